Context: an optimization exercise on an open-source flow, tuned for a short achievable clock period and few clock cycles per item. The choices shown serve that exercise and are no tape-out recipe.
In this exercise RTL edits were held to simulation tests only and were not proved equivalent to the original.
The runs stand in the order in which they began. Some may have run side by side, so a run need not build on the results above it, and the first need not be the original design.
Not every run is shown, and edits may drop behaviour that the tests do not exercise.
Power is estimated from default activity; no workload was simulated.

==> design/flow/design.v <==
module y86_decode_one (
    input  wire [79:0] bytes,
    input  wire [3:0]  avail,
    output reg  [2:0]  outcome,      
    output wire [3:0]  icode,
    output wire [3:0]  ifun,
    output wire [3:0]  ra,
    output wire [3:0]  rb,
    output wire [63:0] valc,
    output reg  [3:0]  len,          
    output wire [79:0] raw,          
    output reg  [3:0]  fail_offset,
    output reg  [3:0]  fail_nbytes,
    output wire [71:0] fail_bytes    
);
    wire [7:0] b0 = bytes[7:0];
    wire [7:0] b1 = bytes[15:8];
    assign icode = b0[7:4];
    assign ifun  = b0[3:0];
    reg       need_reg;
    reg       need_imm;
    reg [3:0] fnmax;
    reg       opcode_ok;
    always @(*) begin
        need_reg  = 1'b0;
        need_imm  = 1'b0;
        fnmax     = 4'd0;
        opcode_ok = 1'b1;
        case (icode)
            4'h0: ;                                           
            4'h1: ;                                           
            4'h2: begin need_reg = 1'b1; fnmax = 4'd6; end    
            4'h3: begin need_reg = 1'b1; need_imm = 1'b1; end  
            4'h4: begin need_reg = 1'b1; need_imm = 1'b1; end  
            4'h5: begin need_reg = 1'b1; need_imm = 1'b1; end  
            4'h6: begin need_reg = 1'b1; fnmax = 4'd6; end    
            4'h7: begin need_imm = 1'b1; fnmax = 4'd6; end    
            4'h8: begin need_imm = 1'b1; end                  
            4'h9: ;                                           
            4'hA: begin need_reg = 1'b1; end                  
            4'hB: begin need_reg = 1'b1; end                  
            default: opcode_ok = 1'b0;
        endcase
    end
    wire [3:0] sel_a = b1[7:4];
    wire [3:0] sel_b = b1[3:0];
    wire       real_a = (sel_a != 4'hF);
    wire       real_b = (sel_b != 4'hF);
    reg slots_ok;
    always @(*) begin
        case (icode)
            4'h3:       slots_ok = !real_a &&  real_b;
            4'hA, 4'hB: slots_ok =  real_a && !real_b;
            default:    slots_ok =  real_a &&  real_b;
        endcase
    end
    assign ra = need_reg ? sel_a : 4'hF;
    assign rb = need_reg ? sel_b : 4'hF;
    wire [63:0] imm_at1 = bytes[71:8];
    wire [63:0] imm_at2 = bytes[79:16];
    assign valc = !need_imm ? 64'd0 : (need_reg ? imm_at2 : imm_at1);
    always @(*) begin
        len = 4'd1 + {3'd0, need_reg} + (need_imm ? 4'd8 : 4'd0);
    end
    always @(*) begin
        outcome     = 3'd0;
        fail_offset = 4'd0;
        fail_nbytes = 4'd1;
        if (avail == 4'd0) begin
            outcome     = 3'd1;
            fail_nbytes = 4'd0;
        end else if (!opcode_ok) begin
            outcome = 3'd2;
        end else if (ifun > fnmax) begin
            outcome = 3'd3;
        end else if (need_reg && avail < 4'd2) begin
            outcome     = 3'd5;
            fail_offset = 4'd1;
        end else if (need_reg && !slots_ok) begin
            outcome     = 3'd4;
            fail_offset = 4'd1;
            fail_nbytes = 4'd2;
        end else if (avail < len) begin
            outcome     = 3'd5;
            fail_offset = avail;
            fail_nbytes = avail;
        end
    end
    genvar i;
    generate
        for (i = 0; i < 10; i = i + 1) begin : g_raw
            assign raw[8*i +: 8] = (i < len) ? bytes[8*i +: 8] : 8'd0;
        end
        for (i = 0; i < 9; i = i + 1) begin : g_fail
            assign fail_bytes[8*i +: 8] = (i < fail_nbytes) ? bytes[8*i +: 8] : 8'd0;
        end
    endgenerate
endmodule
module y86_decoder (
    input  wire        clk,
    input  wire        rst,
    input  wire [63:0] start_addr,
    input  wire [63:0] stream_len,
    output wire        mem_req_valid,
    input  wire        mem_req_ready,
    output wire [60:0] mem_req_addr,
    input  wire        mem_resp_valid,
    input  wire [63:0] mem_resp_data,
    output wire        out_valid,
    input  wire        out_ready,
    output wire [63:0] out_addr,
    output wire [3:0]  out_icode,
    output wire [3:0]  out_ifun,
    output wire [3:0]  out_ra,
    output wire [3:0]  out_rb,
    output wire [63:0] out_valc,
    output wire [3:0]  out_len,
    output wire [79:0] out_bytes,
    output reg  [1:0]  status,       
    output reg  [2:0]  fail_reason,
    output reg  [3:0]  fail_offset,
    output reg  [3:0]  fail_nbytes,
    output reg  [71:0] fail_bytes,
    output wire [63:0] stop_addr
);
    localparam S_CHECK = 3'd0,    
               S_REQ   = 3'd1,    
               S_WAIT  = 3'd2,    
               S_DEC   = 3'd3,    
               S_OUT   = 3'd4,    
               S_DONE  = 3'd5;    
    reg [2:0]   state;
    reg [63:0]  cur;
    reg [191:0] win;       
    reg [1:0]   nwords;    
    wire        has_byte = (cur < stream_len);
    wire [63:0] rem      = stream_len - cur;
    wire [3:0]  avail    = !has_byte ? 4'd0 : (rem >= 64'd10) ? 4'd10 : rem[3:0];
    wire [2:0]   off    = cur[2:0];
    /*verilator lint_off UNUSEDSIGNAL*/
    wire [191:0] win_sh = win >> {off, 3'b000};
    /*verilator lint_on UNUSEDSIGNAL*/
    wire [79:0]  bytes  = win_sh[79:0];
    wire [2:0]  dec_outcome;
    wire [3:0]  dec_len;
    wire [3:0]  dec_fail_offset;
    wire [3:0]  dec_fail_nbytes;
    wire [71:0] dec_fail_bytes;
    y86_decode_one u_dec (
        .bytes       (bytes),
        .avail       (avail),
        .outcome     (dec_outcome),
        .icode       (out_icode),
        .ifun        (out_ifun),
        .ra          (out_ra),
        .rb          (out_rb),
        .valc        (out_valc),
        .len         (dec_len),
        .raw         (out_bytes),
        .fail_offset (dec_fail_offset),
        .fail_nbytes (dec_fail_nbytes),
        .fail_bytes  (dec_fail_bytes)
    );
    wire [3:0] b0_icode = bytes[7:4];
    reg  [3:0] need_len;
    always @(*) begin
        case (b0_icode)
            4'h0, 4'h1, 4'h9:       need_len = 4'd1;
            4'h2, 4'h6, 4'hA, 4'hB: need_len = 4'd2;
            4'h3, 4'h4, 4'h5:       need_len = 4'd10;
            4'h7, 4'h8:             need_len = 4'd9;
            default:                need_len = 4'd1;
        endcase
    end
    wire [3:0] need    = (avail < need_len) ? avail : need_len;
    wire [4:0] fetched = {nwords, 3'b000} - {2'b00, off};
    wire       enough  = (fetched >= {1'b0, need});
    assign mem_req_valid = (state == S_REQ);
    assign mem_req_addr  = cur[63:3] + {59'd0, nwords};
    assign out_valid   = (state == S_OUT);
    assign out_addr    = cur;
    assign out_len     = dec_len;
    assign stop_addr   = cur;
    always @(posedge clk) begin
        if (rst) begin
            state  <= S_CHECK;
            cur    <= start_addr;
            nwords <= 2'd0;
            status <= 2'd0;
        end else begin
            case (state)
                S_CHECK: begin
                    nwords <= 2'd0;
                    if (!has_byte) begin
                        status <= 2'd1;
                        state  <= S_DONE;
                    end else begin
                        state <= S_REQ;
                    end
                end
                S_REQ: begin
                    if (mem_req_ready)
                        state <= S_WAIT;
                end
                S_WAIT: begin
                    if (mem_resp_valid) begin
                        case (nwords)
                            2'd0:    win[63:0]    <= mem_resp_data;
                            2'd1:    win[127:64]  <= mem_resp_data;
                            default: win[191:128] <= mem_resp_data;
                        endcase
                        nwords <= nwords + 2'd1;
                        state  <= S_DEC;
                    end
                end
                S_DEC: begin
                    if (!enough) begin
                        state <= S_REQ;
                    end else if (dec_outcome == 3'd0) begin
                        state <= S_OUT;
                    end else begin
                        status      <= 2'd2;
                        fail_reason <= dec_outcome;
                        fail_offset <= dec_fail_offset;
                        fail_nbytes <= dec_fail_nbytes;
                        fail_bytes  <= dec_fail_bytes;
                        state       <= S_DONE;
                    end
                end
                S_OUT: begin
                    if (out_ready) begin
                        cur   <= cur + {60'd0, dec_len};
                        state <= S_CHECK;
                    end
                end
                default: ;
            endcase
        end
    end
endmodule
==> design/flow/run.sh <==
#!/bin/bash
# synth_recipe.tcl (not shown) runs the flow's synth.tcl, then flattens the netlist and writes it again
# the make line also repeats each setting of config.mk as NAME=value (left out here)
make -C /OpenROAD-flow-scripts/flow DESIGN_CONFIG=/design/flow/config.mk WORK_HOME=/design/flow/orfs CLKGATE_MAP_FILE= SYNTH_SCRIPT=/design/flow/synth_recipe.tcl finish
==> design/flow/config.mk <==
export PLATFORM = sky130hd
export DESIGN_NAME = y86_decoder
export DESIGN_NICKNAME = y86_decoder
export VERILOG_FILES = /design/flow/design.v
export SDC_FILE = /design/flow/constraint.sdc
export NUM_CORES = 4
export LEC_CHECK = 0
export CAP_MARGIN = 20
export CORE_MARGIN = 2
export CORE_UTILIZATION = 40
export PLACE_DENSITY = 0.6
export SLEW_MARGIN = 20
==> design/flow/constraint.sdc <==
create_clock -name core_clock -period 9.0 [get_ports {clk}]
set_input_delay 1.8000 -clock core_clock [delete_from_list [all_inputs] [get_ports {clk}]]
set_output_delay 1.8000 -clock core_clock [all_outputs]
set_load 0.01 [all_outputs]
==> results.toml, run 1 <==
[status]
status = "complete, no violations"

[die]
die_area_mm2 = 0.0611
initial_utilization = 0.402
die_w_um = 247
io-pin-count = 637
row_count = 89
core_area_mm2 = 0.0588
fp.dieH_um = 247

[synthesis]
synth_top_area_frac = 0.359
synth_seq_cells = 290
yosysSeqAreaShare = 0.365
yosysWarnings = 2
syn_inst = 2728
synth.most_common_cell = "nand2_1"
synth_area_leader_cell = "edfxtp_1"
synth-edff-count = 283
synth_area_per_cell_um2 = 8.67
synth_common_cells = "387 x nand2_1, 335 x nor2_1, 283 x edfxtp_1"
ys.flop_type = "edfxtp_1"
synth_area_leaders = "edfxtp_1 36%, nand2_1 6.1%, nor2_1 5.3%, xnor2_1 5.2%, mux2i_1 4.6%"
ys_types = 94
async_reset_ff_frac = 0
syn_area_mm2 = 0.0237

[critical_path]
slowest_delay_ns = 0.56
cp-start-kind = "primary input"
cp-end-kind = "flop"
path_buf_inv = 4
cp.required_ns = 9.30
arrival_ns = 8.77
crit_type = "in2reg"
crit_slowest_cell = "a2bb2oi_1"
cp_top_family = "compound AO/OA/AOI/OAI gates"
cp_max_fo = 32

[finish]
fin_nets = 3621
final_area_mm2 = 0.0323
top_register = "win"
utilization = 0.549
syn_to_final_growth_pct = 36.4
drive_gt1_frac = 0.105
largest_reg_flops = 136

[global_routing]
gr-usage-met3 = 0.0603
track_usage = 0.345
grt.overflow.total = 0
use_met1 = 0.499
grt-busiest-layer = "met2"
first_global_vias = 23100
grtUsageMet2 = 0.532
grt_pass1_wl_mm = 156
grt_start_max_net_pins = 137
antenna_found_initial = 6

[pwr]
p_leak_nw = 12.0
total_power_mw = 9.85
ir_drop_mv = 0.332
cellPowerDensity_mw_per_mm2 = 305

[detailed_routing]
vias = 24500
first_iter_violations = 2938
ant_nets = 0
dr.pass1.iters = 6
avgRoutedWirePerCell_um = 26.3
remaining_drc_errors = 0
via_per_inst = 5.91
drt-total-wl_mm = 109

[clock_tree]
numClockSinks = 290
insertion_delay_ns = 0.56
path_clk_slew_ns = 0.06
cts_hold_buf = 0
clockBufferDepth = 3
h-tree-depth = 2
cts-root-buf = "clkbuf_16"
numCtsBuffers = 34
cts_tree = "done"

[placement]
hpwl_mm = 88.8
gp_congestion = 0.973
dpl_cell_area_mm2 = 0.0312
io_buffer_count = 635

[timing]
finalMaxSlewViolations = 0
fin_setup_tns_ns = 0
grt_setup_unrepaired = "no"
relSlewSlack = 0.182
timing.fmax_ghz = 0.118
min_period_ns = 8.47
fin_skew_ns = 0.0332
max_slew.worst_pin.slew_ns = 1.23
period_share = 0.941
hold_violations = 0
setup_violations = 0

[min_path]
hold_path.class = "reg2reg"

[run]
maxCapViolCount = 0
==> report_power, final <==
part	switching [mW]	internal [mW]	total [mW]	leakage, nW
combinational	3.99	2.82	6.81	8.63
clock	0.583	0.800	1.38	0.536
sequential	0.0865	1.57	1.66	2.79
==> final cells by class <==
| class | instances | area [um2] |
|---|---|---|
| Clock inverter | 21 | 196 |
| Clock buffer | 40 | 895 |
| Timing Repair Buffer | 811 | 7750 |
| Tap cell | 773 | 967 |
| Multi-Input combinational cell | 2102 | 13400 |
| Inverter | 102 | 383 |
| Sequential cell | 290 | 8640 |
| Fill cell | 5483 | 26500 |
| Antenna cell | 3 | 7.51 |
==> cells by family (layout without fill, tap and decap cells) <==
logic type | after synthesis | in the layout | share of synthesized area
simple gates | 1063 | 1063 | 0.203
compound gates | 607 | 607 | 0.160
buf+inv | 336 | 974 | 0.0695
flops | 290 | 290 | 0.365
mux | 194 | 194 | 0.101
xor+xnor | 154 | 154 | 0.0570
fa+ha+maj | 83 | 83 | 0.0448
other cells | 1 | 4 | 0.000159
==> worst reg2reg max path, delay by kind of cell, from the launching register on <==
| family | cells | cell delay [ns] |
|---|---|---|
| simple gates | 14 | 2.41 |
| flops | 1 | 0.55 |
| fa+ha+maj | 3 | 0.90 |
| buf+inv | 4 | 0.81 |
| mux | 1 | 0.15 |
| compound gates | 11 | 2.54 |
==> metal layers <==
metal | share of wire | vias up | wire, um
li1 | - | 11100 | -
met1 | 0.43 | 11900 | 47100
met2 | 0.45 | 1367 | 48500
met3 | 0.094 | 179 | 10300
met4 | 0.028 | 2 | 3040
met5 | 0.00012 | - | 13
==> per-stage QoR <==
stage,hold slack (ns),instances,setup slack (ns)
3_3_place_gp,0.474,4078,0.170
2_1_floorplan,0.453,2728,0.0360
4_1_cts,0.484,4139,0.636
6_report,0.490,4142,0.532
3_5_place_dp,0.476,4078,0.0751
5_1_grt,0.513,4139,0.00443
==> placed cells by master (no fill, tap or decap), types with 24 or more instances in the layout <==
cell	n
o21a_1	24
nand4_1	66
edfxtp_1	283
and3_1	36
xnor2_1	141
a21oi_1	179
nand2_1	387
inv_1	99
ha_1	80
nor3_1	67
o21ai_0	174
clkbuf_16	35
mux4_2	30
nand3_1	45
buf_4	171
a211oi_1	53
clkdlybuf4s50_1	634
nor2_1	334
mux2_2	56
nor4_1	26
mux2i_1	107
==> final timing paths <==
check                      from              to  depth (start not counted)  slack [ns]
setup / recovery  stream_len[6]  fail_bytes[28]                         33        0.53
hold / removal        status[1]       status[1]                          2        0.49
setup reg to reg         cur[8]  fail_bytes[28]                         33        1.42
hold reg to reg       status[1]       status[1]                          2        0.49
==> repair_timing <==
action / in CTS / in global routing
setup endpoints to repair: 0 / 83
setup buffers: 0 / 0
gates resized for setup: 0 / 1
Testbench counts, summed over its fixed seeds: cycles 86,760, items 9,152.
==> inputs of run 2 (changes only) <==
--- a/design/flow/design.v
+++ b/design/flow/design.v
@@ -123,118 +123,197 @@
     output reg  [71:0] fail_bytes,
     output wire [63:0] stop_addr
 );
-    localparam S_CHECK = 3'd0,    
-               S_REQ   = 3'd1,    
-               S_WAIT  = 3'd2,    
-               S_DEC   = 3'd3,    
-               S_OUT   = 3'd4,    
-               S_DONE  = 3'd5;    
-    reg [2:0]   state;
-    reg [63:0]  cur;
-    reg [191:0] win;       
-    reg [1:0]   nwords;    
-    wire        has_byte = (cur < stream_len);
-    wire [63:0] rem      = stream_len - cur;
-    wire [3:0]  avail    = !has_byte ? 4'd0 : (rem >= 64'd10) ? 4'd10 : rem[3:0];
-    wire [2:0]   off    = cur[2:0];
-    /*verilator lint_off UNUSEDSIGNAL*/
-    wire [191:0] win_sh = win >> {off, 3'b000};
-    /*verilator lint_on UNUSEDSIGNAL*/
-    wire [79:0]  bytes  = win_sh[79:0];
+    reg  [60:0]  fw;         
+    reg          rq_v;
+    reg  [3:0]   nalloc;     
+    reg  [2:0]   rp;         
+    reg  [2:0]   ptw;        
+    reg  [511:0] buff;       
+    reg  [7:0]   ld;         
+    reg  [5:0]   pa;         
+    reg          vT;
+    reg  [5:0]   q;          
+    reg  [57:0]  hiT;        
+    reg  [63:0]  RT;         
+    reg  [1:0]   spT;        
+    reg          ini;        
+    reg  [63:0]  sn;         
+    reg          vW;
+    reg  [79:0]  win;
+    reg  [3:0]   avW;
+    reg  [63:0]  curW;
+    reg          o_valid;
+    reg  [63:0]  o_addr;
+    reg  [3:0]   o_icode, o_ifun, o_ra, o_rb, o_len;
+    reg  [63:0]  o_valc;
+    reg  [79:0]  o_bytes;
+    reg  [63:0]  o_stop;
+    reg          done;
+    wire [5:0] nxt_a [0:63];
+    wire [1:0] spn_a [0:63];
+    genvar i;
+    generate
+        for (i = 0; i < 64; i = i + 1) begin : g_pos
+            wire [3:0] ic = buff[8*i+4 +: 4];
+            reg  [3:0] ln;
+            always @(*) begin
+                case (ic)
+                    4'h2, 4'h6, 4'hA, 4'hB: ln = 4'd2;
+                    4'h3, 4'h4, 4'h5:       ln = 4'd10;
+                    4'h7, 4'h8:             ln = 4'd9;
+                    default:                ln = 4'd1;
+                endcase
+            end
+            wire [5:0] pos  = i;
+            wire [4:0] last = {2'b00, pos[2:0]} + {1'b0, ln} - 5'd1;
+            assign nxt_a[i] = pos + {2'b00, ln};
+            assign spn_a[i] = last[4:3];
+        end
+    endgenerate
+    wire adv   = !o_valid || out_ready;               
+    wire [2:0] qw = q[5:3];
+    wire t_ok  = ld[qw] && (spT == 2'd0 || ld[qw + 3'd1]) && (spT != 2'd2 || ld[qw + 3'd2]);
+    wire go    = !done && adv && ld[pa[5:3]] && (!vT || t_ok);
+    wire t_mv  = vT && t_ok && adv && !done;          
+    wire [5:0]  delta = pa - q;                      
+    wire [63:0] RT_n  = RT - {58'd0, delta};
+    wire        wrap  = (pa < q);
+    wire [63:0] curT  = {hiT, q};
+    wire [591:0] buf2 = {buff[79:0], buff};
+    wire [79:0]  winT = buf2[{q, 3'b000} +: 80];
+    wire [3:0]   avT  = (RT[63:4] != 60'd0) ? 4'd10 : (RT[3:0] > 4'd10) ? 4'd10 : RT[3:0];
+    wire       acc   = rq_v && mem_req_ready;
+    wire [2:0] nfree = qw - ptw;
+    wire [3:0] base  = nalloc - {1'b0, nfree};
+    assign mem_req_valid = rq_v;
+    assign mem_req_addr  = fw;
+    integer k;
+    always @(posedge clk) begin
+        if (mem_resp_valid)
+            buff[64*rp +: 64] <= mem_resp_data;
+        if (rst) begin
+            fw     <= start_addr[63:3];
+            rq_v   <= 1'b1;
+            nalloc <= 4'd1;
+            rp     <= start_addr[5:3];
+            ptw    <= start_addr[5:3];
+            ld     <= 8'd0;
+        end else begin
+            if (acc)
+                fw <= fw + 61'd1;
+            if (rq_v && !acc) begin
+                nalloc <= base;
+            end else if (base[3] == 1'b0) begin
+                rq_v   <= 1'b1;
+                nalloc <= base + 4'd1;
+            end else begin
+                rq_v   <= 1'b0;
+                nalloc <= base;
+            end
+            ptw <= qw;
+            for (k = 0; k < 8; k = k + 1) begin
+                if (((k[2:0] - ptw) < nfree))
+                    ld[k] <= 1'b0;
+                if (mem_resp_valid && rp == k[2:0])
+                    ld[k] <= 1'b1;
+            end
+            if (mem_resp_valid)
+                rp <= rp + 3'd1;
+        end
+    end
+    always @(posedge clk) begin
+        if (rst) begin
+            pa   <= start_addr[5:0];
+            vT   <= 1'b0;
+            q    <= start_addr[5:0];
+            hiT  <= start_addr[63:6];
+            sn   <= stream_len;
+            ini  <= 1'b1;
+            vW   <= 1'b0;
+            o_valid <= 1'b0;
+            done    <= 1'b0;
+            status  <= 2'd0;
+        end else begin
+            ini <= 1'b0;
+            if (ini)
+                RT <= (curT >= sn) ? 64'd0 : sn - curT;
+            if (go) begin
+                pa  <= nxt_a[pa];
+                vT  <= 1'b1;
+                q   <= pa;
+                spT <= spn_a[pa];
+                if (wrap)
+                    hiT <= hiT + 58'd1;
+                RT  <= RT_n;
+            end else if (t_mv) begin
+                vT  <= 1'b0;
+            end
+            if (adv && !done) begin
+                vW   <= t_mv;
+                win  <= winT;
+                avW  <= avT;
+                curW <= curT;
+            end
+            if (adv && !done) begin
+                o_valid <= 1'b0;
+                if (vW) begin
+                    if (dec_outcome == 3'd0) begin
+                        o_valid <= 1'b1;
+                    end else begin
+                        done        <= 1'b1;
+                        status      <= (dec_outcome == 3'd1) ? 2'd1 : 2'd2;
+                        fail_reason <= dec_outcome;
+                        fail_offset <= dec_fail_offset;
+                        fail_nbytes <= dec_fail_nbytes;
+                        fail_bytes  <= dec_fail_bytes;
+                    end
+                end
+            end
+        end
+    end
     wire [2:0]  dec_outcome;
-    wire [3:0]  dec_len;
+    wire [3:0]  dec_icode, dec_ifun, dec_ra, dec_rb, dec_len;
+    wire [63:0] dec_valc;
+    wire [79:0] dec_raw;
     wire [3:0]  dec_fail_offset;
     wire [3:0]  dec_fail_nbytes;
     wire [71:0] dec_fail_bytes;
     y86_decode_one u_dec (
-        .bytes       (bytes),
-        .avail       (avail),
+        .bytes       (win),
+        .avail       (avW),
         .outcome     (dec_outcome),
-        .icode       (out_icode),
-        .ifun        (out_ifun),
-        .ra          (out_ra),
-        .rb          (out_rb),
-        .valc        (out_valc),
+        .icode       (dec_icode),
+        .ifun        (dec_ifun),
+        .ra          (dec_ra),
+        .rb          (dec_rb),
+        .valc        (dec_valc),
         .len         (dec_len),
-        .raw         (out_bytes),
+        .raw         (dec_raw),
         .fail_offset (dec_fail_offset),
         .fail_nbytes (dec_fail_nbytes),
         .fail_bytes  (dec_fail_bytes)
     );
-    wire [3:0] b0_icode = bytes[7:4];
-    reg  [3:0] need_len;
-    always @(*) begin
-        case (b0_icode)
-            4'h0, 4'h1, 4'h9:       need_len = 4'd1;
-            4'h2, 4'h6, 4'hA, 4'hB: need_len = 4'd2;
-            4'h3, 4'h4, 4'h5:       need_len = 4'd10;
-            4'h7, 4'h8:             need_len = 4'd9;
-            default:                need_len = 4'd1;
-        endcase
-    end
-    wire [3:0] need    = (avail < need_len) ? avail : need_len;
-    wire [4:0] fetched = {nwords, 3'b000} - {2'b00, off};
-    wire       enough  = (fetched >= {1'b0, need});
-    assign mem_req_valid = (state == S_REQ);
-    assign mem_req_addr  = cur[63:3] + {59'd0, nwords};
-    assign out_valid   = (state == S_OUT);
-    assign out_addr    = cur;
-    assign out_len     = dec_len;
-    assign stop_addr   = cur;
     always @(posedge clk) begin
-        if (rst) begin
-            state  <= S_CHECK;
-            cur    <= start_addr;
-            nwords <= 2'd0;
-            status <= 2'd0;
-        end else begin
-            case (state)
-                S_CHECK: begin
-                    nwords <= 2'd0;
-                    if (!has_byte) begin
-                        status <= 2'd1;
-                        state  <= S_DONE;
-                    end else begin
-                        state <= S_REQ;
-                    end
-                end
-                S_REQ: begin
-                    if (mem_req_ready)
-                        state <= S_WAIT;
-                end
-                S_WAIT: begin
-                    if (mem_resp_valid) begin
-                        case (nwords)
-                            2'd0:    win[63:0]    <= mem_resp_data;
-                            2'd1:    win[127:64]  <= mem_resp_data;
-                            default: win[191:128] <= mem_resp_data;
-                        endcase
-                        nwords <= nwords + 2'd1;
-                        state  <= S_DEC;
-                    end
-                end
-                S_DEC: begin
-                    if (!enough) begin
-                        state <= S_REQ;
-                    end else if (dec_outcome == 3'd0) begin
-                        state <= S_OUT;
-                    end else begin
-                        status      <= 2'd2;
-                        fail_reason <= dec_outcome;
-                        fail_offset <= dec_fail_offset;
-                        fail_nbytes <= dec_fail_nbytes;
-                        fail_bytes  <= dec_fail_bytes;
-                        state       <= S_DONE;
-                    end
-                end
-                S_OUT: begin
-                    if (out_ready) begin
-                        cur   <= cur + {60'd0, dec_len};
-                        state <= S_CHECK;
-                    end
-                end
-                default: ;
-            endcase
-        end
-    end
+        if (adv && !done && vW) begin
+            o_addr  <= curW;
+            o_icode <= dec_icode;
+            o_ifun  <= dec_ifun;
+            o_ra    <= dec_ra;
+            o_rb    <= dec_rb;
+            o_valc  <= dec_valc;
+            o_len   <= dec_len;
+            o_bytes <= dec_raw;
+            o_stop  <= curW;
+        end
+    end
+    assign out_valid = o_valid;
+    assign out_addr  = o_addr;
+    assign out_icode = o_icode;
+    assign out_ifun  = o_ifun;
+    assign out_ra    = o_ra;
+    assign out_rb    = o_rb;
+    assign out_valc  = o_valc;
+    assign out_len   = o_len;
+    assign out_bytes = o_bytes;
+    assign stop_addr = o_stop;
 endmodule
==> results.toml, run 2 <==
[timing]
min_period_ns = 5.19
fin_skew_ns = 0.0433
relSlewSlack = 0.0882
max_slew.worst_pin.slew_ns = 1.33
grt_setup_unrepaired = "no"
setup_violations = 0
whs_ns = 0.400
timing.fmax_ghz = 0.193
period_share = 0.576
fin_ws_ns = 3.81
finalMaxSlewViolations = 0
fin_setup_tns_ns = 0
hold_violations = 0

[global_routing]
track_usage = 0.308
first_global_vias = 66700
grt_start_max_net_pins = 160
grt.overflow.total = 0
antenna_found_initial = 29
grt_pass1_wl_mm = 512

[finish]
layout_commonest_cell = "edfxtp_1"
drive_gt1_frac = 0.166
largest_reg_flops = 512
fin_nets = 8397
top_register = "buff"
utilization = 0.466
final_area_mm2 = 0.105
syn_to_final_growth_pct = 15.7
layout_common_cells = "1226 x edfxtp_1, 633 x clkdlybuf4s50_1, 568 x nor2_1"

[synthesis]
yosysSeqAreaShare = 0.454
async_reset_ff_frac = 0
yosys.area_share.simple = 0.0949
synthAdderAreaFrac = 0.0257
ys_types = 84
synth_top_area_frac = 0.406
synth_mux_area_frac = 0.222
syn_area_mm2 = 0.0907
synth_common_cells = "1226 x edfxtp_1, 576 x nor2_1, 544 x mux4_2"
synth_area_leaders = "edfxtp_1 41%, mux4_2 14%, dfxtp_1 4.8%, mux2i_1 4.8%, a22o_1 4.7%"
synth_compound_area_frac = 0.136
synth_area_leader_cell = "edfxtp_1"
syn_inst = 7745
synth_comb_area_leader = "multiplexers"
synth_area_per_cell_um2 = 11.7
synth_xor_area_frac = 0.0227
ys.flop_type = "edfxtp_1"
synth_seq_cells = 1445
synth.most_common_cell = "edfxtp_1"
yosysWarnings = 2
synth-edff-count = 1226

[detailed_routing]
dr.pass1.iters = 8
ant_nets = 0
vias = 72100
drt-total-wl_mm = 368
avgRoutedWirePerCell_um = 33.0
remaining_drc_errors = 0
first_iter_violations = 9989
via_per_inst = 6.47

[placement]
io_buffer_count = 635
hpwl_mm = 276
gp_congestion = 1.03
dpl_cell_area_mm2 = 0.0994
dp_slack_ns = 3.74

[critical_path]
cp_max_fo = 34
r2r_start = "rp[0]"
crit_cells = 11
timing.rr.end = "g_pos[41].ln[1]"
crit_chain = "inv_1, ha_1, ha_1, inv_1, ha_2, buf_4, nor2b_1, a22o_1, mux2i_1, mux2i_1, inv_1"
r2r_slack_ns = 3.81
path_buf_inv = 4
slowest_delay_ns = 0.88
cp.required_ns = 9.67
crit_top_cell = "inv_1"
arrival_ns = 5.85
endpoint = "g_pos[41].ln[1]"
cp_top_family = "adder cells"
timing.reg2reg.worst_path_depth = 11
crit_slowest_cell = "ha_2"
crit_type = "reg2reg"
crit_start = "rp[0]"
cp-start-kind = "flop"
cp-end-kind = "flop"

[clock_tree]
insertion_delay_ns = 0.85
cts_setup_buffers = 0
h-tree-depth = 4
cts_hold_buf = 0
numCtsBuffers = 164
numClockSinks = 1445
cts-root-buf = "clkbuf_16"
cts_tree = "done"
clockBufferDepth = 3
cts_resized = 0
path_clk_slew_ns = 0.06

[run]
maxCapViolCount = 0

[die]
initial_utilization = 0.403
row_count = 174
io-pin-count = 637
die_area_mm2 = 0.231
fp.dieH_um = 480
core_area_mm2 = 0.225
die_w_um = 480

[pwr]
p_leak_nw = 38.0
cellPowerDensity_mw_per_mm2 = 242
ir_drop_mv = 0.174

[status]
status = "complete, no violations"

[min_path]
hold_path.class = "reg2reg"
==> run 2: cell count changes after synthesis, sizes merged, moves of 212 or more <==
cell    change
a21oi     +246
a22o      +490
clkbuf    +336
dfxtp     +212
edfxtp    +943
mux2      +262
mux2i     +324
mux4      +514
nor2      +241
==> run 2: final cells by class <==
cell class                      instances  area (um2)
Clock buffer                          213        4530
Inverter                              288        1100
Sequential cell                      1445       41200
Antenna cell                            9        22.5
Multi-Input combinational cell       5339       45800
Clock inverter                         91         900
Tap cell                             2992        3740
Timing Repair Buffer                  779        7610
Fill cell                           20200      120000
==> run 2: metrics by stage <==
| step | power [mW] | instances |
|---|---|---|
| final | 25.3 | 11200 |
| after global routing | 26.2 | 11200 |
| after CTS | 25.2 | 11100 |
| after detailed placement | 18.3 | 10800 |
| after global placement | 18.2 | 10800 |
| after floorplan | 14.8 | 7745 |
==> run 2: power by group <==
part	internal, mW	switching, mW	leakage (nW)
clock network	3.88	2.99	2.66
logic	3.57	5.16	21.7
registers	8.48	1.26	13.6
==> run 2: worst register-to-register path, cell delays in order, from the launching register on <==
cell      delay (ns)
edfxtp_1        0.61
inv_1           0.23
ha_1            0.21
ha_1            0.44
inv_1           0.14
ha_2            0.88
buf_4           0.64
nor2b_1         0.43
a22o_1          0.33
mux2i_1         0.25
mux2i_1         0.79
inv_1           0.09
==> run 2: kinds of logic after synthesis <==
family | after synthesis
DFF | 1445
adders and majority gates | 183
muxes | 1294
other | 1
AOI/OAI and AO/OA | 1813
buffers and inverters | 961
and+or+nand+nor | 1813
xor gates and xnor gates | 235
==> run 2: how the worst min path moves through the flow <==
stage	from	to	slack (ns)	depth (start not counted)
3_3_place_gp	curW[26]	o_addr[26]	0.40	0
3_5_place_dp	curW[17]	o_addr[17]	0.40	0
2_1_floorplan	curW[0]	o_addr[0]	0.40	0
4_1_cts	curW[8]	o_addr[8]	0.40	0
6_report	curW[8]	o_addr[8]	0.40	0
5_1_grt	curW[8]	o_addr[8]	0.41	0
==> run 2: metal layers <==
layer / global-route usage / wire [um] / up-vias
li1: - / - / 30500
met1: 0.424 / 149000 / 36500
met2: 0.456 / 159000 / 4482
met3: 0.0851 / 42100 / 708
met4: 0.129 / 17800 / 16
met5: 0 / 101 / -
Testbench counts for the RTL of run 2, summed over its fixed seeds: cycles 10,215, items 9,152.
==> inputs of run 3 (changes only) <==
--- a/design/flow/design.v
+++ b/design/flow/design.v
@@ -121,7 +121,7 @@
     output reg  [3:0]  fail_offset,
     output reg  [3:0]  fail_nbytes,
     output reg  [71:0] fail_bytes,
-    output wire [63:0] stop_addr
+    output reg  [63:0] stop_addr
 );
     reg  [60:0]  fw;         
     reg          rq_v;
@@ -134,10 +134,12 @@
     reg          vT;
     reg  [5:0]   q;          
     reg  [57:0]  hiT;        
-    reg  [63:0]  RT;         
     reg  [1:0]   spT;        
     reg          ini;        
-    reg  [63:0]  sn;         
+    reg  [57:0]  nh;         
+    reg  [5:0]   nl;         
+    reg  [57:0]  nh1;        
+    reg          empty;      
     reg          vW;
     reg  [79:0]  win;
     reg  [3:0]   avW;
@@ -147,7 +149,13 @@
     reg  [3:0]   o_icode, o_ifun, o_ra, o_rb, o_len;
     reg  [63:0]  o_valc;
     reg  [79:0]  o_bytes;
-    reg  [63:0]  o_stop;
+    reg          sk_v;
+    reg  [63:0]  s_addr;
+    reg  [3:0]   s_icode, s_ifun, s_ra, s_rb, s_len;
+    reg  [63:0]  s_valc;
+    reg  [79:0]  s_bytes;
+    reg          tpend;      
+    reg          tend;       
     reg          done;
     wire [5:0] nxt_a [0:63];
     wire [1:0] spn_a [0:63];
@@ -170,18 +178,21 @@
             assign spn_a[i] = last[4:3];
         end
     endgenerate
-    wire adv   = !o_valid || out_ready;               
-    wire [2:0] qw = q[5:3];
-    wire t_ok  = ld[qw] && (spT == 2'd0 || ld[qw + 3'd1]) && (spT != 2'd2 || ld[qw + 3'd2]);
-    wire go    = !done && adv && ld[pa[5:3]] && (!vT || t_ok);
-    wire t_mv  = vT && t_ok && adv && !done;          
-    wire [5:0]  delta = pa - q;                      
-    wire [63:0] RT_n  = RT - {58'd0, delta};
-    wire        wrap  = (pa < q);
-    wire [63:0] curT  = {hiT, q};
+    wire       adv  = !sk_v;                          
+    wire [2:0] qw   = q[5:3];
+    wire       t_ok = ld[qw] && (spT == 2'd0 || ld[qw + 3'd1]) && (spT != 2'd2 || ld[qw + 3'd2]);
+    wire       go   = adv && ld[pa[5:3]] && (!vT || t_ok);
+    wire       t_mv = adv && vT && t_ok;              
+    wire        wrap = (pa < q);
+    wire [63:0] curT = {hiT, q};
+    wire        eq0  = (hiT == nh);
+    wire        eq1  = (hiT == nh1);
+    wire [6:0]  rem7 = {eq1, nl} - {1'b0, q};
+    wire [3:0]  avT  = empty ? 4'd0 :
+                       (!eq0 && !eq1) ? 4'd10 :
+                       (rem7 >= 7'd10) ? 4'd10 : rem7[3:0];
     wire [591:0] buf2 = {buff[79:0], buff};
     wire [79:0]  winT = buf2[{q, 3'b000} +: 80];
-    wire [3:0]   avT  = (RT[63:4] != 60'd0) ? 4'd10 : (RT[3:0] > 4'd10) ? 4'd10 : RT[3:0];
     wire       acc   = rq_v && mem_req_ready;
     wire [2:0] nfree = qw - ptw;
     wire [3:0] base  = nalloc - {1'b0, nfree};
@@ -221,22 +232,54 @@
                 rp <= rp + 3'd1;
         end
     end
+    wire [2:0]  dec_outcome;
+    wire [3:0]  dec_icode, dec_ifun, dec_ra, dec_rb, dec_len;
+    wire [63:0] dec_valc;
+    wire [79:0] dec_raw;
+    wire [3:0]  dec_fail_offset;
+    wire [3:0]  dec_fail_nbytes;
+    wire [71:0] dec_fail_bytes;
+    y86_decode_one u_dec (
+        .bytes       (win),
+        .avail       (avW),
+        .outcome     (dec_outcome),
+        .icode       (dec_icode),
+        .ifun        (dec_ifun),
+        .ra          (dec_ra),
+        .rb          (dec_rb),
+        .valc        (dec_valc),
+        .len         (dec_len),
+        .raw         (dec_raw),
+        .fail_offset (dec_fail_offset),
+        .fail_nbytes (dec_fail_nbytes),
+        .fail_bytes  (dec_fail_bytes)
+    );
+    wire live   = !tpend && !done;
+    wire rec_v  = adv && vW && live && (dec_outcome == 3'd0);    
+    wire term   = adv && vW && live && (dec_outcome != 3'd0);    
+    wire o_free = !o_valid || out_ready;
     always @(posedge clk) begin
         if (rst) begin
-            pa   <= start_addr[5:0];
-            vT   <= 1'b0;
-            q    <= start_addr[5:0];
-            hiT  <= start_addr[63:6];
-            sn   <= stream_len;
-            ini  <= 1'b1;
-            vW   <= 1'b0;
+            pa    <= start_addr[5:0];
+            vT    <= 1'b0;
+            q     <= start_addr[5:0];
+            hiT   <= start_addr[63:6];
+            nh    <= stream_len[63:6];
+            nl    <= stream_len[5:0];
+            ini   <= 1'b1;
+            vW    <= 1'b0;
             o_valid <= 1'b0;
+            sk_v    <= 1'b0;
+            tpend   <= 1'b0;
+            tend    <= 1'b0;
             done    <= 1'b0;
             status  <= 2'd0;
         end else begin
             ini <= 1'b0;
-            if (ini)
-                RT <= (curT >= sn) ? 64'd0 : sn - curT;
+            if (ini) begin
+                nh1   <= nh - 58'd1;
+                empty <= (curT >= {nh, nl});
+            end
             if (go) begin
                 pa  <= nxt_a[pa];
                 vT  <= 1'b1;
@@ -244,66 +287,74 @@
                 spT <= spn_a[pa];
                 if (wrap)
                     hiT <= hiT + 58'd1;
-                RT  <= RT_n;
             end else if (t_mv) begin
                 vT  <= 1'b0;
             end
-            if (adv && !done) begin
+            if (adv) begin
                 vW   <= t_mv;
                 win  <= winT;
                 avW  <= avT;
                 curW <= curT;
             end
-            if (adv && !done) begin
-                o_valid <= 1'b0;
-                if (vW) begin
-                    if (dec_outcome == 3'd0) begin
-                        o_valid <= 1'b1;
-                    end else begin
-                        done        <= 1'b1;
-                        status      <= (dec_outcome == 3'd1) ? 2'd1 : 2'd2;
-                        fail_reason <= dec_outcome;
-                        fail_offset <= dec_fail_offset;
-                        fail_nbytes <= dec_fail_nbytes;
-                        fail_bytes  <= dec_fail_bytes;
-                    end
+            if (sk_v) begin
+                if (o_free) begin
+                    o_valid <= 1'b1;
+                    sk_v    <= 1'b0;
                 end
+            end else begin
+                if (o_free)
+                    o_valid <= rec_v;
+                else
+                    sk_v    <= rec_v;
+            end
+            if (term) begin
+                fail_reason <= dec_outcome;
+                fail_offset <= dec_fail_offset;
+                fail_nbytes <= dec_fail_nbytes;
+                fail_bytes  <= dec_fail_bytes;
+                stop_addr   <= curW;
+                tend        <= (dec_outcome == 3'd1);
+            end
+            if ((term || tpend) && !sk_v && o_free) begin
+                done   <= 1'b1;
+                tpend  <= 1'b0;
+                status <= (term ? (dec_outcome == 3'd1) : tend) ? 2'd1 : 2'd2;
+            end else if (term) begin
+                tpend  <= 1'b1;
             end
         end
     end
-    wire [2:0]  dec_outcome;
-    wire [3:0]  dec_icode, dec_ifun, dec_ra, dec_rb, dec_len;
-    wire [63:0] dec_valc;
-    wire [79:0] dec_raw;
-    wire [3:0]  dec_fail_offset;
-    wire [3:0]  dec_fail_nbytes;
-    wire [71:0] dec_fail_bytes;
-    y86_decode_one u_dec (
-        .bytes       (win),
-        .avail       (avW),
-        .outcome     (dec_outcome),
-        .icode       (dec_icode),
-        .ifun        (dec_ifun),
-        .ra          (dec_ra),
-        .rb          (dec_rb),
-        .valc        (dec_valc),
-        .len         (dec_len),
-        .raw         (dec_raw),
-        .fail_offset (dec_fail_offset),
-        .fail_nbytes (dec_fail_nbytes),
-        .fail_bytes  (dec_fail_bytes)
-    );
     always @(posedge clk) begin
-        if (adv && !done && vW) begin
-            o_addr  <= curW;
-            o_icode <= dec_icode;
-            o_ifun  <= dec_ifun;
-            o_ra    <= dec_ra;
-            o_rb    <= dec_rb;
-            o_valc  <= dec_valc;
-            o_len   <= dec_len;
-            o_bytes <= dec_raw;
-            o_stop  <= curW;
+        if (o_free) begin
+            if (sk_v) begin
+                o_addr  <= s_addr;
+                o_icode <= s_icode;
+                o_ifun  <= s_ifun;
+                o_ra    <= s_ra;
+                o_rb    <= s_rb;
+                o_valc  <= s_valc;
+                o_len   <= s_len;
+                o_bytes <= s_bytes;
+            end else begin
+                o_addr  <= curW;
+                o_icode <= dec_icode;
+                o_ifun  <= dec_ifun;
+                o_ra    <= dec_ra;
+                o_rb    <= dec_rb;
+                o_valc  <= dec_valc;
+                o_len   <= dec_len;
+                o_bytes <= dec_raw;
+            end
+        end
+        if (!sk_v) begin
+            s_addr  <= curW;
+            s_icode <= dec_icode;
+            s_ifun  <= dec_ifun;
+            s_ra    <= dec_ra;
+            s_rb    <= dec_rb;
+            s_valc  <= dec_valc;
+            s_len   <= dec_len;
+            s_bytes <= dec_raw;
         end
     end
     assign out_valid = o_valid;
@@ -315,5 +366,4 @@
     assign out_valc  = o_valc;
     assign out_len   = o_len;
     assign out_bytes = o_bytes;
-    assign stop_addr = o_stop;
 endmodule
--- a/design/flow/config.mk
+++ b/design/flow/config.mk
@@ -5,8 +5,10 @@
 export SDC_FILE = /design/flow/constraint.sdc
 export NUM_CORES = 4
 export LEC_CHECK = 0
+export ABC_CLOCK_PERIOD_IN_PS = 3000
 export CAP_MARGIN = 20
 export CORE_MARGIN = 2
 export CORE_UTILIZATION = 40
 export PLACE_DENSITY = 0.6
+export SETUP_SLACK_MARGIN = 5
 export SLEW_MARGIN = 20
==> results.toml, run 3 <==
[finish]
syn_to_final_growth_pct = 17.5
largest_reg_flops = 512
fin_nets = 8544
top_register = "buff"
drive_gt1_frac = 0.188
layout_common_cells = "1294 x edfxtp_1, 634 x clkdlybuf4s50_1, 608 x nand2_1"
layout_commonest_cell = "edfxtp_1"
layout.cells.non_filler = 11500

[detailed_routing]
vias = 73700
remaining_drc_errors = 0
avgRoutedWirePerCell_um = 34.5
dr.pass1.iters = 9
drt-total-wl_mm = 398
ant_nets = 0
via_per_inst = 6.39
first_iter_violations = 10100

[status]
status = "complete, no violations"

[clock_tree]
cts_hold_buf = 0
cts_tree = "done"
numClockSinks = 1744
path_clk_slew_ns = 0.06
numCtsBuffers = 193
insertion_delay_ns = 0.91
cts-root-buf = "clkbuf_16"
clockBufferDepth = 3
h-tree-depth = 4

[timing]
min_period_ns = 4.11
setup_violations = 0
fin_ws_ns = 4.89
hold_violations = 0
period_share = 0.457
grt_setup_unrepaired = "yes"
fin_setup_tns_ns = 0
timing.fmax_ghz = 0.243
finalMaxSlewViolations = 0
max_slew.worst_pin.slew_ns = 1.25
relSlewSlack = 0.165
fin_skew_ns = 0.0852

[synthesis]
ys.flop_type = "edfxtp_1"
async_reset_ff_frac = 0
synth-edff-count = 1294
yosysSeqAreaShare = 0.495
synth_area_leaders = "edfxtp_1 40%, mux4_2 13%, dfxtp_1 9.3%, a22o_1 5.2%, mux2_2 4.8%"
syn_area_mm2 = 0.0966
synth.most_common_cell = "edfxtp_1"
synth_seq_cells = 1744
synth_common_cells = "1294 x edfxtp_1, 613 x nand2_1, 574 x mux4_2"
synth_area_per_cell_um2 = 12.5
synth_top_area_frac = 0.402
synth_area_leader_cell = "edfxtp_1"
yosysWarnings = 2
ys_types = 79
syn_inst = 7742

[critical_path]
crit_top_cell = "buf_4"
crit_type = "reg2reg"
cp_max_fo = 57
slowest_delay_ns = 0.63
crit_slowest_cell = "mux2i_2"
crit_chain = "buf_4, or3_1, ha_2, buf_6, nor2b_1, buf_4, a22o_1, mux2i_2, inv_1, a21oi_1, mux2i_1"
cp-end-kind = "flop"
cp.required_ns = 9.72
arrival_ns = 4.83
cp-start-kind = "flop"

[pwr]
cellPowerDensity_mw_per_mm2 = 265
ir_drop_mv = 0.211
p_leak_nw = 41.8

[global_routing]
grt_pass1_wl_mm = 546
antenna_found_initial = 55
first_global_vias = 68500
track_usage = 0.313
grt_start_max_net_pins = 183
grt.overflow.total = 0

[die]
die_w_um = 496
initial_utilization = 0.402
core_area_mm2 = 0.240
row_count = 180
die_area_mm2 = 0.246
fp.dieH_um = 496
io-pin-count = 637

[run]
maxCapViolCount = 0

[placement]
gp_congestion = 0.992
hpwl_mm = 288
dp.cells = 11100
dp_slack_ns = 4.16
io_buffer_count = 636

[min_path]
hold_path.class = "reg2reg"
==> run 3: cell type report <==
type | instances | area (um2)
Multi-Input combinational cell | 5170 | 45800
Tap cell | 3185 | 3990
Fill cell | 21200 | 127000
Inverter | 255 | 986
Clock inverter | 73 | 1010
Sequential cell | 1744 | 47900
Clock buffer | 293 | 5640
Timing Repair Buffer | 802 | 8180
Antenna cell | 13 | 32.5
==> run 3: worst max-delay path, delay by kind of cell, from the launching register on <==
family | cells | cell delay (ns)
adders and majority gates | 1 | 0.40
muxes | 2 | 0.74
DFF | 1 | 0.41
and+or+nand+nor | 2 | 0.69
buffers and inverters | 4 | 1.18
AOI/OAI and AO/OA | 2 | 0.50
==> run 3: what timing repair did <==
item	4_1_cts	5_1_grt
setup buffers	17	2
gates resized for setup	41	39
pin swaps	10	3
endpoints found under the setup margin	342	139
gates cloned	10	4
==> run 3: routing by layer <==
layer  wire length (um)  GRT usage  part of all wire  up-vias
li1                   -          -                 -    30800
met1             159000      0.429              0.40    37400
met5                264    0.00212           0.00066        -
met3              45800     0.0884              0.11      819
met2             173000      0.466              0.43     4632
met4              19900      0.132             0.050       22
==> run 3: where the power goes <==
part	switching (mW)	internal (mW)	total, mW
sequential	1.67	10.4	12.1
combinational	5.56	4.24	9.80
clock	3.55	4.72	8.27
total	10.8	19.3	30.1
==> run 3: cells by family (layout without fill, tap and decap cells) <==
logic type | count (synthesis) | after routing | synth area share
compound gates | 1632 | 1632 | 0.118
xor+xnor | 238 | 238 | 0.0216
fa+ha+maj | 181 | 181 | 0.0237
buf+inv | 835 | 1423 | 0.0357
flops | 1744 | 1744 | 0.495
mux | 1378 | 1378 | 0.222
other cells | 0 | 13 | 0
simple gates | 1734 | 1741 | 0.0836
==> run 3: final timing paths <==
kind	start	endpoint	cells past startpoint	slack, ns
hold / removal	curW[50]	stop_addr[50]	0	0.44
hold reg to reg	curW[50]	stop_addr[50]	0	0.44
setup / recovery	rp[0]	g_pos[8].ln[0]	11	4.89
setup reg to reg	rp[0]	g_pos[8].ln[0]	11	4.89
==> run 3: metrics by stage <==
stage | hold slack, ns | area, um2 | power (mW) | utilization
floorplan | 0.418 | 96800 | 17.2 | -
global placement | 0.426 | 106000 | 21.4 | 0.441
detailed placement | 0.431 | 106000 | 21.5 | 0.441
CTS | 0.445 | 113000 | 29.9 | 0.471
global route | 0.458 | 113000 | 31.1 | 0.472
finish | 0.444 | 113000 | 30.1 | 0.472
Testbench counts for the RTL of run 3, summed over its fixed seeds: cycles 10,215, items 9,152.
==> inputs of run 4 (changes only) <==
--- a/design/flow/design.v
+++ b/design/flow/design.v
@@ -17,43 +17,20 @@
     wire [7:0] b1 = bytes[15:8];
     assign icode = b0[7:4];
     assign ifun  = b0[3:0];
-    reg       need_reg;
-    reg       need_imm;
-    reg [3:0] fnmax;
-    reg       opcode_ok;
-    always @(*) begin
-        need_reg  = 1'b0;
-        need_imm  = 1'b0;
-        fnmax     = 4'd0;
-        opcode_ok = 1'b1;
-        case (icode)
-            4'h0: ;                                           
-            4'h1: ;                                           
-            4'h2: begin need_reg = 1'b1; fnmax = 4'd6; end    
-            4'h3: begin need_reg = 1'b1; need_imm = 1'b1; end  
-            4'h4: begin need_reg = 1'b1; need_imm = 1'b1; end  
-            4'h5: begin need_reg = 1'b1; need_imm = 1'b1; end  
-            4'h6: begin need_reg = 1'b1; fnmax = 4'd6; end    
-            4'h7: begin need_imm = 1'b1; fnmax = 4'd6; end    
-            4'h8: begin need_imm = 1'b1; end                  
-            4'h9: ;                                           
-            4'hA: begin need_reg = 1'b1; end                  
-            4'hB: begin need_reg = 1'b1; end                  
-            default: opcode_ok = 1'b0;
-        endcase
-    end
+    wire is2 = (icode == 4'h2), is3 = (icode == 4'h3), is4 = (icode == 4'h4),
+         is5 = (icode == 4'h5), is6 = (icode == 4'h6), is7 = (icode == 4'h7),
+         is8 = (icode == 4'h8), isA = (icode == 4'hA), isB = (icode == 4'hB);
+    wire       need_reg  = is2 | is3 | is4 | is5 | is6 | isA | isB;
+    wire       need_imm  = is3 | is4 | is5 | is7 | is8;
+    wire [3:0] fnmax     = (is2 | is6 | is7) ? 4'd6 : 4'd0;
+    wire       opcode_ok = (icode < 4'hC);
     wire [3:0] sel_a = b1[7:4];
     wire [3:0] sel_b = b1[3:0];
     wire       real_a = (sel_a != 4'hF);
     wire       real_b = (sel_b != 4'hF);
-    reg slots_ok;
-    always @(*) begin
-        case (icode)
-            4'h3:       slots_ok = !real_a &&  real_b;
-            4'hA, 4'hB: slots_ok =  real_a && !real_b;
-            default:    slots_ok =  real_a &&  real_b;
-        endcase
-    end
+    wire slots_ok = is3        ? (!real_a &&  real_b) :
+                    (isA | isB) ? ( real_a && !real_b) :
+                                  ( real_a &&  real_b);
     assign ra = need_reg ? sel_a : 4'hF;
     assign rb = need_reg ? sel_b : 4'hF;
     wire [63:0] imm_at1 = bytes[71:8];
@@ -131,14 +108,15 @@
     reg  [511:0] buff;       
     reg  [7:0]   ld;         
     reg  [5:0]   pa;         
-    reg          vT;
-    reg  [5:0]   q;          
-    reg  [57:0]  hiT;        
-    reg  [1:0]   spT;        
+    reg  [57:0]  hia;        
+    reg          inc;        
     reg          ini;        
+    reg          ini2;       
+    reg          c_gt, c_eq, c_ge;    
     reg  [57:0]  nh;         
     reg  [5:0]   nl;         
     reg  [57:0]  nh1;        
+    reg  [57:0]  nh2;        
     reg          empty;      
     reg          vW;
     reg  [79:0]  win;
@@ -155,44 +133,44 @@
     reg  [63:0]  s_valc;
     reg  [79:0]  s_bytes;
     reg          tpend;      
+    reg  [79:0]  tw_win;     
+    reg  [3:0]   tw_av;      
     reg          tend;       
     reg          done;
     wire [5:0] nxt_a [0:63];
-    wire [1:0] spn_a [0:63];
+    wire       ok_a  [0:63];
+    wire       wrp_a [0:63];
     genvar i;
     generate
         for (i = 0; i < 64; i = i + 1) begin : g_pos
             wire [3:0] ic = buff[8*i+4 +: 4];
-            reg  [3:0] ln;
-            always @(*) begin
-                case (ic)
-                    4'h2, 4'h6, 4'hA, 4'hB: ln = 4'd2;
-                    4'h3, 4'h4, 4'h5:       ln = 4'd10;
-                    4'h7, 4'h8:             ln = 4'd9;
-                    default:                ln = 4'd1;
-                endcase
-            end
+            wire       l2 = (ic == 4'h2) | (ic == 4'h6) | (ic == 4'hA) | (ic == 4'hB);
+            wire       l9 = (ic == 4'h7) | (ic == 4'h8);
+            wire       lA = (ic == 4'h3) | (ic == 4'h4) | (ic == 4'h5);
+            wire [3:0] ln = lA ? 4'd10 : l9 ? 4'd9 : l2 ? 4'd2 : 4'd1;
             wire [5:0] pos  = i;
             wire [4:0] last = {2'b00, pos[2:0]} + {1'b0, ln} - 5'd1;
-            assign nxt_a[i] = pos + {2'b00, ln};
-            assign spn_a[i] = last[4:3];
+            wire [2:0] w0   = pos[5:3];
+            wire [6:0] nx   = {1'b0, pos} + {3'b000, ln};
+            assign nxt_a[i] = nx[5:0];
+            assign wrp_a[i] = nx[6];
+            assign ok_a[i]  = ld[w0] && (last[4:3] == 2'd0 || ld[w0 + 3'd1]) &&
+                              (last[4:3] != 2'd2 || ld[w0 + 3'd2]);
         end
     endgenerate
     wire       adv  = !sk_v;                          
-    wire [2:0] qw   = q[5:3];
-    wire       t_ok = ld[qw] && (spT == 2'd0 || ld[qw + 3'd1]) && (spT != 2'd2 || ld[qw + 3'd2]);
-    wire       go   = adv && ld[pa[5:3]] && (!vT || t_ok);
-    wire       t_mv = adv && vT && t_ok;              
-    wire        wrap = (pa < q);
-    wire [63:0] curT = {hiT, q};
-    wire        eq0  = (hiT == nh);
-    wire        eq1  = (hiT == nh1);
-    wire [6:0]  rem7 = {eq1, nl} - {1'b0, q};
+    wire [2:0] qw   = pa[5:3];                        
+    wire       go   = adv && ok_a[pa];
+    wire [57:0] hia1 = hia + 58'd1;
+    wire [63:0] curT = {inc ? hia1 : hia, pa};
+    wire        eq0  = inc ? (hia == nh1) : (hia == nh);
+    wire        eq1  = inc ? (hia == nh2) : (hia == nh1);
+    wire [6:0]  rem7 = {eq1, nl} - {1'b0, pa};
     wire [3:0]  avT  = empty ? 4'd0 :
                        (!eq0 && !eq1) ? 4'd10 :
                        (rem7 >= 7'd10) ? 4'd10 : rem7[3:0];
     wire [591:0] buf2 = {buff[79:0], buff};
-    wire [79:0]  winT = buf2[{q, 3'b000} +: 80];
+    wire [79:0]  winT = buf2[{pa, 3'b000} +: 80];
     wire       acc   = rq_v && mem_req_ready;
     wire [2:0] nfree = qw - ptw;
     wire [3:0] base  = nalloc - {1'b0, nfree};
@@ -236,9 +214,10 @@
     wire [3:0]  dec_icode, dec_ifun, dec_ra, dec_rb, dec_len;
     wire [63:0] dec_valc;
     wire [79:0] dec_raw;
-    wire [3:0]  dec_fail_offset;
-    wire [3:0]  dec_fail_nbytes;
-    wire [71:0] dec_fail_bytes;
+    wire [2:0]  f_outcome;
+    wire [3:0]  f_offset;
+    wire [3:0]  f_nbytes;
+    wire [71:0] f_bytes;
     y86_decode_one u_dec (
         .bytes       (win),
         .avail       (avW),
@@ -250,9 +229,24 @@
         .valc        (dec_valc),
         .len         (dec_len),
         .raw         (dec_raw),
-        .fail_offset (dec_fail_offset),
-        .fail_nbytes (dec_fail_nbytes),
-        .fail_bytes  (dec_fail_bytes)
+        .fail_offset (),
+        .fail_nbytes (),
+        .fail_bytes  ()
+    );
+    y86_decode_one u_fail (
+        .bytes       (tw_win),
+        .avail       (tw_av),
+        .outcome     (f_outcome),
+        .icode       (),
+        .ifun        (),
+        .ra          (),
+        .rb          (),
+        .valc        (),
+        .len         (),
+        .raw         (),
+        .fail_offset (f_offset),
+        .fail_nbytes (f_nbytes),
+        .fail_bytes  (f_bytes)
     );
     wire live   = !tpend && !done;
     wire rec_v  = adv && vW && live && (dec_outcome == 3'd0);    
@@ -261,12 +255,12 @@
     always @(posedge clk) begin
         if (rst) begin
             pa    <= start_addr[5:0];
-            vT    <= 1'b0;
-            q     <= start_addr[5:0];
-            hiT   <= start_addr[63:6];
+            hia   <= start_addr[63:6];
+            inc   <= 1'b0;
             nh    <= stream_len[63:6];
             nl    <= stream_len[5:0];
             ini   <= 1'b1;
+            ini2  <= 1'b0;
             vW    <= 1'b0;
             o_valid <= 1'b0;
             sk_v    <= 1'b0;
@@ -275,23 +269,24 @@
             done    <= 1'b0;
             status  <= 2'd0;
         end else begin
-            ini <= 1'b0;
+            ini  <= 1'b0;
+            ini2 <= ini;
             if (ini) begin
-                nh1   <= nh - 58'd1;
-                empty <= (curT >= {nh, nl});
+                nh1  <= nh - 58'd1;
+                nh2  <= nh - 58'd2;
+                c_gt <= (curT[63:32] >  {nh, nl[5:0]} >> 32);
+                c_eq <= (curT[63:32] == {nh, nl[5:0]} >> 32);
+                c_ge <= (curT[31:0]  >= {nh[25:0], nl});
             end
-            if (go) begin
+            if (ini2)
+                empty <= c_gt || (c_eq && c_ge);
+            if (inc)
+                hia <= hia1;
+            inc <= go && wrp_a[pa];
+            if (go)
                 pa  <= nxt_a[pa];
-                vT  <= 1'b1;
-                q   <= pa;
-                spT <= spn_a[pa];
-                if (wrap)
-                    hiT <= hiT + 58'd1;
-            end else if (t_mv) begin
-                vT  <= 1'b0;
-            end
             if (adv) begin
-                vW   <= t_mv;
+                vW   <= go;
                 win  <= winT;
                 avW  <= avT;
                 curW <= curT;
@@ -308,23 +303,25 @@
                     sk_v    <= rec_v;
             end
             if (term) begin
-                fail_reason <= dec_outcome;
-                fail_offset <= dec_fail_offset;
-                fail_nbytes <= dec_fail_nbytes;
-                fail_bytes  <= dec_fail_bytes;
-                stop_addr   <= curW;
-                tend        <= (dec_outcome == 3'd1);
+                tw_win    <= win;
+                tw_av     <= avW;
+                stop_addr <= curW;
+                tend      <= (dec_outcome == 3'd1);
             end
-            if ((term || tpend) && !sk_v && o_free) begin
+            if (((term && dec_outcome == 3'd1) || tpend) && !sk_v && o_free) begin
                 done   <= 1'b1;
                 tpend  <= 1'b0;
-                status <= (term ? (dec_outcome == 3'd1) : tend) ? 2'd1 : 2'd2;
+                status <= (term || tend) ? 2'd1 : 2'd2;
             end else if (term) begin
                 tpend  <= 1'b1;
             end
         end
     end
     always @(posedge clk) begin
+        fail_reason <= f_outcome;
+        fail_offset <= f_offset;
+        fail_nbytes <= f_nbytes;
+        fail_bytes  <= f_bytes;
         if (o_free) begin
             if (sk_v) begin
                 o_addr  <= s_addr;
==> results.toml, run 4 <==
[timing]
min_period_ns = 4.05
finalMaxSlewViolations = 0
max_slew.worst_pin.slew_ns = 1.24
hold_violations = 0
period_share = 0.450
fin_setup_tns_ns = 0
relSlewSlack = 0.172
fin_skew_ns = 0.0500
timing.fmax_ghz = 0.247
grt_setup_unrepaired = "yes"
setup_violations = 0
whs_ns = 0.439

[global_routing]
track_usage = 0.356
grt_pass1_wl_mm = 595
first_global_vias = 70300
grt_start_max_net_pins = 184
grt.overflow.total = 0
antenna_found_initial = 53

[pwr]
cellPowerDensity_mw_per_mm2 = 292
p_leak_nw = 40.4
p_int_mw = 19.6
combPwrFrac = 0.373
p_sw_mw = 12.7
ir_drop_mv = 0.164
power_frac_clock = 0.254
seq_power_share = 0.373
switching_share = 0.393

[critical_path]
r2r_slack_ns = 4.95
timing.reg2reg.worst_path_depth = 9
cp_max_fo = 164
cp-end-kind = "flop"
cp.required_ns = 9.54
cp-start-kind = "flop"
crit_type = "reg2reg"
arrival_ns = 4.59

[synthesis]
syn_inst = 8131
synth.most_common_cell = "edfxtp_1"
synth_top_area_frac = 0.408
synth_common_cells = "1282 x edfxtp_1, 817 x nand2_1, 571 x nor2_1"
synthAdderAreaFrac = 0.0178
synth_xor_area_frac = 0.0379
synth_seq_cells = 1678
yosys.area_share.simple = 0.111
synth_area_leader_cell = "edfxtp_1"
synth_area_leaders = "edfxtp_1 41%, mux4_2 9.9%, dfxtp_1 8.4%, a22o_1 5.0%, mux2_2 4.1%"
synth_area_per_cell_um2 = 11.6
async_reset_ff_frac = 0
yosysSeqAreaShare = 0.492
synth_comb_area_leader = "multiplexers"
synth-edff-count = 1282
synth_compound_area_frac = 0.131
synth_mux_area_frac = 0.172
ys_types = 101
yosysWarnings = 2
ys.flop_type = "edfxtp_1"
syn_area_mm2 = 0.0943

[min_path]
hold_path.class = "reg2reg"
hold_depth = 1

[finish]
fillers = 21200
utilization = 0.472
drive_gt1_frac = 0.163
layout_commonest_cell = "edfxtp_1"
final_area_mm2 = 0.111
syn_to_final_growth_pct = 17.4
top_register = "buff"
layout_common_cells = "1282 x edfxtp_1, 808 x nand2_1, 634 x clkdlybuf4s50_1"
layout.cells.non_filler = 11700
largest_reg_flops = 512
fin_nets = 8716

[die]
initial_utilization = 0.402
io-pin-count = 637
die_w_um = 490
core_area_mm2 = 0.235
die_area_mm2 = 0.240
row_count = 178
fp.dieH_um = 490

[placement]
gp_congestion = 1.08
dpl_cell_area_mm2 = 0.103
io_buffer_count = 636
dp.cells = 11300
hpwl_mm = 327

[clock_tree]
numCtsBuffers = 186
clockBufferDepth = 3
path_clk_slew_ns = 0.06
cts_tree = "done"
h-tree-depth = 4
numClockSinks = 1678
insertion_delay_ns = 0.89
cts-root-buf = "clkbuf_16"

[detailed_routing]
remaining_drc_errors = 0
via_per_inst = 6.49
first_iter_violations = 11800
drt-total-wl_mm = 440
vias = 76000
dr.pass1.iters = 6
avgRoutedWirePerCell_um = 37.6
ant_nets = 0

[run]
maxCapViolCount = 0

[status]
status = "complete, no violations"
-- run 4: cell types whose count changed in the layout (fill, tap and decap cells not counted), sizes merged, moves of 67 or more --
cell	change
nor2	+93
and2	+67
inv	-89
o31ai	+90
mux2i	-88
xnor2	+103
o21ai	-112
mux4	-160
nand2	+207
-- run 4: cells by family after synthesis --
group           after synthesis
fa+ha+maj                   132
mux                        1064
flops                      1678
compound gates             1746
simple gates               2199
buf+inv                     905
xor+xnor                    407
-- run 4: worst paths after layout --
kind / to / from
setup / recovery: win[7] / pa[1]
hold / removal: fail_bytes[71] / tw_win[71]
setup reg to reg: win[7] / pa[1]
hold reg to reg: fail_bytes[71] / tw_win[71]
-- run 4: layer usage --
metal,global-route usage,wire length (um),vias up
met3,0.109,53400,775
met5,0,257,-
met4,0.153,21500,34
met2,0.513,186000,5070
li1,-,-,31400
met1,0.492,179000,38700
-- run 4: power groups by stage --
stage / combinational (mW) / sequential (mW) / clock (mW)
after floorplan: 6.96 / 11.0 / 0
after global placement: 11.3 / 12.1 / 0
after detailed placement: 11.3 / 12.1 / 0
after CTS: 11.5 / 12.0 / 8.26
after global routing: 12.6 / 12.1 / 8.55
final: 12.1 / 12.1 / 8.21
-- run 4: stage by stage --
step                      worst slack, ns  power, mW
after global placement               3.89       23.4
final                                4.95       32.3
after floorplan                      4.18       18.0
after global routing                 4.79       33.2
after detailed placement             3.92       23.5
after CTS                            4.74       31.8
-- run 4: layout make-up --
| class | count | area, um2 | share of cell area |
|---|---|---|---|
| diodes | 15 | 37.5 | 0.000339 |
| clock buffers | 238 | 5090 | 0.0460 |
| clock inverters | 106 | 1430 | 0.0129 |
| inverters | 161 | 646 | 0.00583 |
| multi-input cells | 5549 | 44800 | 0.405 |
| flip-flops and latches | 1678 | 46500 | 0.420 |
| well taps | 3150 | 3940 | 0.0356 |
| repair buffers | 811 | 8270 | 0.0747 |
-- run 4: what timing repair did --
item	CTS	global route
gates cloned	3	5
resized for setup	66	81
hold buffers	0	0
setup buffers	8	11
endpoints found under the setup margin	205	234
pin swaps	3	5
-- run 4: critical path, cell delays in order (launching register included) --
cell,delay (ns)
edfxtp_1,0.42
buf_16,0.36
buf_12,0.68
mux2_2,0.32
nor2_1,0.05
nor2_1,0.60
mux2i_1,0.23
nor2_1,0.13
a21oi_1,0.06
o211ai_1,0.71
Testbench counts for the RTL of run 4, summed over its fixed seeds: cycles 10,145, items 9,152.
==> inputs of run 5 (changes only) <==
--- a/design/flow/design.v
+++ b/design/flow/design.v
@@ -100,24 +100,29 @@
     output reg  [71:0] fail_bytes,
     output reg  [63:0] stop_addr
 );
+    reg          rst_r;      
+    reg  [63:0]  sa;         
+    reg  [57:0]  nh;         
+    reg  [5:0]   nl;         
+    reg          ini;        
+    reg          ini2;       
+    reg  [57:0]  nh1;        
+    reg  [57:0]  nh2;        
+    reg          c_gt, c_eq, c_ge;    
+    reg          empty;      
     reg  [60:0]  fw;         
     reg          rq_v;
     reg  [3:0]   nalloc;     
     reg  [2:0]   rp;         
     reg  [2:0]   ptw;        
     reg  [511:0] buff;       
+    reg  [127:0] lc;         
     reg  [7:0]   ld;         
+    reg  [63:0]  poh;        
     reg  [5:0]   pa;         
+    reg  [7:0]   woh;        
     reg  [57:0]  hia;        
     reg          inc;        
-    reg          ini;        
-    reg          ini2;       
-    reg          c_gt, c_eq, c_ge;    
-    reg  [57:0]  nh;         
-    reg  [5:0]   nl;         
-    reg  [57:0]  nh1;        
-    reg  [57:0]  nh2;        
-    reg          empty;      
     reg          vW;
     reg  [79:0]  win;
     reg  [3:0]   avW;
@@ -133,53 +138,121 @@
     reg  [63:0]  s_valc;
     reg  [79:0]  s_bytes;
     reg          tpend;      
+    reg          tend;       
     reg  [79:0]  tw_win;     
     reg  [3:0]   tw_av;      
-    reg          tend;       
     reg          done;
-    wire [5:0] nxt_a [0:63];
-    wire       ok_a  [0:63];
-    wire       wrp_a [0:63];
-    genvar i;
+    wire [63:0] ok_v, wrp_v, nxt_oh, lc0_v, lc1_v;
+    genvar i, j;
     generate
         for (i = 0; i < 64; i = i + 1) begin : g_pos
-            wire [3:0] ic = buff[8*i+4 +: 4];
-            wire       l2 = (ic == 4'h2) | (ic == 4'h6) | (ic == 4'hA) | (ic == 4'hB);
-            wire       l9 = (ic == 4'h7) | (ic == 4'h8);
-            wire       lA = (ic == 4'h3) | (ic == 4'h4) | (ic == 4'h5);
-            wire [3:0] ln = lA ? 4'd10 : l9 ? 4'd9 : l2 ? 4'd2 : 4'd1;
+            wire [1:0] c    = lc[2*i +: 2];
+            wire [3:0] ln   = (c == 2'd0) ? 4'd1 : (c == 2'd1) ? 4'd2 : (c == 2'd2) ? 4'd9 : 4'd10;
             wire [5:0] pos  = i;
             wire [4:0] last = {2'b00, pos[2:0]} + {1'b0, ln} - 5'd1;
             wire [2:0] w0   = pos[5:3];
             wire [6:0] nx   = {1'b0, pos} + {3'b000, ln};
-            assign nxt_a[i] = nx[5:0];
-            assign wrp_a[i] = nx[6];
-            assign ok_a[i]  = ld[w0] && (last[4:3] == 2'd0 || ld[w0 + 3'd1]) &&
+            assign lc0_v[i] = c[0];
+            assign lc1_v[i] = c[1];
+            assign wrp_v[i] = nx[6];
+            assign ok_v[i]  = ld[w0] && (last[4:3] == 2'd0 || ld[w0 + 3'd1]) &&
                               (last[4:3] != 2'd2 || ld[w0 + 3'd2]);
+            assign nxt_oh[i] = (poh[(i + 63) % 64] && lc[2*((i + 63) % 64) +: 2] == 2'd0) ||
+                               (poh[(i + 62) % 64] && lc[2*((i + 62) % 64) +: 2] == 2'd1) ||
+                               (poh[(i + 55) % 64] && lc[2*((i + 55) % 64) +: 2] == 2'd2) ||
+                               (poh[(i + 54) % 64] && lc[2*((i + 54) % 64) +: 2] == 2'd3);
         end
     endgenerate
     wire       adv  = !sk_v;                          
-    wire [2:0] qw   = pa[5:3];                        
-    wire       go   = adv && ok_a[pa];
+    wire       go   = adv && !rst_r && |(poh & ok_v);
+    wire [1:0] lcur = {|(poh & lc1_v), |(poh & lc0_v)};
+    wire [5:0] pa_n = pa + ((lcur == 2'd0) ? 6'd1 : (lcur == 2'd1) ? 6'd2 :
+                            (lcur == 2'd2) ? 6'd9 : 6'd10);
     wire [57:0] hia1 = hia + 58'd1;
-    wire [63:0] curT = {inc ? hia1 : hia, pa};
+    wire [63:0] curA = {inc ? hia1 : hia, pa};
     wire        eq0  = inc ? (hia == nh1) : (hia == nh);
     wire        eq1  = inc ? (hia == nh2) : (hia == nh1);
     wire [6:0]  rem7 = {eq1, nl} - {1'b0, pa};
-    wire [3:0]  avT  = empty ? 4'd0 :
+    wire [3:0]  avA  = empty ? 4'd0 :
                        (!eq0 && !eq1) ? 4'd10 :
                        (rem7 >= 7'd10) ? 4'd10 : rem7[3:0];
-    wire [591:0] buf2 = {buff[79:0], buff};
-    wire [79:0]  winT = buf2[{pa, 3'b000} +: 80];
+    wire [191:0] w3;
+    generate
+        for (j = 0; j < 192; j = j + 1) begin : g_w3
+            wire [7:0] m;
+            for (i = 0; i < 8; i = i + 1) begin : g_m
+                assign m[i] = woh[i] && buff[64*((i + j / 64) % 8) + j % 64];
+            end
+            assign w3[j] = |m;
+        end
+    endgenerate
+    wire [79:0] winA = w3[{pa[2:0], 3'b000} +: 80];
+    wire [7:0]  woh_n;
+    generate
+        for (i = 0; i < 8; i = i + 1) begin : g_woh
+            assign woh_n[i] = |nxt_oh[8*i +: 8];
+        end
+    endgenerate
+    always @(posedge clk) begin
+        if (rst_r) begin
+            poh <= 64'd1 << start_addr[5:0];
+            pa  <= start_addr[5:0];
+            woh <= 8'd1 << start_addr[5:3];
+            hia <= start_addr[63:6];
+            inc <= 1'b0;
+        end else begin
+            if (inc)
+                hia <= hia1;
+            inc <= go && |(poh & wrp_v);
+            if (go) begin
+                poh <= nxt_oh;
+                pa  <= pa_n;
+                woh <= woh_n;
+            end
+        end
+    end
+    always @(posedge clk) begin
+        rst_r <= rst;
+        sa    <= start_addr;
+        nh    <= stream_len[63:6];
+        nl    <= stream_len[5:0];
+        ini   <= rst;
+        ini2  <= ini;
+        if (ini) begin
+            nh1  <= nh - 58'd1;
+            nh2  <= nh - 58'd2;
+            c_gt <= (sa[63:32] >  {nh[57:26]});
+            c_eq <= (sa[63:32] == {nh[57:26]});
+            c_ge <= (sa[31:0]  >= {nh[25:0], nl});
+        end
+        if (ini2)
+            empty <= c_gt || (c_eq && c_ge);
+    end
     wire       acc   = rq_v && mem_req_ready;
-    wire [2:0] nfree = qw - ptw;
+    wire [2:0] nfree = rst_r ? 3'd0 : pa[5:3] - ptw;
     wire [3:0] base  = nalloc - {1'b0, nfree};
     assign mem_req_valid = rq_v;
     assign mem_req_addr  = fw;
+    wire [15:0] lcw;
+    generate
+        for (i = 0; i < 8; i = i + 1) begin : g_lcw
+            wire [3:0] ic = mem_resp_data[8*i+4 +: 4];
+            assign lcw[2*i +: 2] = ((ic == 4'h3) || (ic == 4'h4) || (ic == 4'h5)) ? 2'd3 :
+                                   ((ic == 4'h7) || (ic == 4'h8))                 ? 2'd2 :
+                                   ((ic == 4'h2) || (ic == 4'h6) ||
+                                    (ic == 4'hA) || (ic == 4'hB))                 ? 2'd1 : 2'd0;
+        end
+        for (i = 0; i < 8; i = i + 1) begin : g_slot
+            always @(posedge clk) begin
+                if (mem_resp_valid && rp == i) begin
+                    buff[64*i +: 64] <= mem_resp_data;
+                    lc[16*i +: 16]   <= lcw;
+                end
+            end
+        end
+    endgenerate
     integer k;
     always @(posedge clk) begin
-        if (mem_resp_valid)
-            buff[64*rp +: 64] <= mem_resp_data;
         if (rst) begin
             fw     <= start_addr[63:3];
             rq_v   <= 1'b1;
@@ -199,7 +272,8 @@
                 rq_v   <= 1'b0;
                 nalloc <= base;
             end
-            ptw <= qw;
+            if (!rst_r)
+                ptw <= pa[5:3];
             for (k = 0; k < 8; k = k + 1) begin
                 if (((k[2:0] - ptw) < nfree))
                     ld[k] <= 1'b0;
@@ -254,14 +328,7 @@
     wire o_free = !o_valid || out_ready;
     always @(posedge clk) begin
         if (rst) begin
-            pa    <= start_addr[5:0];
-            hia   <= start_addr[63:6];
-            inc   <= 1'b0;
-            nh    <= stream_len[63:6];
-            nl    <= stream_len[5:0];
-            ini   <= 1'b1;
-            ini2  <= 1'b0;
-            vW    <= 1'b0;
+            vW      <= 1'b0;
             o_valid <= 1'b0;
             sk_v    <= 1'b0;
             tpend   <= 1'b0;
@@ -269,28 +336,8 @@
             done    <= 1'b0;
             status  <= 2'd0;
         end else begin
-            ini  <= 1'b0;
-            ini2 <= ini;
-            if (ini) begin
-                nh1  <= nh - 58'd1;
-                nh2  <= nh - 58'd2;
-                c_gt <= (curT[63:32] >  {nh, nl[5:0]} >> 32);
-                c_eq <= (curT[63:32] == {nh, nl[5:0]} >> 32);
-                c_ge <= (curT[31:0]  >= {nh[25:0], nl});
-            end
-            if (ini2)
-                empty <= c_gt || (c_eq && c_ge);
-            if (inc)
-                hia <= hia1;
-            inc <= go && wrp_a[pa];
-            if (go)
-                pa  <= nxt_a[pa];
-            if (adv) begin
-                vW   <= go;
-                win  <= winT;
-                avW  <= avT;
-                curW <= curT;
-            end
+            if (adv)
+                vW <= go;
             if (sk_v) begin
                 if (o_free) begin
                     o_valid <= 1'b1;
@@ -302,12 +349,8 @@
                 else
                     sk_v    <= rec_v;
             end
-            if (term) begin
-                tw_win    <= win;
-                tw_av     <= avW;
-                stop_addr <= curW;
-                tend      <= (dec_outcome == 3'd1);
-            end
+            if (term)
+                tend <= (dec_outcome == 3'd1);
             if (((term && dec_outcome == 3'd1) || tpend) && !sk_v && o_free) begin
                 done   <= 1'b1;
                 tpend  <= 1'b0;
@@ -318,6 +361,16 @@
         end
     end
     always @(posedge clk) begin
+        if (adv) begin
+            win  <= winA;
+            avW  <= avA;
+            curW <= curA;
+        end
+        if (adv && vW && live) begin
+            tw_win    <= win;
+            tw_av     <= avW;
+            stop_addr <= curW;
+        end
         fail_reason <= f_outcome;
         fail_offset <= f_offset;
         fail_nbytes <= f_nbytes;
--- a/design/flow/config.mk
+++ b/design/flow/config.mk
@@ -8,7 +8,7 @@
 export ABC_CLOCK_PERIOD_IN_PS = 3000
 export CAP_MARGIN = 20
 export CORE_MARGIN = 2
-export CORE_UTILIZATION = 40
-export PLACE_DENSITY = 0.6
+export CORE_UTILIZATION = 60
+export PLACE_DENSITY = 0.7
 export SETUP_SLACK_MARGIN = 5
 export SLEW_MARGIN = 20
==> results.toml, run 5 <==
[status]
status = "complete, no violations"

[min_path]
hold_path.class = "reg2reg"

[detailed_routing]
top_layer_used = "met5"
vias = 59600
drt-total-wl_mm = 276
wl_met3_mm = 33.1
remaining_drc_errors = 0
ant_nets = 0
routed-wl-met2_mm = 124
via_per_inst = 6.66
wl_met1_mm = 104
dr.pass1.iters = 7
avgRoutedWirePerCell_um = 30.8
first_iter_violations = 9219

[synthesis]
async_reset_ff_frac = 0
synth_common_cells = "1421 x edfxtp_1, 586 x nand2_1, 521 x dfxtp_1"
yosysSeqAreaShare = 0.650
syn_inst = 6460
yosysWarnings = 2
synth-edff-count = 1421
synth_area_leaders = "edfxtp_1 52%, dfxtp_1 13%, a22oi_1 4.7%, xnor2_1 2.9%, nand2_1 2.7%"
synth.most_common_cell = "edfxtp_1"
synth_area_per_cell_um2 = 12.7
synth_area_leader_cell = "edfxtp_1"
synth_seq_cells = 1942
ys_types = 95
ys.flop_type = "edfxtp_1"
syn_area_mm2 = 0.0817
synth_top_area_frac = 0.522

[finish]
drive_gt1_frac = 0.0858
layout_commonest_cell = "edfxtp_1"
final_area_mm2 = 0.0960
layout.cells.non_filler = 8938
syn_to_final_growth_pct = 17.5
top_register = "buff"
largest_reg_flops = 512
fin_nets = 7292
fillers = 9391
layout_common_cells = "1421 x edfxtp_1, 635 x clkdlybuf4s50_1, 586 x nand2_1"

[die]
io-pin-count = 637
core_area_mm2 = 0.135
initial_utilization = 0.604
fp.dieH_um = 373
die_area_mm2 = 0.139
row_count = 135
die_w_um = 373

[global_routing]
grt.overflow.total = 0
antenna_found_initial = 33
grt_start_max_net_pins = 178
track_usage = 0.387
first_global_vias = 55500
grt_pass1_wl_mm = 391

[critical_path]
crit_slowest_cell = "clkdlybuf4s50_1"
r2r_slack_ns = 5.12
path_buf_inv = 1
crit_chain = "clkdlybuf4s50_1"
cp-start-kind = "flop"
cp_max_fo = 5
arrival_ns = 2.17
cp.required_ns = 7.20
slowest_delay_ns = 0.89
cp_top_family = "buffers and inverters"
cp-end-kind = "output port"
crit_type = "reg2out"

[timing]
finalMaxSlewViolations = 0
fin_ws_ns = 5.03
max_slew.worst_pin.slew_ns = 1.16
setup_violations = 0
fin_skew_ns = 0.0494
relSlewSlack = 0.221
min_period_ns = 3.97
fin_setup_tns_ns = 0
hold_violations = 0
period_share = 0.441
grt_setup_unrepaired = "no"
timing.fmax_ghz = 0.252
whs_ns = 0.430

[placement]
io_buffer_count = 636
dpl_cell_area_mm2 = 0.0895
dp_slack_ns = 4.36
hpwl_mm = 197
gp_congestion = 1.07
dp.cells = 8560

[clock_tree]
numClockSinks = 1942
h-tree-depth = 4
insertion_delay_ns = 0.84
cts_hold_buf = 0
numCtsBuffers = 188
cts-root-buf = "clkbuf_16"
path_clk_slew_ns = 0.07
clockBufferDepth = 3
cts_tree = "done"
cts_setup_buffers = 0

[pwr]
p_sw_mw = 6.57
cellPowerDensity_mw_per_mm2 = 244
seq_power_share = 0.496
combPwrFrac = 0.157
ir_drop_mv = 0.266
p_int_mw = 16.9
p_leak_nw = 33.7
switching_share = 0.280
power_frac_clock = 0.347

[run]
maxCapViolCount = 0
-- run 5: what timing repair did --
action | 4_1_cts | 5_1_grt
gates cloned | 0 | 2
endpoints found under the setup margin | 40 | 102
resized for setup | 1 | 6
pin swaps | 0 | 1
-- run 5: kinds of logic after synthesis --
family / share of synthesized area
multiplexers: 0.0322
AND/OR/NAND/NOR: 0.109
XOR/XNOR: 0.0446
other: 0.0000459
buffers and inverters: 0.0261
AO/OA/AOI/OAI: 0.119
adder cells (fa/ha/maj): 0.0190
flip-flops: 0.650
-- run 5: final cells by class --
| cell class | count | area, um2 | area share |
|---|---|---|---|
| antenna | 20 | 50.0 | 0.000521 |
| inverter | 175 | 671 | 0.00698 |
| multi-input combinational | 3972 | 26600 | 0.277 |
| timing repair buffer | 694 | 6910 | 0.0720 |
| sequential | 1942 | 53100 | 0.553 |
| tap | 1781 | 2230 | 0.0232 |
| clock buffer | 252 | 5210 | 0.0543 |
| clock inverter | 102 | 1220 | 0.0127 |
-- run 5: routing by layer --
metal,vias to the layer above,GRT usage
met1,29300,0.526
met5,-,0
li1,25500,-
met4,20,0.193
met2,4086,0.583
met3,612,0.0935
-- run 5: power by group through the flow --
stage	clock [mW]	sequential [mW]	combinational [mW]
2_1_floorplan	0	11.4	1.87
3_3_place_gp	0	11.7	3.52
3_5_place_dp	0	11.8	3.59
4_1_cts	8.18	11.6	3.61
5_1_grt	8.53	11.7	3.89
6_report	8.15	11.6	3.69
-- run 5: path summary, 6_finish.rpt --
kind,endpoint,from,depth (start not counted)
worst max-delay path,mem_req_addr[3],fw[3],1
worst min-delay path,fail_bytes[25],tw_win[25],1
worst max register to register,pa[1],poh[28],8
worst min register to register,fail_bytes[25],tw_win[25],1
-- run 5: through the flow --
step	total power [mW]	util
finish	23.5	0.710
global route	24.1	0.710
CTS	23.4	0.709
detailed placement	15.4	0.661
global placement	15.3	0.661
floorplan	13.3	-
Testbench counts for the RTL of run 5, summed over its fixed seeds: cycles 10,145, items 9,152.
==> inputs of run 6 (changes only) <==
==> design/flow/flow/run.sh (new file) <==
#!/bin/bash
set -euo pipefail
bash standard.sh SETUP_SLACK_MARGIN=5.8 finish > standard_flow.log 2>&1
==> design/flow/standard.sh (new file) <==
#!/bin/bash
# synth_recipe.tcl (not shown) runs the flow's synth.tcl, then flattens the netlist and writes it again
# the make line also repeats each setting of config.mk as NAME=value (left out here)
make -C /OpenROAD-flow-scripts/flow DESIGN_CONFIG=/design/flow/config.mk WORK_HOME=/design/flow/orfs CLKGATE_MAP_FILE= SYNTH_SCRIPT=/design/flow/synth_recipe.tcl "${@:-finish}"
--- a/design/flow/config.mk
+++ b/design/flow/config.mk
@@ -10,5 +10,4 @@
 export CORE_MARGIN = 2
 export CORE_UTILIZATION = 60
 export PLACE_DENSITY = 0.7
-export SETUP_SLACK_MARGIN = 5
 export SLEW_MARGIN = 20
removed: design/flow/run.sh
==> results.toml, run 6 <==
[pwr]
p_leak_nw = 35.1
cellPowerDensity_mw_per_mm2 = 245
total_power_mw = 23.6
ir_drop_mv = 0.193

[critical_path]
crit_slowest_cell = "edfxtp_1"
cp-start-kind = "flop"
crit_chain = "buf_2"
slowest_delay_ns = 0.53
cp_top_family = "flip-flops"
path_buf_inv = 1
arrival_ns = 1.59
cp.required_ns = 7.20
crit_type = "reg2out"
cp-end-kind = "output port"
cp_max_fo = 1

[global_routing]
grt_start_max_net_pins = 230
grt.overflow.total = 0
grt-busiest-layer = "met2"
track_usage = 0.405
antenna_found_initial = 31
use_met1 = 0.535
first_global_vias = 57000
grtUsageMet2 = 0.618
grt_pass1_wl_mm = 407
gr-usage-met3 = 0.104

[die]
die_w_um = 373
fp.dieH_um = 373
initial_utilization = 0.604
io-pin-count = 637
row_count = 135
core_area_mm2 = 0.135
die_area_mm2 = 0.139

[timing]
fin_setup_tns_ns = 0
relSlewSlack = 0.211
max_slew.worst_pin.slew_ns = 1.17
min_period_ns = 3.39
whs_ns = 0.439
timing.fmax_ghz = 0.295
fin_ws_ns = 5.61
setup_violations = 0
period_share = 0.376
fin_skew_ns = 0.0590
hold_violations = 0
grt_setup_unrepaired = "yes"
finalMaxSlewViolations = 0

[detailed_routing]
first_iter_violations = 9347
remaining_drc_errors = 0
ant_nets = 0
vias = 60700
drt-total-wl_mm = 289
avgRoutedWirePerCell_um = 31.8
dr.pass1.iters = 7
via_per_inst = 6.67

[clock_tree]
numClockSinks = 1942
insertion_delay_ns = 0.86
h-tree-depth = 4
path_clk_slew_ns = 0.06
cts-root-buf = "clkbuf_16"
clockBufferDepth = 3
numCtsBuffers = 187
cts_tree = "done"

[synthesis]
synth_seq_cells = 1942
syn_inst = 6460
synth_common_cells = "1421 x edfxtp_1, 586 x nand2_1, 521 x dfxtp_1"
ys_types = 95
synth-edff-count = 1421
ys.flop_type = "edfxtp_1"
synth.most_common_cell = "edfxtp_1"
yosysWarnings = 2
async_reset_ff_frac = 0
synth_area_per_cell_um2 = 12.7
synth_top_area_frac = 0.522
syn_area_mm2 = 0.0817
synth_area_leader_cell = "edfxtp_1"
yosysSeqAreaShare = 0.650
synth_area_leaders = "edfxtp_1 52%, dfxtp_1 13%, a22oi_1 4.7%, xnor2_1 2.9%, nand2_1 2.7%"

[finish]
layout_common_cells = "1421 x edfxtp_1, 585 x nand2_1, 511 x a22oi_1"
final_area_mm2 = 0.0962
top_register = "buff"
fin_nets = 7455
largest_reg_flops = 512
layout_commonest_cell = "edfxtp_1"
drive_gt1_frac = 0.179
syn_to_final_growth_pct = 17.7
fillers = 9254

[placement]
gp_congestion = 1.03
dpl_cell_area_mm2 = 0.0896
dp_slack_ns = 4.32
hpwl_mm = 200
io_buffer_count = 636

[status]
status = "complete, no violations"

[min_path]
hold_path.class = "reg2reg"

[run]
maxCapViolCount = 0
run 6: path summary, 6_finish.rpt:
check          startpoint  cells past startpoint  slack (ns)        endpoint
max          stop_addr[6]                      1        5.61    stop_addr[6]
min            tw_win[63]                      1        0.44  fail_bytes[63]
min reg2reg    tw_win[63]                      1        0.44  fail_bytes[63]
max reg2reg        woh[5]                      7        5.74         win[60]
run 6: cell type report:
class / count / area (um2) / share of cell area
diodes: 21 / 52.6 / 0.000546
clock buffers: 244 / 5150 / 0.0536
clock inverters: 110 / 1300 / 0.0136
inverters: 175 / 674 / 0.00701
multi-input cells: 3982 / 27100 / 0.281
flip-flops and latches: 1942 / 53200 / 0.553
well taps: 1781 / 2230 / 0.0232
repair buffers: 847 / 6540 / 0.0680
repair inverters: 1 / 7.51 / 0.0000780
run 6: through the flow:
stage | instances | util
6_report | 9103 | 0.711
5_1_grt | 9091 | 0.711
4_1_cts | 9020 | 0.704
3_5_place_dp | 8563 | 0.662
3_3_place_gp | 8561 | 0.662
2_1_floorplan | 6466 | -
run 6: routing by layer:
metal	part of all wire	wire, um
met1	0.36	105000
met2	0.45	132000
met3	0.12	35000
met4	0.060	17400
met5	0.00042	122
run 6: timing repair:
item	in CTS	in global routing
setup buffers	91	54
gates cloned	12	8
hold buffers	0	0
pin swaps	13	21
endpoints found under the setup margin	1242	465
resized for setup	1954	88
run 6: where the power goes:
part           internal, mW  leakage [nW]  switching [mW]
clock network          4.61          3.12            3.56
registers              10.7          18.1           0.871
logic                  1.41          13.9            2.37
run 6: kinds of logic (layout without fill, tap and decap cells):
group	Yosys count	in the layout	share of synthesized area
compound gates	1441	1441	0.119
simple gates	1774	1786	0.109
xor+xnor	416	416	0.0446
other cells	1	28	0.0000459
buf+inv	554	1377	0.0261
mux	210	210	0.0322
fa+ha+maj	122	122	0.0190
flops	1942	1942	0.650
==> inputs of run 7 (changes only) <==
--- a/design/flow/design.v
+++ b/design/flow/design.v
@@ -111,6 +111,7 @@
     reg          c_gt, c_eq, c_ge;    
     reg          empty;      
     reg  [60:0]  fw;         
+    reg  [60:0]  fw_h;       
     reg          rq_v;
     reg  [3:0]   nalloc;     
     reg  [2:0]   rp;         
@@ -132,6 +133,11 @@
     reg  [3:0]   o_icode, o_ifun, o_ra, o_rb, o_len;
     reg  [63:0]  o_valc;
     reg  [79:0]  o_bytes;
+    reg  [63:0]  h_addr;     
+    reg  [3:0]   h_icode, h_ifun, h_ra, h_rb, h_len;
+    reg  [63:0]  h_valc;
+    reg  [79:0]  h_bytes;
+    reg  [63:0]  stop_h;     
     reg          sk_v;
     reg  [63:0]  s_addr;
     reg  [3:0]   s_icode, s_ifun, s_ra, s_rb, s_len;
@@ -141,6 +147,10 @@
     reg          tend;       
     reg  [79:0]  tw_win;     
     reg  [3:0]   tw_av;      
+    reg          tp2;        
+    reg  [2:0]   f_reason_r;
+    reg  [3:0]   f_offset_r, f_nbytes_r;
+    reg  [71:0]  f_bytes_r;
     reg          done;
     wire [63:0] ok_v, wrp_v, nxt_oh, lc0_v, lc1_v;
     genvar i, j;
@@ -228,7 +238,9 @@
         if (ini2)
             empty <= c_gt || (c_eq && c_ge);
     end
-    wire       acc   = rq_v && mem_req_ready;
+    wire        acc   = rq_v && mem_req_ready;
+    wire [60:0] fw1   = fw_h + 61'd1;
+    wire [60:0] fw_n  = acc ? fw1 : fw_h;
     wire [2:0] nfree = rst_r ? 3'd0 : pa[5:3] - ptw;
     wire [3:0] base  = nalloc - {1'b0, nfree};
     assign mem_req_valid = rq_v;
@@ -253,16 +265,15 @@
     endgenerate
     integer k;
     always @(posedge clk) begin
+        fw <= rst ? start_addr[63:3] : fw_n;
+        fw_h <= rst ? start_addr[63:3] : (acc ? fw1 : fw);
         if (rst) begin
-            fw     <= start_addr[63:3];
             rq_v   <= 1'b1;
             nalloc <= 4'd1;
             rp     <= start_addr[5:3];
             ptw    <= start_addr[5:3];
             ld     <= 8'd0;
         end else begin
-            if (acc)
-                fw <= fw + 61'd1;
             if (rq_v && !acc) begin
                 nalloc <= base;
             end else if (base[3] == 1'b0) begin
@@ -326,12 +337,14 @@
     wire rec_v  = adv && vW && live && (dec_outcome == 3'd0);    
     wire term   = adv && vW && live && (dec_outcome != 3'd0);    
     wire o_free = !o_valid || out_ready;
+    wire cap    = adv && vW && live;
     always @(posedge clk) begin
         if (rst) begin
             vW      <= 1'b0;
             o_valid <= 1'b0;
             sk_v    <= 1'b0;
             tpend   <= 1'b0;
+            tp2     <= 1'b0;
             tend    <= 1'b0;
             done    <= 1'b0;
             status  <= 2'd0;
@@ -351,7 +364,8 @@
             end
             if (term)
                 tend <= (dec_outcome == 3'd1);
-            if (((term && dec_outcome == 3'd1) || tpend) && !sk_v && o_free) begin
+            tp2 <= tpend;
+            if (((term && dec_outcome == 3'd1) || (tpend && (tend || tp2))) && !sk_v && o_free) begin
                 done   <= 1'b1;
                 tpend  <= 1'b0;
                 status <= (term || tend) ? 2'd1 : 2'd2;
@@ -360,42 +374,50 @@
             end
         end
     end
+    wire [63:0] n_addr  = sk_v ? s_addr  : curW;
+    wire [3:0]  n_icode = sk_v ? s_icode : dec_icode;
+    wire [3:0]  n_ifun  = sk_v ? s_ifun  : dec_ifun;
+    wire [3:0]  n_ra    = sk_v ? s_ra    : dec_ra;
+    wire [3:0]  n_rb    = sk_v ? s_rb    : dec_rb;
+    wire [63:0] n_valc  = sk_v ? s_valc  : dec_valc;
+    wire [3:0]  n_len   = sk_v ? s_len   : dec_len;
+    wire [79:0] n_bytes = sk_v ? s_bytes : dec_raw;
     always @(posedge clk) begin
         if (adv) begin
             win  <= winA;
             avW  <= avA;
             curW <= curA;
         end
-        if (adv && vW && live) begin
+        if (cap) begin
             tw_win    <= win;
             tw_av     <= avW;
-            stop_addr <= curW;
-        end
-        fail_reason <= f_outcome;
-        fail_offset <= f_offset;
-        fail_nbytes <= f_nbytes;
-        fail_bytes  <= f_bytes;
-        if (o_free) begin
-            if (sk_v) begin
-                o_addr  <= s_addr;
-                o_icode <= s_icode;
-                o_ifun  <= s_ifun;
-                o_ra    <= s_ra;
-                o_rb    <= s_rb;
-                o_valc  <= s_valc;
-                o_len   <= s_len;
-                o_bytes <= s_bytes;
-            end else begin
-                o_addr  <= curW;
-                o_icode <= dec_icode;
-                o_ifun  <= dec_ifun;
-                o_ra    <= dec_ra;
-                o_rb    <= dec_rb;
-                o_valc  <= dec_valc;
-                o_len   <= dec_len;
-                o_bytes <= dec_raw;
-            end
         end
+        stop_addr <= cap ? curW : stop_h;
+        stop_h    <= cap ? curW : stop_addr;
+        f_reason_r  <= f_outcome;
+        f_offset_r  <= f_offset;
+        f_nbytes_r  <= f_nbytes;
+        f_bytes_r   <= f_bytes;
+        fail_reason <= f_reason_r;
+        fail_offset <= f_offset_r;
+        fail_nbytes <= f_nbytes_r;
+        fail_bytes  <= f_bytes_r;
+        h_addr  <= o_free ? n_addr  : o_addr;
+        h_icode <= o_free ? n_icode : o_icode;
+        h_ifun  <= o_free ? n_ifun  : o_ifun;
+        h_ra    <= o_free ? n_ra    : o_ra;
+        h_rb    <= o_free ? n_rb    : o_rb;
+        h_valc  <= o_free ? n_valc  : o_valc;
+        h_len   <= o_free ? n_len   : o_len;
+        h_bytes <= o_free ? n_bytes : o_bytes;
+        o_addr  <= o_free ? n_addr  : h_addr;
+        o_icode <= o_free ? n_icode : h_icode;
+        o_ifun  <= o_free ? n_ifun  : h_ifun;
+        o_ra    <= o_free ? n_ra    : h_ra;
+        o_rb    <= o_free ? n_rb    : h_rb;
+        o_valc  <= o_free ? n_valc  : h_valc;
+        o_len   <= o_free ? n_len   : h_len;
+        o_bytes <= o_free ? n_bytes : h_bytes;
         if (!sk_v) begin
             s_addr  <= curW;
             s_icode <= dec_icode;
==> design/flow/flow/run.sh (replaced) <==
#!/bin/bash
set -euo pipefail
bash standard.sh SETUP_SLACK_MARGIN=6.0 finish > standard_flow.log 2>&1
==> results.toml, run 7 <==
[global_routing]
antenna_found_initial = 64
grt_start_max_net_pins = 235
grt_pass1_wl_mm = 462
track_usage = 0.391
first_global_vias = 67500
grt.overflow.total = 0

[clock_tree]
clockBufferDepth = 3
cts_tree = "done"
cts_hold_buf = 0
cts-root-buf = "clkbuf_16"
h-tree-depth = 4
numClockSinks = 2379
numCtsBuffers = 226
path_clk_slew_ns = 0.07
insertion_delay_ns = 0.88

[synthesis]
async_reset_ff_frac = 0
synth_area_leader_cell = "edfxtp_1"
yosysSeqAreaShare = 0.616
synth_seq_cells = 2379
synth_compound_area_frac = 0.145
yosys.area_share.simple = 0.125
synth-edff-count = 1068
synth_area_leaders = "edfxtp_1 34%, dfxtp_1 28%, a22oi_1 4.5%, nand2_1 3.9%, xnor2_1 2.8%"
yosysWarnings = 2
synth_mux_area_frac = 0.0278
synth_common_cells = "1311 x dfxtp_1, 1068 x edfxtp_1, 991 x nand2_1"
synthAdderAreaFrac = 0.0164
synth_top_area_frac = 0.339
ys.flop_type = "dfxtp_1"
ys_types = 83
syn_area_mm2 = 0.0947
synth_comb_area_leader = "compound AO/OA/AOI/OAI gates"
synth.most_common_cell = "dfxtp_1"
syn_inst = 8290
synth_area_per_cell_um2 = 11.4
synth_xor_area_frac = 0.0429

[timing]
fin_setup_tns_ns = 0
max_slew.worst_pin.slew_ns = 1.11
setup_violations = 0
relSlewSlack = 0.263
period_share = 0.354
min_period_ns = 3.19
fin_ws_ns = 5.81
grt_setup_unrepaired = "yes"
timing.fmax_ghz = 0.314
finalMaxSlewViolations = 0
hold_violations = 0
fin_skew_ns = 0.0637

[pwr]
cellPowerDensity_mw_per_mm2 = 262
total_power_mw = 30.3
p_leak_nw = 44.5
power_frac_clock = 0.333
p_int_mw = 21.6
combPwrFrac = 0.192
switching_share = 0.288
p_sw_mw = 8.71
ir_drop_mv = 0.233
seq_power_share = 0.476

[finish]
layout_common_cells = "1068 x edfxtp_1, 985 x nand2_1, 882 x dfxtp_1"
drive_gt1_frac = 0.211
fin_nets = 9294
layout_commonest_cell = "edfxtp_1"
layout.cells.non_filler = 11300
syn_to_final_growth_pct = 21.8
top_register = "buff"
largest_reg_flops = 512
fillers = 10300

[die]
die_area_mm2 = 0.161
core_area_mm2 = 0.157
fp.dieH_um = 401
initial_utilization = 0.605
row_count = 145
die_w_um = 401
io-pin-count = 637

[critical_path]
cp-end-kind = "output port"
cp-start-kind = "flop"
path_buf_inv = 1
slowest_delay_ns = 0.40
crit_chain = "buf_6"
cp_max_fo = 2
cp_top_family = "flip-flops"
arrival_ns = 1.39
timing.rr.end = "pa[5]"
cp.required_ns = 7.20
r2r_slack_ns = 5.82
r2r_start = "poh[29]"
crit_start = "o_valid"
timing.reg2reg.worst_path_depth = 14
crit_type = "reg2out"
crit_slowest_cell = "dfxtp_4"

[run]
maxCapViolCount = 0

[detailed_routing]
via_per_inst = 6.47
first_iter_violations = 10700
drt-total-wl_mm = 330
ant_nets = 0
vias = 72900
avgRoutedWirePerCell_um = 29.3
remaining_drc_errors = 0
dr.pass1.iters = 8

[min_path]
holdPathEnd = "fail_offset[1]"
hold_depth = 0
min-delay-start = "f_offset_r[1]"
hold_path.class = "reg2reg"

[placement]
io_buffer_count = 636
dp.cells = 10600
gp_congestion = 1.01
dp_slack_ns = 4.34
hpwl_mm = 225

[status]
status = "complete, no violations"
==> run 7: cell count changes in the layout (fill, tap and decap cells not counted), moves of 78 or more <==
cell and change:
a21o_1 +134, buf_2 -348, buf_6 +351, dfxtp_1 +406, dfxtp_2 +306, dfxtp_4 +78
edfxtp_1 -353, nand2_1 +400, nand2b_1 +141, o21a_1 +333
==> run 7: metrics by stage <==
step	util	hold WS, ns	instance area, um2
floorplan	-	0.310	94900
global placement	0.655	0.311	103000
detailed placement	0.655	0.312	103000
CTS	0.725	0.323	114000
global route	0.737	0.320	115000
finish	0.737	0.321	115000
==> run 7: cell families (layout without fill, tap and decap cells) <==
logic type / Yosys count / in the layout
and+or+nand+nor: 2426 / 2444
DFF: 2379 / 2379
AOI/OAI and AO/OA: 2011 / 2011
buffers and inverters: 674 / 1538
xor gates and xnor gates: 464 / 464
muxes: 213 / 213
adders and majority gates: 122 / 122
other: 1 / 33
==> run 7: timing repair <==
action,CTS,global route
endpoints found under the hold margin,0,0
cloned,17,15
pin swaps,42,45
gates resized for setup,2875,212
setup buffers,135,85
endpoints found under the setup margin,1985,1125
==> run 7: area by class of cell <==
class / count / area [um2] / area share
Sequential cell: 2379 / 59100 / 0.512
Clock buffer: 326 / 6750 / 0.0585
Antenna cell: 26 / 65.1 / 0.000564
Inverter: 169 / 666 / 0.00577
Tap cell: 2058 / 2570 / 0.0223
Clock inverter: 105 / 1300 / 0.0112
Timing Repair Buffer: 938 / 9820 / 0.0851
Multi-Input combinational cell: 5261 / 35200 / 0.305
==> run 7: power groups by stage <==
stage | combinational (mW) | clock (mW) | sequential [mW]
after global routing | 6.16 | 10.5 | 14.5
after global placement | 4.90 | 0 | 14.3
final | 5.81 | 10.1 | 14.4
after detailed placement | 5.06 | 0 | 14.4
after CTS | 5.44 | 10.1 | 14.3
after floorplan | 2.77 | 0 | 14.0
==> run 7: worst max-delay path by stage <==
| stage | slack [ns] | end | cells past startpoint |
|---|---|---|---|
| after floorplan | 5.61 | buff[448] | 2 |
| after detailed placement | 4.34 | buff[153] | 4 |
| after CTS | 5.76 | out_valid | 1 |
| after global placement | 4.36 | buff[33] | 4 |
| final | 5.81 | out_valid | 1 |
| after global routing | 5.72 | pa[5] | 14 |
==> run 7: routing by layer <==
metal / GRT usage / share of wire / up-vias
met5: 0 / 0.00069 / -
met4: 0.168 / 0.049 / 36
met3: 0.109 / 0.13 / 823
met2: 0.579 / 0.44 / 4816
met1: 0.542 / 0.38 / 35500
li1: - / - / 31700
Testbench counts for the RTL of run 7, summed over its fixed seeds: cycles 10,145, items 9,152.
==> inputs of run 8 (changes only) <==
--- a/design/flow/design.v
+++ b/design/flow/design.v
@@ -113,6 +113,7 @@
     reg  [60:0]  fw;         
     reg  [60:0]  fw_h;       
     reg          rq_v;
+    reg          rq_i;       
     reg  [3:0]   nalloc;     
     reg  [2:0]   rp;         
     reg  [2:0]   ptw;        
@@ -129,6 +130,7 @@
     reg  [3:0]   avW;
     reg  [63:0]  curW;
     reg          o_valid;
+    reg          ov_i;       
     reg  [63:0]  o_addr;
     reg  [3:0]   o_icode, o_ifun, o_ra, o_rb, o_len;
     reg  [63:0]  o_valc;
@@ -238,7 +240,7 @@
         if (ini2)
             empty <= c_gt || (c_eq && c_ge);
     end
-    wire        acc   = rq_v && mem_req_ready;
+    wire        acc   = rq_i && mem_req_ready;
     wire [60:0] fw1   = fw_h + 61'd1;
     wire [60:0] fw_n  = acc ? fw1 : fw_h;
     wire [2:0] nfree = rst_r ? 3'd0 : pa[5:3] - ptw;
@@ -267,22 +269,20 @@
     always @(posedge clk) begin
         fw <= rst ? start_addr[63:3] : fw_n;
         fw_h <= rst ? start_addr[63:3] : (acc ? fw1 : fw);
+        rq_v <= rst || (rq_i && !mem_req_ready) || !base[3];
+        rq_i <= rst || (rq_v && !mem_req_ready) || !base[3];
         if (rst) begin
-            rq_v   <= 1'b1;
             nalloc <= 4'd1;
             rp     <= start_addr[5:3];
             ptw    <= start_addr[5:3];
             ld     <= 8'd0;
         end else begin
-            if (rq_v && !acc) begin
+            if (rq_i && !acc)
                 nalloc <= base;
-            end else if (base[3] == 1'b0) begin
-                rq_v   <= 1'b1;
+            else if (base[3] == 1'b0)
                 nalloc <= base + 4'd1;
-            end else begin
-                rq_v   <= 1'b0;
+            else
                 nalloc <= base;
-            end
             if (!rst_r)
                 ptw <= pa[5:3];
             for (k = 0; k < 8; k = k + 1) begin
@@ -336,12 +336,21 @@
     wire live   = !tpend && !done;
     wire rec_v  = adv && vW && live && (dec_outcome == 3'd0);    
     wire term   = adv && vW && live && (dec_outcome != 3'd0);    
-    wire o_free = !o_valid || out_ready;
+    wire o_free = !ov_i || out_ready;
     wire cap    = adv && vW && live;
     always @(posedge clk) begin
         if (rst) begin
-            vW      <= 1'b0;
             o_valid <= 1'b0;
+            ov_i    <= 1'b0;
+        end else if (o_free) begin
+            o_valid <= sk_v || rec_v;
+            ov_i    <= sk_v || rec_v;
+        end else begin
+            o_valid <= ov_i;
+            ov_i    <= o_valid;
+        end
+        if (rst) begin
+            vW      <= 1'b0;
             sk_v    <= 1'b0;
             tpend   <= 1'b0;
             tp2     <= 1'b0;
@@ -352,15 +361,10 @@
             if (adv)
                 vW <= go;
             if (sk_v) begin
-                if (o_free) begin
-                    o_valid <= 1'b1;
-                    sk_v    <= 1'b0;
-                end
-            end else begin
                 if (o_free)
-                    o_valid <= rec_v;
-                else
-                    sk_v    <= rec_v;
+                    sk_v <= 1'b0;
+            end else if (!o_free) begin
+                sk_v <= rec_v;
             end
             if (term)
                 tend <= (dec_outcome == 3'd1);
==> results.toml, run 8 <==
[run]
maxCapViolCount = 0

[pwr]
p_sw_mw = 9.17
combPwrFrac = 0.205
power_frac_clock = 0.315
seq_power_share = 0.480
switching_share = 0.296
p_leak_nw = 44.2
p_int_mw = 21.8
cellPowerDensity_mw_per_mm2 = 268
ir_drop_mv = 0.206

[detailed_routing]
drt-total-wl_mm = 337
vias = 73000
remaining_drc_errors = 0
avgRoutedWirePerCell_um = 30.1
via_per_inst = 6.53
dr.pass1.iters = 9
first_iter_violations = 10700
ant_nets = 0

[timing]
fin_skew_ns = 0.0903
grt_setup_unrepaired = "yes"
max_slew.worst_pin.slew_ns = 1.29
timing.fmax_ghz = 0.305
setup_violations = 0
relSlewSlack = 0.131
fin_ws_ns = 5.72
finalMaxSlewViolations = 0
period_share = 0.364
min_period_ns = 3.28
hold_violations = 0
fin_setup_tns_ns = 0

[critical_path]
cp-start-kind = "flop"
crit_type = "reg2out"
r2r_slack_ns = 5.89
r2r_start = "woh[0]"
crit_chain = "buf_6"
timing.reg2reg.worst_path_depth = 7
cp-end-kind = "output port"
cp_top_family = "flip-flops"
timing.rr.end = "win[45]"
cp.required_ns = 7.20
cp_max_fo = 2
crit_slowest_cell = "dfxtp_4"
slowest_delay_ns = 0.44
arrival_ns = 1.48
crit_start = "fw[53]"
path_buf_inv = 1

[synthesis]
synth_common_cells = "1313 x dfxtp_1, 1068 x edfxtp_1, 969 x nand2_1"
synth_area_leader_cell = "edfxtp_1"
ys.flop_type = "dfxtp_1"
yosysSeqAreaShare = 0.612
syn_area_mm2 = 0.0954
synth_area_per_cell_um2 = 11.5
synth.most_common_cell = "dfxtp_1"
synth_area_leaders = "edfxtp_1 34%, dfxtp_1 28%, a22oi_1 4.4%, nand2_1 3.8%, xnor2_1 2.8%"
async_reset_ff_frac = 0
synth-edff-count = 1068
yosysWarnings = 2
syn_inst = 8268
synth_seq_cells = 2381
synth_top_area_frac = 0.336
ys_types = 86

[finish]
fillers = 10600
largest_reg_flops = 512
layout_common_cells = "1068 x edfxtp_1, 961 x nand2_1, 869 x dfxtp_1"
layout.cells.non_filler = 11200
utilization = 0.730
final_area_mm2 = 0.115
fin_nets = 9216
drive_gt1_frac = 0.211
layout_commonest_cell = "edfxtp_1"
syn_to_final_growth_pct = 21.0
top_register = "buff"

[placement]
dp_slack_ns = 4.30
io_buffer_count = 636
hpwl_mm = 228
gp_congestion = 1.05
dp.cells = 10500
dpl_cell_area_mm2 = 0.103

[clock_tree]
insertion_delay_ns = 0.88
h-tree-depth = 4
cts_tree = "done"
cts-root-buf = "clkbuf_16"
numClockSinks = 2381
clockBufferDepth = 3
path_clk_slew_ns = 0.07
numCtsBuffers = 226

[die]
core_area_mm2 = 0.158
row_count = 146
fp.dieH_um = 403
initial_utilization = 0.603
die_area_mm2 = 0.162
die_w_um = 403
io-pin-count = 637

[global_routing]
grt.overflow.total = 0
antenna_found_initial = 60
grt_pass1_wl_mm = 476
first_global_vias = 69000
grt_start_max_net_pins = 137
track_usage = 0.403

[status]
status = "complete, no violations"

[min_path]
holdPathEnd = "fail_bytes[17]"
hold_path.class = "reg2reg"
min-delay-start = "f_bytes_r[17]"
hold_depth = 0
## run 8: layout make-up
class / instances / area (um2) / share of cell area
Multi-Input combinational cell: 5224 / 35900 / 0.311
Clock inverter: 118 / 1390 / 0.0120
Clock buffer: 308 / 6340 / 0.0549
Inverter: 177 / 741 / 0.00642
Antenna cell: 18 / 45.0 / 0.000390
Timing Repair Buffer: 887 / 9260 / 0.0802
Sequential cell: 2381 / 59100 / 0.512
Tap cell: 2072 / 2590 / 0.0225
## run 8: how the worst max path moves through the flow
stage	slack, ns	end	cells past startpoint
2_1_floorplan	5.61	buff[448]	2
3_3_place_gp	4.31	lc[12]	4
3_5_place_dp	4.30	lc[10]	4
4_1_cts	5.71	mem_req_addr[53]	1
5_1_grt	5.71	mem_req_addr[55]	1
6_report	5.72	mem_req_addr[53]	1
## run 8: timing repair
action / 4_1_cts / 5_1_grt
endpoints found under the setup margin: 1995 / 1114
gates resized for setup: 2944 / 184
pin swaps: 35 / 46
setup buffers: 109 / 62
cloned: 21 / 7
hold buffers: 0 / 0
## run 8: cell families after synthesis
| kind of cell | count (synthesis) | synth area share |
|---|---|---|
| AND/OR/NAND/NOR | 2408 | 0.126 |
| flip-flops | 2381 | 0.612 |
| AO/OA/AOI/OAI | 1923 | 0.140 |
| buffers and inverters | 687 | 0.0275 |
| XOR/XNOR | 465 | 0.0427 |
| multiplexers | 281 | 0.0356 |
| adder cells (fa/ha/maj) | 122 | 0.0163 |
| other | 1 | 0.0000393 |
## run 8: per-layer routing
| metal | GRT usage | wire, um |
|---|---|---|
| met1 | 0.549 | 129000 |
| met2 | 0.582 | 143000 |
| met3 | 0.142 | 46500 |
| met4 | 0.177 | 17500 |
| met5 | 0 | 639 |
## run 8: power groups by stage
stage / combinational, mW / sequential (mW) / clock, mW
after floorplan: 3.05 / 14.3 / 0
after global placement: 5.47 / 14.7 / 0
after detailed placement: 5.65 / 14.8 / 0
after CTS: 6.06 / 14.8 / 9.79
after global routing: 6.76 / 15.0 / 10.2
final: 6.35 / 14.9 / 9.76
## run 8: through the flow
| stage | hold slack [ns] | total power, mW |
|---|---|---|
| 6_report | 0.312 | 31.0 |
| 5_1_grt | 0.319 | 32.0 |
| 4_1_cts | 0.312 | 30.7 |
| 3_5_place_dp | 0.312 | 20.4 |
| 3_3_place_gp | 0.311 | 20.2 |
| 2_1_floorplan | 0.310 | 17.4 |
Testbench counts for the RTL of run 8, summed over its fixed seeds: cycles 10,145, items 9,152.
==> inputs of run 9 (changes only) <==
--- a/design/flow/design.v
+++ b/design/flow/design.v
@@ -269,8 +269,8 @@
     always @(posedge clk) begin
         fw <= rst ? start_addr[63:3] : fw_n;
         fw_h <= rst ? start_addr[63:3] : (acc ? fw1 : fw);
-        rq_v <= rst || (rq_i && !mem_req_ready) || !base[3];
-        rq_i <= rst || (rq_v && !mem_req_ready) || !base[3];
+        rq_v <= rst || (rq_i && !mem_req_ready) || (!base[3] && !done);
+        rq_i <= rst || (rq_v && !mem_req_ready) || (!base[3] && !done);
         if (rst) begin
             nalloc <= 4'd1;
             rp     <= start_addr[5:3];
@@ -279,7 +279,7 @@
         end else begin
             if (rq_i && !acc)
                 nalloc <= base;
-            else if (base[3] == 1'b0)
+            else if (base[3] == 1'b0 && !done)
                 nalloc <= base + 4'd1;
             else
                 nalloc <= base;
==> results.toml, run 9 <==
[status]
status = "complete, no violations"

[detailed_routing]
ant_nets = 0
avgRoutedWirePerCell_um = 29.5
dr.pass1.iters = 10
drt-total-wl_mm = 330
first_iter_violations = 10800
via_per_inst = 6.52
remaining_drc_errors = 0
vias = 73100

[placement]
dpl_cell_area_mm2 = 0.103
dp.cells = 10500
gp_congestion = 1.05
dp_slack_ns = 4.39
io_buffer_count = 636
hpwl_mm = 223

[finish]
layout.cells.non_filler = 11200
layout_common_cells = "1068 x edfxtp_1, 956 x nand2_1, 874 x dfxtp_1"
final_area_mm2 = 0.115
largest_reg_flops = 512
layout_commonest_cell = "edfxtp_1"
syn_to_final_growth_pct = 21.0
fillers = 10400
utilization = 0.733
fin_nets = 9252
top_register = "buff"
drive_gt1_frac = 0.206

[critical_path]
cp-start-kind = "flop"
path_buf_inv = 1
timing.rr.end = "poh[14]"
slowest_delay_ns = 0.39
crit_slowest_cell = "dfxtp_4"
crit_type = "reg2out"
crit_start = "o_addr[1]"
r2r_slack_ns = 5.89
timing.reg2reg.worst_path_depth = 8
crit_chain = "buf_6"
cp_top_family = "flip-flops"
cp-end-kind = "output port"
r2r_start = "poh[44]"
cp_max_fo = 2
arrival_ns = 1.39
cp.required_ns = 7.20

[timing]
period_share = 0.354
fin_ws_ns = 5.81
min_period_ns = 3.19
setup_violations = 0
finalMaxSlewViolations = 0
fin_setup_tns_ns = 0
fin_skew_ns = 0.0877
hold_violations = 0
max_slew.worst_pin.slew_ns = 1.20
timing.fmax_ghz = 0.314
relSlewSlack = 0.195
grt_setup_unrepaired = "yes"
whs_ns = 0.318

[die]
core_area_mm2 = 0.157
die_area_mm2 = 0.161
row_count = 145
io-pin-count = 637
die_w_um = 402
initial_utilization = 0.606
fp.dieH_um = 402

[global_routing]
grt_pass1_wl_mm = 467
grt-busiest-layer = "met2"
antenna_found_initial = 34
first_global_vias = 68800
use_met1 = 0.551
track_usage = 0.394
grt_start_max_net_pins = 262
grt.overflow.total = 0
grtUsageMet2 = 0.579
gr-usage-met3 = 0.101

[synthesis]
synth_area_leaders = "edfxtp_1 34%, dfxtp_1 28%, a22oi_1 4.4%, nand2_1 3.8%, o21a_1 2.8%"
yosysSeqAreaShare = 0.615
synth_top_area_frac = 0.338
synth-edff-count = 1068
synth_seq_cells = 2381
async_reset_ff_frac = 0
syn_area_mm2 = 0.0949
synth_area_leader_cell = "edfxtp_1"
ys_types = 97
synth_area_per_cell_um2 = 11.5
synth_common_cells = "1313 x dfxtp_1, 1068 x edfxtp_1, 963 x nand2_1"
yosysWarnings = 2
syn_inst = 8291
ys.flop_type = "dfxtp_1"
synth.most_common_cell = "dfxtp_1"

[clock_tree]
path_clk_slew_ns = 0.06
clockBufferDepth = 3
numCtsBuffers = 225
numClockSinks = 2381
h-tree-depth = 4
cts-root-buf = "clkbuf_16"
cts_tree = "done"
cts_hold_buf = 0
insertion_delay_ns = 0.88

[pwr]
cellPowerDensity_mw_per_mm2 = 269
total_power_mw = 30.9
ir_drop_mv = 0.207
p_leak_nw = 44.2

[min_path]
min-delay-start = "f_bytes_r[36]"
hold_path.class = "reg2reg"
hold_depth = 0
holdPathEnd = "fail_bytes[36]"

[run]
maxCapViolCount = 0
-- run 9: cell count changes in the layout (fill, tap and decap cells not counted), moves of 16 or more --
cell / delta
a211oi_1: +16
a21oi_1: +59
and2_1: -19
and4_1: -27
buf_4: +20
dfxtp_2: -29
dfxtp_4: +24
mux2i_1: -55
nor2_1: +56
nor2b_1: +20
nor3_1: -21
o21ai_0: +42
xnor2_1: -66
xor2_1: +81
-- run 9: what timing repair did --
item,4_1_cts,5_1_grt
setup endpoints to repair,1782,871
gates resized for setup,2882,208
cloned,19,6
pin swaps,34,38
setup buffers,105,93
-- run 9: layout make-up --
class,count,area (um2),share of cell area
clock inverters,128,1490,0.0129
inverters,174,721,0.00627
diodes,16,40.0,0.000348
multi-input cells,5254,35200,0.307
flip-flops and latches,2381,59200,0.515
well taps,2058,2570,0.0224
repair inverters,1,7.51,0.0000653
clock buffers,299,6340,0.0552
repair buffers,896,9320,0.0811
-- run 9: power by group --
group / internal (mW) / leakage [nW] / switching, mW
clock network: 5.60 / 3.83 / 4.26
logic: 2.85 / 19.3 / 3.34
registers: 13.4 / 21.0 / 1.49
total: 21.8 / 44.2 / 9.09
-- run 9: worst max-delay path by stage --
stage | endpoint | slack [ns] | cells past startpoint
floorplan | buff[448] | 5.61 | 2
global placement | buff[33] | 4.43 | 4
detailed placement | buff[33] | 4.39 | 4
CTS | poh[56] | 5.78 | 9
global route | out_bytes[79] | 5.79 | 1
finish | out_addr[1] | 5.81 | 1
-- run 9: cells by family (layout without fill, tap and decap cells) --
group | Yosys count | after routing | share of synthesized area
AOI/OAI and AO/OA | 2010 | 2010 | 0.145
xor gates and xnor gates | 465 | 465 | 0.0429
DFF | 2381 | 2381 | 0.615
buffers and inverters | 682 | 1498 | 0.0275
adders and majority gates | 122 | 122 | 0.0164
other | 1 | 23 | 0.0000395
muxes | 211 | 211 | 0.0275
and+or+nand+nor | 2419 | 2439 | 0.126
-- run 9: layer usage --
| layer | share of wire | vias up |
|---|---|---|
| li1 | - | 31600 |
| met1 | 0.39 | 35700 |
| met2 | 0.43 | 4919 |
| met3 | 0.13 | 847 |
| met4 | 0.053 | 8 |
| met5 | 0.00058 | - |
-- run 9: worst register-to-register path: stages (launching register included) --
cell and delay (ns):
edfxtp_1 0.46, or4_4 0.59, a2111oi_4 0.36, a211oi_1 0.08, o21ai_1 0.27, nand4_1 0.31, o211ai_4 0.35, buf_12 0.21
nand2_4 0.18
Testbench counts for the RTL of run 9, summed over its fixed seeds: cycles 10,145, items 9,152.

## port drivers added, routing unchanged
The results above use ideal ports. As a check the final layouts listed here were re-extracted and re-timed, cells and wires unchanged. Step 1: set_driving_cell puts a clkbuf_16 on clk and a buf_2 on each other input, an assumption about the parent block. Step 2 also shifts input and output timing later by t, the mid clock arrival at the registers, as if the neighbouring blocks saw the same clock. Slacks: ideal ports / drivers / drivers and shift; pairs: ideal ports / drivers.
run	shift t [ns]	setup slack, ns	worst setup path after step 2	pins driven straight from the clock port
run 1	0.611	0.532 / 0.544 / -0.067	input to register	1
run 2	0.923	3.813 / 3.813 / 3.758	input to register	1
run 3	0.962	4.889 / 4.889 / 4.029	input to register	1
run 4	0.959	4.951 / 4.944 / 4.619	input to register	1
run 5	0.912	5.029 / 4.939 / 4.356	input to register	1
run 6	0.913	5.613 / 5.530 / 4.816	input to register	1
run 7	0.933	5.811 / 5.722 / 5.055	input to register	1
run 8	0.933	5.721 / 5.629 / 4.960	input to register	1
run 9	0.931	5.815 / 5.724 / 5.056	input to register	1
With both steps, setup timing fails in run 1, where it was met with ideal ports. For run 3, which loses most, drivers alone change the setup slack by 0.000 ns; drivers and shift together by -0.860 ns.
